This design comes from an exercise in tuning for a short achievable clock period and few clock cycles on the open sky130 flow, not from production work.
In this exercise RTL edits were held to simulation tests only and were not proved equivalent to the original.
Runs are listed by start time; runs that overlapped did not see each other's results, and the first one shown may already differ from the original design.
The series may have gaps, and a smaller design here may also do less where the tests do not look.
Power figures rest on the tool's default switching activity, not on a simulated workload.

==> flow/design.v <==
module ipc_rx_deframer (
    input  wire       clk,
    input  wire       rst,         
    input  wire       s_valid,
    output wire       s_ready,
    input  wire [7:0] s_data,
    output reg        m_valid,
    input  wire       m_ready,
    output reg  [7:0] m_data,
    output reg        m_last,
    output reg        hdr_err,     
    output reg        crc_err      
);
    localparam [15:0] MAX_LEN = 16'd128;
    localparam [1:0] S_SCAN = 2'd0,    
                     S_OUT  = 2'd1;    
    function [15:0] crc_byte;
        input [15:0] acc_in;
        input [7:0]  b;
        integer k;
        reg [15:0] acc;
        begin
            acc = acc_in ^ {b, 8'h00};
            for (k = 0; k < 8; k = k + 1)
                acc = acc[15] ? ((acc << 1) ^ 16'h1021) : (acc << 1);
            crc_byte = acc;
        end
    endfunction
    reg [7:0] mem [0:255];
    reg [7:0] head;             
    reg [8:0] count;            
    wire       push = s_valid && s_ready;
    assign s_ready = (count != 9'd256);
    reg [1:0]  state;
    reg [7:0]  idx;             
    reg [7:0]  len_hi;
    reg [7:0]  len;             
    reg [15:0] crc;
    wire [7:0] rd_addr = head + idx;
    wire [7:0] rdata   = mem[rd_addr];
    wire       avail   = ({1'b0, idx} < count);
    wire [15:0] len_field = {len_hi, rdata};
    wire [7:0]  crc_pos   = len + 8'd10;           
    wire [7:0]  last_pos  = len + 8'd11;           
    reg        drop;
    reg  [7:0] drop_n;
    always @(*) begin
        drop   = 1'b0;
        drop_n = 8'd1;
        if (state == S_SCAN && avail) begin
            case (idx)
                8'd0: drop = (rdata != 8'hFF);
                8'd1: drop = (rdata != 8'h55);
                8'd2: drop = (rdata != 8'hAA);
                8'd9: drop = (len_field > MAX_LEN);
                default: begin
                    if (idx == crc_pos)
                        drop = (rdata != crc[15:8]);
                    else if (idx == last_pos)
                        drop = (rdata != crc[7:0]);
                end
            endcase
        end else if (state == S_OUT && m_valid && m_ready && m_last) begin
            drop   = 1'b1;
            drop_n = last_pos + 8'd1;
        end
    end
    always @(posedge clk) begin
        if (push)
            mem[head + count[7:0]] <= s_data;
    end
    always @(posedge clk) begin
        if (rst) begin
            head  <= 8'd0;
            count <= 9'd0;
        end else begin
            if (drop)
                head <= head + drop_n;
            count <= count + {8'd0, push} - (drop ? {1'b0, drop_n} : 9'd0);
        end
    end
    always @(posedge clk) begin
        if (rst) begin
            state     <= S_SCAN;
            idx       <= 8'd0;
            len_hi    <= 8'd0;
            len       <= 8'd0;
            crc       <= 16'd0;
            m_valid   <= 1'b0;
            m_data    <= 8'd0;
            m_last    <= 1'b0;
            hdr_err   <= 1'b0;
            crc_err   <= 1'b0;
        end else begin
            hdr_err <= 1'b0;
            crc_err <= 1'b0;
            case (state)
                S_SCAN: begin
                    if (avail) begin
                        if (drop) begin
                            idx <= 8'd0;
                            if (idx == 8'd9)
                                hdr_err <= 1'b1;
                            else if (idx > 8'd9)
                                crc_err <= 1'b1;
                        end else begin
                            idx <= idx + 8'd1;
                            if (idx == 8'd2)
                                crc <= 16'd0;
                            if (idx >= 8'd3 && idx < crc_pos && !(idx == 8'd9 && len_field > MAX_LEN))
                                crc <= crc_byte(crc, rdata);
                            if (idx == 8'd8)
                                len_hi <= rdata;
                            if (idx == 8'd9)
                                len <= rdata;
                            if (idx == last_pos && idx > 8'd9) begin
                                state <= S_OUT;
                                idx   <= 8'd3;
                            end
                        end
                    end
                end
                S_OUT: begin
                    if (m_valid && m_ready && m_last) begin
                        m_valid <= 1'b0;
                        m_last  <= 1'b0;
                        state   <= S_SCAN;
                        idx     <= 8'd0;
                    end else if (!m_valid || m_ready) begin
                        m_valid <= 1'b1;
                        m_data  <= rdata;
                        m_last  <= (idx == last_pos);
                        idx     <= idx + 8'd1;
                    end
                end
                default: state <= S_SCAN;
            endcase
        end
    end
endmodule
==> flow/run.sh <==
#!/bin/bash
# synth_recipe.tcl (not shown) runs the flow's synth.tcl, then flattens the netlist and writes it again
# the make line also repeats each setting of config.mk as NAME=value (left out here)
make -C /OpenROAD-flow-scripts/flow DESIGN_CONFIG=/design/flow/config.mk WORK_HOME=/design/flow/orfs CLKGATE_MAP_FILE= SYNTH_SCRIPT=/design/flow/synth_recipe.tcl finish
==> flow/config.mk <==
export PLATFORM = sky130hd
export DESIGN_NAME = ipc_rx_deframer
export DESIGN_NICKNAME = ipc_rx_deframer
export VERILOG_FILES = /design/flow/design.v
export SDC_FILE = /design/flow/constraint.sdc
export NUM_CORES = 4
export LEC_CHECK = 0
export CAP_MARGIN = 20
export CORE_MARGIN = 2
export CORE_UTILIZATION = 40
export PLACE_DENSITY = 0.6
export SLEW_MARGIN = 20
==> flow/constraint.sdc <==
create_clock -name core_clock -period 10.0 [get_ports {clk}]
set_input_delay 2.0000 -clock core_clock [delete_from_list [all_inputs] [get_ports {clk}]]
set_output_delay 2.0000 -clock core_clock [all_outputs]
set_load 0.01 [all_outputs]
==> impl_metrics.py, run 1 <==
metrics = {
    "status": {
        "run_status": "no timing/DRC/antenna violations",
    },
    "timing": {
        "whs_ns": 0.4669,
        "tns_ns": 0,
        "hold_violations": 0,
        "period_share_pct": 92.36,
        "tightest_slew_ns": 1.090,
        "rsz0062_at_grt": "no",
        "setup_viol": 0,
        "max_freq_ghz": 0.1083,
        "finalWorstSetupSlack_ns": 0.7643,
        "finalMaxSlewViolations": 0,
        "final.setup_skew_ns": 0.03839,
        "max-slew-margin-rel_pct": 27.35,
        "min_period_ns": 9.236,
    },
    "clock_tree": {
        "clkTransAtPathRegs_ns": 0.07,
        "cts_resized": 0,
        "clk_latency_ns": 0.86,
        "cts_hold_buf": 0,
        "cts.sinks": 2118,
        "h-tree-depth": 4,
        "tritoncts": "done",
        "cts_setup_buffers": 0,
        "cts_root_buffer": "clkbuf_16",
        "cts_buffer_depth": 3,
        "cts_made_buffers": 209,
    },
    "logic_synthesis": {
        "yosysSeqAreaShare_pct": 72.77,
        "synth_flop_cell": "edfxtp_1",
        "synth.distinct_cells": 101,
        "synth_edf_count": 2048,
        "yosysWarnings": 1,
        "ys_ff_latch": 2118,
        "post-synth-top-area-cell": "edfxtp_1",
        "synth_top_area_share_pct": 71.15,
        "syn_avg_cell_area_um2": 19.32,
        "syn_area_um2": 86440,
        "synth_common_cells": "2048 x edfxtp_1, 517 x mux4_2, 339 x nand2_1, 329 x nor2_1, 86 x clkbuf_1",
        "syn_nets": 4550,
        "netlist_instances": 4474,
        "async_flop_share_pct": 0,
        "synth.most_common_cell": "edfxtp_1",
        "synth_area_leaders": "edfxtp_1 71%, mux4_2 13%, dfxtp_1 1.6%, nand2_1 1.5%, nor2_1 1.4%",
    },
    "pwr": {
        "p_int_uw": 18310,
        "ir_drop_uv": 212.0,
        "power_switching_uw": 8610,
        "combPwrFrac_pct": 34.9,
        "clock_power_share_pct": 28.2,
        "powerDensity_nw_per_um2": 278.7,
        "leakage_uw": 0.03018,
        "p_seq_share_pct": 36.9,
        "sw_frac_of_total_pct": 31.98,
    },
    "setup_path": {
        "critical_path.max_fanout": 37,
        "crit_arrival_ns": 9.97,
        "slowest_delay_ns": 1.18,
        "critical_path.slowest_cell": "fa_4",
        "startpoint_type": "flop",
        "required_ns": 10.73,
        "path_class": "reg2reg",
        "end_kind": "flop",
    },
    "route": {
        "drt_iter0_drc": 5686,
        "first_pass_iters": 6,
        "wirelength_um": 233400,
        "postRouteAntennaNets": 0,
        "avgRoutedWirePerCell_um": 30.72,
        "dr_total_vias": 44960,
        "drcViolationCount": 0,
        "avgViaCountPerCell": 5.919,
    },
    "grt": {
        "grt_use_total_pct": 21.15,
        "grt_pass1_vias": 44450,
        "overflow": 0,
        "grt_max_degree": 141,
        "grt_pass1_wl_um": 332800,
        "antenna_found_initial": 7,
    },
    "floorplan": {
        "start_util_pct": 40.28,
        "rows": 170,
        "die_area_um2": 219800,
        "ios": 25,
        "core_area_um2": 214600,
        "fp.dieH_um": 468.9,
        "die_w_um": 468.9,
    },
    "run": {
        "cap_violations": 0,
    },
    "place": {
        "post-place-cells": 7206,
        "dp_slack_ns": 0.8475,
        "port_buffers": 24,
        "place_congestion": 0.8882,
        "dpl.hpwl_um": 139600,
    },
    "layout": {
        "areaGrowthSynthToFinish_pct": 11.73,
        "layout-drive-gt1-share_pct": 21.25,
        "utilization_pct": 45.00,
        "layout.cells.non_filler": 7596,
        "fin_nets": 4656,
        "num-fill-cells": 17960,
    },
    "hold_path": {
        "hold_class": "reg2reg",
    },
}
-- power by group through the flow --
stage                     Combinational [µW]  Clock [µW]  Sequential, µW
after CTS                               9460        7670            9940
final                                   9400        7580            9940
after global routing                    9910        8000            9950
after global placement                  9410           0           10100
after detailed placement                9430           0           10100
after floorplan                         6810           0           10100
-- kinds of logic after synthesis --
| logic type | synth area share [%] |
|---|---|
| buf+inv | 2.286 |
| mux | 14.88 |
| fa+ha+maj | 0.9612 |
| simple gates | 4.869 |
| xor+xnor | 0.9800 |
| compound gates | 3.257 |
| flops | 72.77 |
-- registers in the layout (all words and copies together), names as in the netlist --
register	count
mem	2048
crc	16
count	9
head	8
idx	8
len	8
len_hi	8
m_data	8
crc_err	1
hdr_err	1
m_last	1
m_valid	1
state	1
-- cell usage in the layout, fill, tap and decap left out, types with 10 or more instances in the layout --
cell type | Yosys | final
clkinv_1 | 0 | 55
bufinv_16 | 0 | 13
a31oi_1 | 22 | 22
a311oi_1 | 22 | 22
clkdlybuf4s50_1 | 0 | 15
o2111ai_1 | 11 | 11
xor2_1 | 28 | 26
buf_4 | 36 | 103
nor2_1 | 329 | 327
clkbuf_16 | 0 | 212
nand2_1 | 339 | 323
a21oi_1 | 44 | 44
nand3_1 | 61 | 61
o32ai_1 | 12 | 12
nor2b_1 | 23 | 23
nor3_1 | 26 | 26
mux4_1 | 36 | 36
o211ai_1 | 25 | 25
clkbuf_1 | 86 | 56
xnor2_1 | 60 | 58
or3_1 | 18 | 18
nor4_1 | 10 | 10
a2111oi_0 | 34 | 33
inv_1 | 52 | 52
mux4_2 | 517 | 517
a21o_1 | 19 | 19
mux2i_1 | 18 | 18
dfxtp_1 | 70 | 70
nand4_1 | 37 | 37
and2_1 | 32 | 32
buf_12 | 11 | 29
and3_1 | 14 | 14
ha_1 | 60 | 59
nand2_2 | 0 | 16
edfxtp_1 | 2048 | 2048
a211oi_1 | 21 | 21
o21ai_0 | 47 | 46
clkinv_2 | 0 | 34
-- cell type report --
| class | count | area [µm²] | area share (%) |
|---|---|---|---|
| clock buffers | 270 | 5543 | 5.739 |
| well taps | 2838 | 3551 | 3.677 |
| clock inverters | 115 | 960.9 | 0.9950 |
| repair buffers | 159 | 1673 | 1.732 |
| diodes | 4 | 10.01 | 0.01036 |
| multi-input cells | 2040 | 21740 | 22.52 |
| flip-flops and latches | 2118 | 62900 | 65.13 |
| inverters | 52 | 195.2 | 0.2021 |
-- metal layers --
metal	up-vias	global-route usage [%]	part of all wire, %
li1	18490	-	-
met1	24000	29.92	42
met2	2082	32.55	46
met3	395	4.550	8.5
met4	2	7.254	3.4
met5	-	0	0.0056
-- stage by stage --
stage	instance area (µm²)	total power, µW
finish	96580	26920
global route	96570	27860
CTS	96530	27080
detailed placement	90030	19560
global placement	90000	19540
floorplan	86440	16900
-- path summary, 6_finish.rpt --
check        startpoint  depth (start not counted)  slack [ns]        end
max reg2reg      idx[1]                         28        0.76   count[8]
max              idx[1]                         28        0.76   count[8]
min reg2reg   m_data[2]                          2        0.47  m_data[2]
min           m_data[2]                          2        0.47  m_data[2]
-- critical path, delay by kind of cell, from the launching register on --
kind                     cells  cell delay [ns]
XOR/XNOR                     2             0.44
AND/OR/NAND/NOR              5             1.03
AO/OA/AOI/OAI               10             2.80
adder cells (fa/ha/maj)      4             2.18
buffers and inverters        5             1.09
flip-flops                   1             0.53
multiplexers                 2             0.94
Testbench counts, summed over its fixed seeds: cycles 65,375.
==> run 2: changes to the inputs <==
==> flow/design.v (replaced) <==
module ipc_rx_deframer (
    input  wire       clk,
    input  wire       rst,         
    input  wire       s_valid,
    output wire       s_ready,
    input  wire [7:0] s_data,
    output reg        m_valid,
    input  wire       m_ready,
    output reg  [7:0] m_data,
    output reg        m_last,
    output reg        hdr_err,     
    output reg        crc_err      
);
    localparam       AW  = 8;             
    localparam       CAP = 256;           
    localparam       PW  = 10;            
    localparam       K   = 4;             
    localparam       KW  = 2;
    localparam       OD  = 8;             
    localparam [PW-1:0] MARGIN = 10'd16;  
    localparam [1:0] PH_HDR = 2'd0, PH_PAY = 2'd1, PH_CRCH = 2'd2, PH_CRCL = 2'd3;
    localparam [1:0] V_OK = 2'd0, V_HDR = 2'd1, V_CRC = 2'd2;
    function [15:0] crc_byte;
        input [15:0] acc_in;
        input [7:0]  b;
        integer k;
        reg [15:0] acc;
        begin
            acc = acc_in ^ {b, 8'h00};
            for (k = 0; k < 8; k = k + 1)
                acc = acc[15] ? ((acc << 1) ^ 16'h1021) : (acc << 1);
            crc_byte = acc;
        end
    endfunction
    reg          s_ready_r;
    reg          in_v;
    reg  [7:0]   in_d;
    assign s_ready = s_ready_r;
    always @(posedge clk) begin
        in_d <= s_data;
        if (rst) in_v <= 1'b0;
        else     in_v <= s_valid & s_ready_r;
    end
    reg  [7:0]    mem [0:CAP-1];
    reg  [PW-1:0] wp;                     
    always @(posedge clk)
        if (in_v) mem[wp[AW-1:0]] <= in_d;
    always @(posedge clk)
        if (rst)       wp <= {PW{1'b0}};
        else if (in_v) wp <= wp + 1'b1;
    reg  [PW-1:0] sp;                     
    reg           ovf;                    
    reg  [PW-1:0] ovf_p;                  
    reg  [KW:0]   t_cnt;                  
    wire          rewind = ovf && (t_cnt == 0);
    wire          sc_issue = (sp != wp) && !rewind;
    reg           s1_v;
    reg  [PW-1:0] s1_pos;
    reg  [7:0]    s1_grp [0:15];
    reg           s2_v;
    reg  [PW-1:0] s2_pos;
    reg  [7:0]    s2_b;
    reg  [7:0]    h1, h2;                 
    integer j;
    always @(posedge clk) begin
        for (j = 0; j < 16; j = j + 1)
            s1_grp[j] <= mem[{j[3:0], sp[3:0]}];
        s1_pos <= sp;
        s2_b   <= s1_grp[s1_pos[7:4]];
        s2_pos <= s1_pos;
    end
    always @(posedge clk) begin
        if (rst) begin
            sp   <= {PW{1'b0}};
            s1_v <= 1'b0;
            s2_v <= 1'b0;
            h1   <= 8'h00;
            h2   <= 8'h00;
        end else if (rewind) begin
            sp   <= ovf_p;
            s1_v <= 1'b0;
            s2_v <= 1'b0;
            h1   <= 8'h00;
            h2   <= 8'h00;
        end else begin
            if (sc_issue) sp <= sp + 1'b1;
            s1_v <= sc_issue;
            s2_v <= s1_v;
            if (s2_v) begin
                h1 <= s2_b;
                h2 <= h1;
            end
        end
    end
    wire          mark   = s2_v && (h2 == 8'hFF) && (h1 == 8'h55) && (s2_b == 8'hAA);
    wire [PW-1:0] mark_p = s2_pos - 2'd2;
    reg           t_done [0:K-1];
    reg  [1:0]    t_ver  [0:K-1];
    reg  [1:0]    t_ph   [0:K-1];
    reg  [7:0]    t_n    [0:K-1];
    reg  [7:0]    t_lhi  [0:K-1];
    reg  [7:0]    t_len  [0:K-1];
    reg  [15:0]   t_crc  [0:K-1];
    reg           t_mhi  [0:K-1];
    reg  [PW-1:0] t_p    [0:K-1];
    reg  [PW-1:0] t_end  [0:K-1];
    reg  [K-1:0]  t_busy;
    reg  [KW-1:0] t_hd, t_tl;
    wire          alloc = mark && !ovf && (t_cnt != K);
    reg  [PW-1:0] pos;                    
    reg           pos_old;                
    reg  [3:0]    pf;                     
    reg  [PW-1:0] oq_p   [0:3];
    reg  [7:0]    oq_len [0:3];
    reg  [2:0]    oq_wr, oq_rd;
    wire          oq_full  = (oq_wr[1:0] == oq_rd[1:0]) && (oq_wr[2] != oq_rd[2]);
    wire          oq_empty = (oq_wr == oq_rd);
    reg           d_v;
    reg  [1:0]    d_ver;
    reg  [PW-1:0] d_p, d_end;
    reg  [7:0]    d_len;
    wire [PW-1:0] d_diff  = d_p - pos;
    wire          hd_kill = !pos_old && d_diff[PW-1];
    wire [1:0]    hd_ver  = d_ver;
    wire          retire  = d_v && (hd_kill ||
                                    (d_ver == V_OK ? !oq_full : (pf == 4'd0)));
    wire          push_frame = retire && !hd_kill && (d_ver == V_OK);
    always @(posedge clk) begin
        if (rst || retire)
            d_v <= 1'b0;
        else
            d_v <= t_busy[t_hd] && t_done[t_hd];
        d_ver <= t_ver[t_hd];
        d_p   <= t_p[t_hd];
        d_end <= t_end[t_hd];
        d_len <= t_len[t_hd];
    end
    integer k;
    always @(posedge clk) begin
        for (k = 0; k < K; k = k + 1) begin
            if (alloc && t_tl == k) begin
                t_done[k] <= 1'b0;
                t_ph[k]   <= PH_HDR;
                t_n[k]    <= 8'd0;
                t_crc[k]  <= 16'd0;
                t_p[k]    <= mark_p;
            end else if (s2_v && t_busy[k] && !t_done[k]) begin
                case (t_ph[k])
                    PH_HDR: begin
                        t_crc[k] <= crc_byte(t_crc[k], s2_b);
                        t_n[k]   <= t_n[k] + 1'b1;
                        if (t_n[k] == 8'd5)
                            t_lhi[k] <= s2_b;
                        if (t_n[k] == 8'd6) begin
                            if (t_lhi[k] != 8'd0 || s2_b > 8'd128) begin
                                t_done[k] <= 1'b1;
                                t_ver[k]  <= V_HDR;
                            end
                            t_len[k] <= s2_b;
                            t_n[k]   <= s2_b;
                            t_ph[k]  <= (s2_b == 8'd0) ? PH_CRCH : PH_PAY;
                            t_end[k] <= t_p[k] + 4'd12 + s2_b;
                        end
                    end
                    PH_PAY: begin
                        t_crc[k] <= crc_byte(t_crc[k], s2_b);
                        t_n[k]   <= t_n[k] - 1'b1;
                        if (t_n[k] == 8'd1)
                            t_ph[k] <= PH_CRCH;
                    end
                    PH_CRCH: begin
                        t_mhi[k] <= (s2_b == t_crc[k][15:8]);
                        t_ph[k]  <= PH_CRCL;
                    end
                    default: begin
                        t_done[k] <= 1'b1;
                        t_ver[k]  <= (t_mhi[k] && s2_b == t_crc[k][7:0]) ? V_OK : V_CRC;
                    end
                endcase
            end
        end
    end
    always @(posedge clk) begin
        if (rst) begin
            t_busy <= {K{1'b0}};
            t_hd   <= {KW{1'b0}};
            t_tl   <= {KW{1'b0}};
            t_cnt  <= {(KW+1){1'b0}};
            ovf    <= 1'b0;
            ovf_p  <= {PW{1'b0}};
        end else begin
            if (alloc) begin
                t_busy[t_tl] <= 1'b1;
                t_tl <= t_tl + 1'b1;
            end
            if (retire) begin
                t_busy[t_hd] <= 1'b0;
                t_hd <= t_hd + 1'b1;
            end
            t_cnt <= t_cnt + alloc - retire;
            if (rewind)
                ovf <= 1'b0;
            else if (mark && !ovf && (t_cnt == K)) begin
                ovf   <= 1'b1;
                ovf_p <= mark_p;
            end
        end
    end
    wire [PW-1:0] pos_age = wp - pos;
    reg           pf_dec;
    always @(posedge clk) begin
        if (rst) begin
            pos     <= {PW{1'b0}};
            pos_old <= 1'b1;
            pf      <= 4'd0;
            hdr_err <= 1'b0;
            crc_err <= 1'b0;
            oq_wr   <= 3'd0;
        end else begin
            hdr_err <= retire && !hd_kill && (hd_ver == V_HDR);
            crc_err <= retire && !hd_kill && (hd_ver == V_CRC);
            if (push_frame) begin
                pos     <= d_end;
                pos_old <= 1'b0;
                oq_wr   <= oq_wr + 1'b1;
            end else if (pos_age[PW-1]) begin
                pos_old <= 1'b1;
            end
            pf <= pf + push_frame - pf_dec;
        end
    end
    always @(posedge clk)
        if (push_frame) begin
            oq_p[oq_wr[1:0]]   <= d_p;
            oq_len[oq_wr[1:0]] <= d_len;
        end
    reg           ra;                     
    reg  [PW-1:0] rp;
    reg  [7:0]    rrem;
    reg           rfirst;
    reg  [3:0]    occ;                    
    wire          r_issue = ra && (occ < OD);
    wire          m_take  = m_valid && m_ready;
    reg           r1_v, r1_last, r1_first;
    reg  [3:0]    r1_hi;
    reg  [7:0]    r1_grp [0:15];
    always @(posedge clk) begin
        if (rst) begin
            ra    <= 1'b0;
            oq_rd <= 3'd0;
            occ   <= 4'd0;
            r1_v  <= 1'b0;
        end else begin
            if (!ra) begin
                if (!oq_empty) begin
                    ra     <= 1'b1;
                    rp     <= oq_p[oq_rd[1:0]] + 2'd3;
                    rrem   <= oq_len[oq_rd[1:0]] + 4'd9;
                    rfirst <= 1'b1;
                    oq_rd  <= oq_rd + 1'b1;
                end
            end else if (r_issue) begin
                rp     <= rp + 1'b1;
                rrem   <= rrem - 1'b1;
                rfirst <= 1'b0;
                if (rrem == 8'd1)
                    ra <= 1'b0;
            end
            occ  <= occ + r_issue - m_take;
            r1_v <= r_issue;
        end
    end
    always @(posedge clk) begin
        for (j = 0; j < 16; j = j + 1)
            r1_grp[j] <= mem[{j[3:0], rp[3:0]}];
        r1_hi    <= rp[7:4];
        r1_last  <= (rrem == 8'd1);
        r1_first <= rfirst;
    end
    reg  [9:0]    of [0:7];               
    reg  [3:0]    of_wr, of_rd;
    wire          of_empty = (of_wr == of_rd);
    reg           m_first;
    wire          m_load = (!m_valid || m_ready) && !of_empty;
    always @(posedge clk)
        if (r1_v) of[of_wr[2:0]] <= {r1_first, r1_last, r1_grp[r1_hi]};
    always @(posedge clk) begin
        if (rst) begin
            of_wr   <= 4'd0;
            of_rd   <= 4'd0;
            m_valid <= 1'b0;
            m_data  <= 8'd0;
            m_last  <= 1'b0;
            m_first <= 1'b0;
            pf_dec  <= 1'b0;
        end else begin
            if (r1_v) of_wr <= of_wr + 1'b1;
            if (m_load) begin
                {m_first, m_last, m_data} <= of[of_rd[2:0]];
                m_valid <= 1'b1;
                of_rd   <= of_rd + 1'b1;
            end else if (m_ready) begin
                m_valid <= 1'b0;
            end
            pf_dec <= m_take && m_first;
        end
    end
    reg  [PW-1:0] a_sc, a_rp, a_oq, a_hd, a_ov;
    reg  [PW-1:0] m1, m2, m3;
    reg  [PW-1:0] used;
    always @(posedge clk) begin
        a_sc <= wp - sp + 3'd4;
        a_rp <= ra ? (wp - rp) : {PW{1'b0}};
        a_oq <= !oq_empty ? (wp - oq_p[oq_rd[1:0]]) : {PW{1'b0}};
        a_hd <= (t_cnt != 0) ? (wp - t_p[t_hd]) : {PW{1'b0}};
        a_ov <= ovf ? (wp - ovf_p) : {PW{1'b0}};
        m1   <= (a_sc > a_rp) ? a_sc : a_rp;
        m2   <= (a_oq > a_hd) ? a_oq : a_hd;
        m3   <= a_ov;
        used <= (m1 > m2) ? ((m1 > m3) ? m1 : m3) : ((m2 > m3) ? m2 : m3);
    end
    always @(posedge clk) begin
        if (rst)
            s_ready_r <= 1'b0;
        else
            s_ready_r <= (used < CAP - MARGIN);
    end
endmodule
--- a/flow/config.mk
+++ b/flow/config.mk
@@ -7,2 +7,3 @@
 export LEC_CHECK = 0
+export ABC_CLOCK_PERIOD_IN_PS = 3000
 export CAP_MARGIN = 20
@@ -11,2 +12,3 @@
 export PLACE_DENSITY = 0.6
+export SETUP_SLACK_MARGIN = 5
 export SLEW_MARGIN = 20
==> impl_metrics.py, run 2 <==
metrics = {
    "grt": {
        "gr-usage-met2_pct": 35.48,
        "grt-busiest-layer": "met2",
        "grt_max_degree": 209,
        "use_met1_pct": 29.86,
        "grt_pass1_wl_um": 544000,
        "antenna_found_initial": 15,
        "grt_use_total_pct": 22.12,
        "grt_util_met3_pct": 4.500,
        "grt_pass1_vias": 75740,
        "overflow": 0,
    },
    "hold_path": {
        "min_from": "s1_pos[3]",
        "hold_depth": 0,
        "holdPathEnd": "s2_pos[3]",
        "hold_class": "reg2reg",
    },
    "route": {
        "drt_iter0_drc": 8766,
        "avgViaCountPerCell": 6.019,
        "first_pass_iters": 7,
        "dr_total_vias": 74830,
        "avgRoutedWirePerCell_um": 30.49,
        "wirelength_um": 379000,
        "postRouteAntennaNets": 0,
        "drcViolationCount": 0,
    },
    "place": {
        "post-place-cells": 11820,
        "port_buffers": 24,
        "dpl.hpwl_um": 238300,
        "place_area_um2": 139700,
        "place_congestion": 0.8925,
    },
    "logic_synthesis": {
        "synth_common_cells": "2375 x edfxtp_1, 1319 x mux4_2, 642 x nor2_1, 636 x dfxtp_1, 336 x clkbuf_1",
        "syn_area_um2": 134100,
        "synth_area_leaders": "edfxtp_1 53%, mux4_2 22%, dfxtp_1 9.5%, ha_1 2.4%, nor2_1 1.8%",
        "async_flop_share_pct": 0,
        "post-synth-top-area-cell": "edfxtp_1",
        "syn_avg_cell_area_um2": 17.41,
        "ys_ff_latch": 3011,
        "synth.distinct_cells": 80,
        "synth_edf_count": 2375,
        "yosysWarnings": 13,
        "synth.most_common_cell": "edfxtp_1",
        "syn_nets": 7979,
        "netlist_instances": 7700,
        "synth_top_area_share_pct": 53.20,
        "yosysSeqAreaShare_pct": 62.70,
        "synth_flop_cell": "edfxtp_1",
    },
    "layout": {
        "fin_nets": 8040,
        "layout-drive-gt1-share_pct": 27.21,
        "final_area_um2": 150800,
        "layout.cells.non_filler": 12430,
        "final_common_cell": "edfxtp_1",
        "areaGrowthSynthToFinish_pct": 12.47,
        "mostFrequentLayoutCells": "2375 x edfxtp_1, 1319 x mux4_2, 611 x dfxtp_1",
        "largest_reg_flops": 2048,
        "utilization_pct": 45.22,
    },
    "timing": {
        "setup_viol": 0,
        "period_share_pct": 41.76,
        "tightest_slew_ns": 1.231,
        "final.setup_skew_ns": 0.03297,
        "min_period_ns": 4.176,
        "hold_violations": 0,
        "max_freq_ghz": 0.2395,
        "finalMaxSlewViolations": 0,
        "rsz0062_at_grt": "no",
        "tns_ns": 0,
        "max-slew-margin-rel_pct": 17.91,
    },
    "setup_path": {
        "startpoint_type": "flop",
        "cp_top_family": "simple AND/OR/NAND/NOR gates",
        "reg2reg_depth": 7,
        "path_class": "reg2reg",
        "critical_path.slowest_cell": "dfxtp_1",
        "required_ns": 10.53,
        "critPathBufInv": 1,
        "end_kind": "flop",
        "reg2reg_to": "t_len[0][0]",
        "rrSetupSlack_ns": 5.82,
        "path_cells": "nand2_1, or4_1, a211oi_2, and2_1, buf_4, nor2_1, and3_1",
        "critical_path.max_fanout": 38,
        "crit_arrival_ns": 4.71,
        "slowest_delay_ns": 1.03,
        "r2r_start": "s2_v",
    },
    "floorplan": {
        "ios": 25,
        "fp.dieH_um": 582.9,
        "rows": 212,
        "die_w_um": 582.9,
        "die_area_um2": 339800,
        "start_util_pct": 40.21,
        "core_area_um2": 333400,
    },
    "clock_tree": {
        "cts_root_buffer": "clkbuf_16",
        "cts.sinks": 3011,
        "cts_made_buffers": 325,
        "cts_resized": 0,
        "clk_latency_ns": 0.92,
        "cts_buffer_depth": 4,
        "h-tree-depth": 5,
        "clkTransAtPathRegs_ns": 0.06,
        "cts_setup_buffers": 0,
        "tritoncts": "done",
        "cts_hold_buf": 0,
    },
    "run": {
        "cap_violations": 0,
    },
    "status": {
        "run_status": "no timing/DRC/antenna violations",
    },
    "pwr": {
        "ir_drop_uv": 146.3,
        "powerDensity_nw_per_um2": 228.0,
        "leakage_uw": 0.04847,
        "total_power_uw": 34380,
    },
}
## run 2: changes by cell type after synthesis, moves of 89 or more
cell	before	now
mux2i_1	18	107
mux4_2	517	1319
edfxtp_1	2048	2375
nor2_1	329	642
dfxtp_1	70	636
inv_1	52	216
ha_1	60	255
xnor2_1	60	156
xor2_1	28	135
a21oi_1	44	200
clkbuf_1	86	336
## run 2: per-stage QoR
stage / hold slack [ns] / worst slack (ns)
6_report: 0.3217 / 5.824
5_1_grt: 0.3297 / 5.547
4_1_cts: 0.3233 / 5.820
3_5_place_dp: 0.3121 / 5.845
3_3_place_gp: 0.3105 / 5.776
2_1_floorplan: 0.3096 / 5.766
## run 2: cell families (layout without fill, tap and decap cells)
group,count (synthesis),count (layout),synth area share [%]
flops,3011,3011,62.70
compound gates,621,621,3.002
other cells,0,8,0
simple gates,1340,1340,4.491
mux,1467,1467,23.30
buf+inv,703,1040,2.049
fa+ha+maj,267,267,2.559
xor+xnor,291,291,1.901
## run 2: worst max-delay path by stage
| stage | endpoint | slack (ns) | start | depth (start not counted) |
|---|---|---|---|---|
| floorplan | mem[0][0] | 5.77 | in_d[0] | 0 |
| global placement | occ[2] | 5.78 | m_ready | 9 |
| detailed placement | t_end[0][9] | 5.84 | s2_v | 7 |
| CTS | t_len[0][0] | 5.82 | s2_v | 7 |
| global route | t_len[0][0] | 5.55 | s2_v | 7 |
| finish | t_len[0][0] | 5.82 | s2_v | 7 |
## run 2: where the power goes
part | internal [µW] | switching [µW]
combinational | 3290 | 3630
clock | 7280 | 5030
sequential | 14200 | 930
## run 2: area by class of cell
| cell class | count | area [µm²] |
|---|---|---|
| inverter | 219 | 837.1 |
| fill | 28180 | 182600 |
| timing repair buffer | 218 | 1958 |
| clock inverter | 151 | 1635 |
| tap | 4387 | 5489 |
| antenna | 8 | 20.02 |
| sequential | 3011 | 84110 |
| multi-input combinational | 3986 | 47460 |
| clock buffer | 452 | 9273 |
## run 2: layer usage
metal  share of wire (%)  vias to the layer above
met1                  40                    39480
met3                 8.9                      729
met4                 4.1                        0
met5                   0                        -
li1                    -                    31160
met2                  47                     3464
## run 2: worst register-to-register path: cells and delay by family, from the launching register on
kind	cells	cell delay [ns]
compound gates	1	0.70
buf+inv	1	0.43
flops	1	1.03
simple gates	5	1.63
Testbench counts for the RTL of run 2, summed over its fixed seeds: cycles 34,061.
==> run 3: changes to the inputs <==
==> flow/flow/run.sh (new file) <==
#!/bin/bash
set -euo pipefail
bash standard.sh SETUP_SLACK_MARGIN=7 finish > standard_finish.log 2>&1
==> flow/standard.sh (new file) <==
#!/bin/bash
# synth_recipe.tcl (not shown) runs the flow's synth.tcl, then flattens the netlist and writes it again
# the make line also repeats each setting of config.mk as NAME=value (left out here)
make -C /OpenROAD-flow-scripts/flow DESIGN_CONFIG=/design/flow/config.mk WORK_HOME=/design/flow/orfs CLKGATE_MAP_FILE= SYNTH_SCRIPT=/design/flow/synth_recipe.tcl "${@:-finish}"
--- a/flow/config.mk
+++ b/flow/config.mk
@@ -12,3 +12,2 @@
 export PLACE_DENSITY = 0.6
-export SETUP_SLACK_MARGIN = 5
 export SLEW_MARGIN = 20
removed: flow/run.sh
==> impl_metrics.py, run 3 <==
metrics = {
    "status": {
        "run_status": "no timing/DRC/antenna violations",
    },
    "floorplan": {
        "rows": 212,
        "die_w_um": 582.9,
        "core_area_um2": 333400,
        "fp.dieH_um": 582.9,
        "die_area_um2": 339800,
        "start_util_pct": 40.21,
        "ios": 25,
    },
    "timing": {
        "setup_viol": 0,
        "period_share_pct": 33.51,
        "rsz0062_at_grt": "yes",
        "hold_violations": 0,
        "max_freq_ghz": 0.2984,
        "max-slew-margin-rel_pct": 24.80,
        "min_period_ns": 3.351,
        "finalWorstSetupSlack_ns": 6.649,
        "finalMaxSlewViolations": 0,
        "tightest_slew_ns": 1.128,
        "tns_ns": 0,
        "final.setup_skew_ns": 0.06406,
    },
    "setup_path": {
        "path_cells": "buf_6",
        "r2r_start": "s1_pos[5]",
        "crit_arrival_ns": 1.35,
        "rrSetupSlack_ns": 6.90,
        "critical_path.max_fanout": 2,
        "cp_top_family": "flip-flops",
        "startpoint_type": "flop",
        "end_kind": "output pin",
        "critPathBufInv": 1,
        "slowest_delay_ns": 0.35,
        "path_class": "reg2out",
        "reg2reg_depth": 6,
        "critical_path.slowest_cell": "dfxtp_2",
        "required_ns": 8.00,
        "reg2reg_to": "s2_b[1]",
    },
    "pwr": {
        "p_seq_share_pct": 43.9,
        "leakage_uw": 0.04953,
        "p_int_uw": 24800,
        "powerDensity_nw_per_um2": 225.1,
        "clock_power_share_pct": 35.3,
        "sw_frac_of_total_pct": 28.57,
        "ir_drop_uv": 126.9,
        "combPwrFrac_pct": 20.9,
        "power_switching_uw": 9920,
    },
    "route": {
        "avgRoutedWirePerCell_um": 31.86,
        "top_layer_used": "met5",
        "drt_iter0_drc": 9060,
        "first_pass_iters": 10,
        "postRouteAntennaNets": 0,
        "dr_total_vias": 76440,
        "routedLengthMet1_um": 155600,
        "met3_length_um": 38530,
        "wl_met2_um": 188400,
        "avgViaCountPerCell": 6.094,
        "drcViolationCount": 0,
        "wirelength_um": 399600,
    },
    "logic_synthesis": {
        "syn_area_um2": 134100,
        "synth_common_cells": "2375 x edfxtp_1, 1319 x mux4_2, 642 x nor2_1, 636 x dfxtp_1, 336 x clkbuf_1",
        "synth_flop_cell": "edfxtp_1",
        "synth.most_common_cell": "edfxtp_1",
        "yosysWarnings": 13,
        "syn_nets": 7979,
        "post-synth-top-area-cell": "edfxtp_1",
        "async_flop_share_pct": 0,
        "synth_top_area_share_pct": 53.20,
        "synth_edf_count": 2375,
        "synth_area_leaders": "edfxtp_1 53%, mux4_2 22%, dfxtp_1 9.5%, ha_1 2.4%, nor2_1 1.8%",
        "ys_ff_latch": 3011,
        "syn_avg_cell_area_um2": 17.41,
        "yosysSeqAreaShare_pct": 62.70,
        "synth.distinct_cells": 80,
        "netlist_instances": 7700,
    },
    "clock_tree": {
        "cts_hold_buf": 0,
        "h-tree-depth": 5,
        "cts_made_buffers": 324,
        "cts_root_buffer": "clkbuf_16",
        "cts.sinks": 3011,
        "tritoncts": "done",
        "cts_buffer_depth": 4,
        "clkTransAtPathRegs_ns": 0.06,
        "clk_latency_ns": 0.93,
    },
    "layout": {
        "layout-drive-gt1-share_pct": 31.96,
        "multi_input_area_um2": 49170,
        "mostFrequentLayoutCells": "2375 x edfxtp_1, 1319 x mux4_2, 575 x dfxtp_1",
        "final_common_cell": "edfxtp_1",
        "utilization_pct": 46.26,
        "seq_area_um2": 84180,
        "num-fill-cells": 27890,
        "areaGrowthSynthToFinish_pct": 15.04,
        "largest_reg_flops": 2048,
        "fin_nets": 8150,
    },
    "place": {
        "port_buffers": 24,
        "dp_slack_ns": 5.666,
        "dpl.hpwl_um": 240700,
        "place_congestion": 0.9332,
    },
    "grt": {
        "grt_pass1_wl_um": 564600,
        "overflow": 0,
        "grt_max_degree": 193,
        "grt_use_total_pct": 23.09,
        "antenna_found_initial": 18,
        "grt_pass1_vias": 76780,
    },
    "hold_path": {
        "min_from": "s1_pos[2]",
        "holdPathEnd": "s2_pos[2]",
        "hold_class": "reg2reg",
        "hold_depth": 0,
    },
    "run": {
        "cap_violations": 0,
    },
}
## run 3: cell counts after synthesis
Identical to the previous run, type by type.
## run 3: power by group through the flow
stage | clock (µW) | combinational (µW) | sequential [µW]
floorplan | 0 | 5010 | 14700
global placement | 0 | 6780 | 15500
detailed placement | 0 | 6830 | 15500
CTS | 12400 | 7160 | 15200
global route | 12900 | 7680 | 15200
finish | 12200 | 7250 | 15200
## run 3: cell families after synthesis
logic type                 after synthesis  share of synthesized area, %
AOI/OAI and AO/OA                      621                         3.002
xor gates and xnor gates               291                         1.901
adders and majority gates              267                         2.559
buffers and inverters                  703                         2.049
DFF                                   3011                         62.70
muxes                                 1467                         23.30
and+or+nand+nor                       1340                         4.491
## run 3: per-stage QoR
stage | cells | total power [µW] | cell area, µm² | hold WS [ns]
after floorplan | 7700 | 19730 | 134200 | 0.3096
after global placement | 11820 | 22240 | 139700 | 0.3122
after detailed placement | 11820 | 22280 | 139700 | 0.3121
after CTS | 12500 | 34760 | 153300 | 0.3213
after global routing | 12540 | 35760 | 154200 | 0.3318
final | 12540 | 34720 | 154200 | 0.3225
## run 3: worst max-delay path by stage
stage / startpoint / endpoint / slack (ns) / depth (start not counted)
6_report: m_last / m_last / 6.65 / 1
5_1_grt: m_last / m_last / 6.59 / 1
4_1_cts: m_last / m_last / 6.57 / 1
3_5_place_dp: r1_hi[1] / of[4][1] / 5.67 / 6
3_3_place_gp: r1_hi[1] / of[4][1] / 5.73 / 6
2_1_floorplan: m_ready / occ[1] / 6.76 / 7
## run 3: layout make-up
cell class              instances  share of cell area [%]
diodes                          7                 0.01136
clock buffers                 436                   5.809
clock inverters               169                   1.216
inverters                     219                  0.5776
multi-input cells            3993                   31.88
flip-flops and latches       3011                   54.58
well taps                    4387                   3.559
repair buffers                321                   2.355
repair inverters                1                0.005679
## run 3: worst register-to-register path: cells and delay by family, from the launching register on
kind / cells / cell delay (ns)
AO/OA/AOI/OAI: 2 / 0.89
buffers and inverters: 2 / 0.95
flip-flops: 1 / 0.44
multiplexers: 1 / 0.49
AND/OR/NAND/NOR: 1 / 0.09
## run 3: routing by layer
layer,up-vias,global-route usage (%)
met3,771,5.160
met5,-,0
met4,6,8.839
li1,31450,-
met2,3728,36.51
met1,40490,31.21
## run 3: what timing repair did
| item | in CTS | in global routing |
|---|---|---|
| gates cloned | 21 | 7 |
| pin swaps | 29 | 32 |
| setup buffers | 48 | 35 |
| gates resized for setup | 568 | 133 |
| setup endpoints to repair | 2476 | 573 |
==> run 4: changes to the inputs <==
--- a/flow/design.v
+++ b/flow/design.v
@@ -13,4 +13,4 @@
 );
-    localparam       AW  = 8;             
-    localparam       CAP = 256;           
+    localparam       NG  = 11;            
+    localparam       CAP = 16 * NG;       
     localparam       PW  = 10;            
@@ -34,2 +34,6 @@
     endfunction
+    function [7:0] inc_i;
+        input [7:0] i;
+        inc_i = (i == CAP - 1) ? 8'd0 : i + 1'b1;
+    endfunction
     reg          s_ready_r;
@@ -45,10 +49,18 @@
     reg  [PW-1:0] wp;                     
+    reg  [7:0]    wi;                     
     always @(posedge clk)
-        if (in_v) mem[wp[AW-1:0]] <= in_d;
+        if (in_v) mem[wi] <= in_d;
     always @(posedge clk)
-        if (rst)       wp <= {PW{1'b0}};
-        else if (in_v) wp <= wp + 1'b1;
+        if (rst) begin
+            wp <= {PW{1'b0}};
+            wi <= 8'd0;
+        end else if (in_v) begin
+            wp <= wp + 1'b1;
+            wi <= inc_i(wi);
+        end
     reg  [PW-1:0] sp;                     
+    reg  [7:0]    si;                     
     reg           ovf;                    
     reg  [PW-1:0] ovf_p;                  
+    reg  [7:0]    ovf_i;                  
     reg  [KW:0]   t_cnt;                  
@@ -58,5 +70,7 @@
     reg  [PW-1:0] s1_pos;
-    reg  [7:0]    s1_grp [0:15];
+    reg  [7:0]    s1_i;
+    reg  [7:0]    s1_grp [0:NG-1];
     reg           s2_v;
     reg  [PW-1:0] s2_pos;
+    reg  [7:0]    s2_i;
     reg  [7:0]    s2_b;
@@ -65,7 +79,9 @@
     always @(posedge clk) begin
-        for (j = 0; j < 16; j = j + 1)
-            s1_grp[j] <= mem[{j[3:0], sp[3:0]}];
+        for (j = 0; j < NG; j = j + 1)
+            s1_grp[j] <= mem[{j[3:0], si[3:0]}];
         s1_pos <= sp;
-        s2_b   <= s1_grp[s1_pos[7:4]];
+        s1_i   <= si;
+        s2_b   <= s1_grp[s1_i[7:4]];
         s2_pos <= s1_pos;
+        s2_i   <= s1_i;
     end
@@ -74,2 +90,3 @@
             sp   <= {PW{1'b0}};
+            si   <= 8'd0;
             s1_v <= 1'b0;
@@ -80,2 +97,3 @@
             sp   <= ovf_p;
+            si   <= ovf_i;
             s1_v <= 1'b0;
@@ -85,3 +103,6 @@
         end else begin
-            if (sc_issue) sp <= sp + 1'b1;
+            if (sc_issue) begin
+                sp <= sp + 1'b1;
+                si <= inc_i(si);
+            end
             s1_v <= sc_issue;
@@ -96,2 +117,4 @@
     wire [PW-1:0] mark_p = s2_pos - 2'd2;
+    wire [7:0]    mark_i = (s2_i >= 8'd2) ? s2_i - 8'd2 : s2_i + (CAP - 2);
+    wire [7:0]    mark_s = inc_i(s2_i);   
     reg           t_done [0:K-1];
@@ -105,2 +128,3 @@
     reg  [PW-1:0] t_p    [0:K-1];
+    reg  [7:0]    t_si   [0:K-1];
     reg  [PW-1:0] t_end  [0:K-1];
@@ -113,2 +137,3 @@
     reg  [PW-1:0] oq_p   [0:3];
+    reg  [7:0]    oq_si  [0:3];
     reg  [7:0]    oq_len [0:3];
@@ -120,2 +145,3 @@
     reg  [PW-1:0] d_p, d_end;
+    reg  [7:0]    d_si;
     reg  [7:0]    d_len;
@@ -134,2 +160,3 @@
         d_p   <= t_p[t_hd];
+        d_si  <= t_si[t_hd];
         d_end <= t_end[t_hd];
@@ -146,2 +173,3 @@
                 t_p[k]    <= mark_p;
+                t_si[k]   <= mark_s;
             end else if (s2_v && t_busy[k] && !t_done[k]) begin
@@ -190,2 +218,3 @@
             ovf_p  <= {PW{1'b0}};
+            ovf_i  <= 8'd0;
         end else begin
@@ -205,2 +234,3 @@
                 ovf_p <= mark_p;
+                ovf_i <= mark_i;
             end
@@ -234,2 +264,3 @@
             oq_p[oq_wr[1:0]]   <= d_p;
+            oq_si[oq_wr[1:0]]  <= d_si;
             oq_len[oq_wr[1:0]] <= d_len;
@@ -238,2 +269,3 @@
     reg  [PW-1:0] rp;
+    reg  [7:0]    ri;
     reg  [7:0]    rrem;
@@ -245,3 +277,3 @@
     reg  [3:0]    r1_hi;
-    reg  [7:0]    r1_grp [0:15];
+    reg  [7:0]    r1_grp [0:NG-1];
     always @(posedge clk) begin
@@ -257,2 +289,3 @@
                     rp     <= oq_p[oq_rd[1:0]] + 2'd3;
+                    ri     <= oq_si[oq_rd[1:0]];
                     rrem   <= oq_len[oq_rd[1:0]] + 4'd9;
@@ -263,2 +296,3 @@
                 rp     <= rp + 1'b1;
+                ri     <= inc_i(ri);
                 rrem   <= rrem - 1'b1;
@@ -273,5 +307,5 @@
     always @(posedge clk) begin
-        for (j = 0; j < 16; j = j + 1)
-            r1_grp[j] <= mem[{j[3:0], rp[3:0]}];
-        r1_hi    <= rp[7:4];
+        for (j = 0; j < NG; j = j + 1)
+            r1_grp[j] <= mem[{j[3:0], ri[3:0]}];
+        r1_hi    <= ri[7:4];
         r1_last  <= (rrem == 8'd1);
@@ -311,11 +345,23 @@
     always @(posedge clk) begin
-        a_sc <= wp - sp + 3'd4;
-        a_rp <= ra ? (wp - rp) : {PW{1'b0}};
-        a_oq <= !oq_empty ? (wp - oq_p[oq_rd[1:0]]) : {PW{1'b0}};
-        a_hd <= (t_cnt != 0) ? (wp - t_p[t_hd]) : {PW{1'b0}};
-        a_ov <= ovf ? (wp - ovf_p) : {PW{1'b0}};
-        m1   <= (a_sc > a_rp) ? a_sc : a_rp;
-        m2   <= (a_oq > a_hd) ? a_oq : a_hd;
-        m3   <= a_ov;
-        used <= (m1 > m2) ? ((m1 > m3) ? m1 : m3) : ((m2 > m3) ? m2 : m3);
+        if (rst) begin
+            a_sc <= {PW{1'b0}};
+            a_rp <= {PW{1'b0}};
+            a_oq <= {PW{1'b0}};
+            a_hd <= {PW{1'b0}};
+            a_ov <= {PW{1'b0}};
+            m1   <= {PW{1'b0}};
+            m2   <= {PW{1'b0}};
+            m3   <= {PW{1'b0}};
+            used <= {PW{1'b0}};
+        end else begin
+            a_sc <= wp - sp + 3'd4;
+            a_rp <= ra ? (wp - rp) : {PW{1'b0}};
+            a_oq <= !oq_empty ? (wp - oq_p[oq_rd[1:0]]) : {PW{1'b0}};
+            a_hd <= (t_cnt != 0) ? (wp - t_p[t_hd]) : {PW{1'b0}};
+            a_ov <= ovf ? (wp - ovf_p) : {PW{1'b0}};
+            m1   <= (a_sc > a_rp) ? a_sc : a_rp;
+            m2   <= (a_oq > a_hd) ? a_oq : a_hd;
+            m3   <= a_ov;
+            used <= (m1 > m2) ? ((m1 > m3) ? m1 : m3) : ((m2 > m3) ? m2 : m3);
+        end
     end
@@ -323,3 +369,3 @@
         if (rst)
-            s_ready_r <= 1'b0;
+            s_ready_r <= 1'b1;
         else
==> impl_metrics.py, run 4 <==
metrics = {
    "place": {
        "post-place-cells": 10130,
        "dp_slack_ns": 5.593,
        "place_congestion": 0.8877,
        "place_area_um2": 113100,
        "dpl.hpwl_um": 182000,
        "port_buffers": 24,
    },
    "logic_synthesis": {
        "async_flop_share_pct": 0,
        "synth_common_cells": "1807 x edfxtp_1, 925 x mux4_2, 603 x dfxtp_1, 560 x nor2_1, 294 x nand2_1",
        "netlist_instances": 6823,
        "yosysWarnings": 14,
        "ys_ff_latch": 2410,
        "synth_flop_cell": "edfxtp_1",
        "yosysSeqAreaShare_pct": 60.96,
        "syn_avg_cell_area_um2": 15.95,
        "synth.distinct_cells": 94,
        "syn_area_um2": 108800,
        "synth_area_leaders": "edfxtp_1 50%, mux4_2 19%, dfxtp_1 11%, ha_1 3.0%, nor2_1 1.9%",
        "post-synth-top-area-cell": "edfxtp_1",
        "synth_top_area_share_pct": 49.86,
        "synth.most_common_cell": "edfxtp_1",
        "synth_edf_count": 1807,
        "syn_nets": 7109,
    },
    "floorplan": {
        "start_util_pct": 40.19,
        "die_w_um": 525.6,
        "die_area_um2": 276200,
        "fp.dieH_um": 525.6,
        "core_area_um2": 270800,
        "rows": 191,
        "ios": 25,
    },
    "grt": {
        "grt_pass1_wl_um": 436000,
        "overflow": 0,
        "grt_pass1_vias": 63280,
        "grt_use_total_pct": 21.35,
        "grt_max_degree": 146,
        "antenna_found_initial": 12,
    },
    "pwr": {
        "leakage_uw": 0.04053,
        "powerDensity_nw_per_um2": 219.1,
        "ir_drop_uv": 159.5,
    },
    "run": {
        "cap_violations": 0,
    },
    "setup_path": {
        "critical_path.max_fanout": 1,
        "critical_path.slowest_cell": "dfxtp_2",
        "path_class": "reg2out",
        "cp_top_family": "flip-flops",
        "reg2reg_depth": 7,
        "required_ns": 8.00,
        "startpoint_type": "flop",
        "path_cells": "buf_6",
        "slowest_delay_ns": 0.32,
        "worst-path-stages": 1,
        "critPathBufInv": 1,
        "end_kind": "output pin",
        "crit_arrival_ns": 1.34,
    },
    "clock_tree": {
        "cts_root_buffer": "clkbuf_16",
        "h-tree-depth": 4,
        "clk_latency_ns": 0.94,
        "clkTransAtPathRegs_ns": 0.07,
        "tritoncts": "done",
        "cts_buffer_depth": 4,
        "cts.sinks": 2410,
        "cts_made_buffers": 249,
    },
    "layout": {
        "fin_nets": 7196,
        "mostFrequentLayoutCells": "1807 x edfxtp_1, 925 x mux4_2, 548 x dfxtp_1",
        "layout-drive-gt1-share_pct": 26.61,
        "final_common_cell": "edfxtp_1",
        "layout.cells.non_filler": 10700,
        "largest_reg_flops": 1408,
        "final_area_um2": 123900,
        "areaGrowthSynthToFinish_pct": 13.84,
    },
    "timing": {
        "finalWorstSetupSlack_ns": 6.656,
        "min_period_ns": 3.344,
        "whs_ns": 0.3251,
        "setup_viol": 0,
        "max-slew-margin-rel_pct": 20.93,
        "period_share_pct": 33.44,
        "max_freq_ghz": 0.2990,
        "hold_violations": 0,
        "tightest_slew_ns": 1.178,
        "final.setup_skew_ns": 0.08644,
        "rsz0062_at_grt": "yes",
        "finalMaxSlewViolations": 0,
        "tns_ns": 0,
    },
    "route": {
        "drt_iter0_drc": 7200,
        "avgViaCountPerCell": 5.891,
        "wirelength_um": 299900,
        "dr_total_vias": 63030,
        "avgRoutedWirePerCell_um": 28.03,
        "postRouteAntennaNets": 0,
        "first_pass_iters": 6,
        "drcViolationCount": 0,
    },
    "hold_path": {
        "hold_depth": 0,
        "hold_class": "reg2reg",
    },
    "status": {
        "run_status": "no timing/DRC/antenna violations",
    },
}
run 4: cell types whose count changed after synthesis, moves of 25 or more:
cell,before,now
and3_1,18,43
buf_1,99,45
buf_2,41,96
clkbuf_1,336,267
dfxtp_1,636,603
edfxtp_1,2375,1807
mux4_2,1319,925
nand2_1,264,294
nand2b_1,28,93
nor2_1,642,560
nor2_2,1,28
run 4: power by group:
part	total, µW	switching (µW)	internal [µW]
Clock	9700	3990	5700
Sequential	11800	577	11200
Combinational	5630	2860	2770
run 4: cell families (layout without fill, tap and decap cells):
| logic type | Yosys count | count (layout) | share of synthesized area [%] |
|---|---|---|---|
| buffers and inverters | 661 | 961 | 2.512 |
| DFF | 2410 | 2410 | 60.96 |
| adders and majority gates | 274 | 274 | 3.233 |
| AOI/OAI and AO/OA | 675 | 676 | 4.171 |
| and+or+nand+nor | 1447 | 1447 | 6.321 |
| other | 0 | 4 | 0 |
| xor gates and xnor gates | 284 | 284 | 2.286 |
| muxes | 1072 | 1072 | 20.52 |
run 4: metal layers:
metal	share of wire (%)	up-vias	global-route usage, %
met4	4.1	8	8.143
met2	48	2590	34.61
met1	40	32800	28.34
met5	0.020	-	0
li1	-	27040	-
met3	8.0	591	4.277
run 4: worst paths after layout:
check            start        end  slack, ns
min          s1_pos[4]  s2_pos[4]       0.33
min reg2reg  s1_pos[4]  s2_pos[4]       0.33
max            crc_err    crc_err       6.66
max reg2reg    s1_i[4]    s2_b[7]       6.87
run 4: worst reg2reg max path: stages, from the launching register on:
cell and delay [ns]:
dfxtp_2 0.31, buf_4 0.48, nor2_1 0.49, a22o_1 0.42
a221oi_1 0.28, nor2_1 0.08, a211oi_1 0.65, nor2_1 0.22
run 4: cell type report:
cell class	instances	area, µm²
clock buffers	329	6942
multi-input cells	3753	40560
diodes	4	10.01
repair buffers	259	2913
fillers	23080	146900
clock inverters	136	1615
well taps	3570	4467
flip-flops and latches	2410	66470
inverters	237	915.9
run 4: through the flow:
step                      util (%)  power [µW]
after floorplan                  -       15670
after global placement       41.72       17270
after detailed placement     41.77       17320
after CTS                    45.49       27280
after global routing         45.75       28070
final                        45.75       27140
run 4: timing repair:
action	in CTS	in global routing
gates cloned	15	1
setup buffers	53	26
resized for setup	224	102
hold buffers	0	0
pin swaps	27	36
endpoints found under the setup margin	729	398
Testbench counts for the RTL of run 4, summed over its fixed seeds: cycles 34,053.
==> run 5: changes to the inputs <==
--- a/flow/design.v
+++ b/flow/design.v
@@ -34,2 +34,20 @@
     endfunction
+    function [NG-1:0] grp_sel;
+        input [3:0] g;
+        integer n;
+        begin
+            for (n = 0; n < NG; n = n + 1)
+                grp_sel[n] = (g == n);
+        end
+    endfunction
+    function [7:0] grp_pick;
+        input [8*NG-1:0] grps;
+        input [NG-1:0]   sel;
+        integer n;
+        begin
+            grp_pick = 8'd0;
+            for (n = 0; n < NG; n = n + 1)
+                grp_pick = grp_pick | (grps[8*n +: 8] & {8{sel[n]}});
+        end
+    endfunction
     function [7:0] inc_i;
@@ -71,3 +89,4 @@
     reg  [7:0]    s1_i;
-    reg  [7:0]    s1_grp [0:NG-1];
+    reg  [8*NG-1:0] s1_grp;
+    reg  [NG-1:0] s1_sel;
     reg           s2_v;
@@ -80,6 +99,7 @@
         for (j = 0; j < NG; j = j + 1)
-            s1_grp[j] <= mem[{j[3:0], si[3:0]}];
+            s1_grp[8*j +: 8] <= mem[{j[3:0], si[3:0]}];
+        s1_sel <= grp_sel(si[7:4]);
         s1_pos <= sp;
         s1_i   <= si;
-        s2_b   <= s1_grp[s1_i[7:4]];
+        s2_b   <= grp_pick(s1_grp, s1_sel);
         s2_pos <= s1_pos;
@@ -276,4 +296,4 @@
     reg           r1_v, r1_last, r1_first;
-    reg  [3:0]    r1_hi;
-    reg  [7:0]    r1_grp [0:NG-1];
+    reg  [NG-1:0] r1_sel;
+    reg  [8*NG-1:0] r1_grp;
     always @(posedge clk) begin
@@ -308,4 +328,4 @@
         for (j = 0; j < NG; j = j + 1)
-            r1_grp[j] <= mem[{j[3:0], ri[3:0]}];
-        r1_hi    <= ri[7:4];
+            r1_grp[8*j +: 8] <= mem[{j[3:0], ri[3:0]}];
+        r1_sel   <= grp_sel(ri[7:4]);
         r1_last  <= (rrem == 8'd1);
@@ -319,3 +339,3 @@
     always @(posedge clk)
-        if (r1_v) of[of_wr[2:0]] <= {r1_first, r1_last, r1_grp[r1_hi]};
+        if (r1_v) of[of_wr[2:0]] <= {r1_first, r1_last, grp_pick(r1_grp, r1_sel)};
     always @(posedge clk) begin
==> flow/flow/run.sh (replaced) <==
#!/bin/bash
set -euo pipefail
bash standard.sh SETUP_SLACK_MARGIN=7 \
  "CTS_ARGS=-sink_clustering_enable -repair_clock_nets -sink_clustering_size 24 -sink_clustering_max_diameter 80 -sink_clustering_levels 1 -balance_levels" \
  finish > standard_finish.log 2>&1
--- a/flow/config.mk
+++ b/flow/config.mk
@@ -10,4 +10,4 @@
 export CORE_MARGIN = 2
-export CORE_UTILIZATION = 40
-export PLACE_DENSITY = 0.6
+export CORE_UTILIZATION = 55
+export PLACE_DENSITY = 0.7
 export SLEW_MARGIN = 20
==> impl_metrics.py, run 5 <==
metrics = {
    "status": {
        "run_status": "no timing/DRC/antenna violations",
    },
    "logic_synthesis": {
        "ys_ff_latch": 2428,
        "synth_top_area_share_pct": 50.28,
        "post-synth-top-area-cell": "edfxtp_1",
        "synth_common_cells": "1807 x edfxtp_1, 925 x mux4_2, 621 x dfxtp_1, 546 x nor2_1, 282 x clkbuf_1",
        "synth_edf_count": 1807,
        "netlist_instances": 6609,
        "synth_flop_cell": "edfxtp_1",
        "synth_area_leaders": "edfxtp_1 50%, mux4_2 19%, dfxtp_1 12%, ha_1 3.0%, nor2_1 1.9%",
        "async_flop_share_pct": 0,
        "syn_area_um2": 107900,
        "syn_avg_cell_area_um2": 16.33,
        "yosysWarnings": 12,
        "synth.most_common_cell": "edfxtp_1",
        "syn_nets": 6895,
        "synth.distinct_cells": 84,
        "yosysSeqAreaShare_pct": 61.79,
    },
    "setup_path": {
        "cp_top_family": "flip-flops",
        "critical_path.max_fanout": 2,
        "path_class": "reg2out",
        "crit_arrival_ns": 1.41,
        "end_kind": "output pin",
        "critical_path.slowest_cell": "dfxtp_4",
        "critPathBufInv": 1,
        "slowest_delay_ns": 0.46,
        "required_ns": 8.00,
        "path_cells": "buf_6",
        "reg2reg_depth": 3,
        "worst-path-stages": 1,
        "startpoint_type": "flop",
    },
    "layout": {
        "antenna_cells": 0,
        "layout-drive-gt1-share_pct": 24.13,
        "mostFrequentLayoutCells": "1807 x edfxtp_1, 925 x mux4_2, 570 x dfxtp_1",
        "final_common_cell": "edfxtp_1",
        "largest_reg_flops": 1408,
        "fin_nets": 6871,
        "final_area_um2": 117500,
        "areaGrowthSynthToFinish_pct": 8.839,
        "layout.cells.non_filler": 9318,
        "utilization_pct": 60.24,
    },
    "place": {
        "dpl.hpwl_um": 175700,
        "place_area_um2": 111100,
        "post-place-cells": 8982,
        "port_buffers": 24,
        "place_congestion": 0.9594,
    },
    "floorplan": {
        "die_area_um2": 199800,
        "rows": 162,
        "fp.dieH_um": 447.0,
        "core_area_um2": 195000,
        "start_util_pct": 55.35,
        "die_w_um": 447.0,
        "ios": 25,
    },
    "timing": {
        "hold_violations": 0,
        "min_period_ns": 3.407,
        "max-slew-margin-rel_pct": 13.22,
        "finalMaxSlewViolations": 0,
        "rsz0062_at_grt": "yes",
        "setup_viol": 0,
        "tightest_slew_ns": 1.302,
        "max_freq_ghz": 0.2935,
        "tns_ns": 0,
        "period_share_pct": 34.07,
        "final.setup_skew_ns": 0.04172,
    },
    "grt": {
        "grt_pass1_vias": 60590,
        "grt_max_degree": 139,
        "grt_use_total_pct": 28.17,
        "overflow": 0,
        "grt_pass1_wl_um": 408100,
        "antenna_found_initial": 8,
    },
    "route": {
        "avgViaCountPerCell": 6.539,
        "first_pass_iters": 8,
        "wirelength_um": 282700,
        "drcViolationCount": 0,
        "avgRoutedWirePerCell_um": 30.34,
        "postRouteAntennaNets": 0,
        "dr_total_vias": 60930,
        "drt_iter0_drc": 6431,
    },
    "clock_tree": {
        "tritoncts": "done",
        "cts_made_buffers": 130,
        "cts_buffer_depth": 3,
        "clkTransAtPathRegs_ns": 0.09,
        "h-tree-depth": 4,
        "cts_hold_buf": 0,
        "cts.sinks": 2428,
        "clk_latency_ns": 0.84,
        "cts_root_buffer": "clkbuf_16",
    },
    "pwr": {
        "total_power_uw": 23450,
        "leakage_uw": 0.03820,
        "powerDensity_nw_per_um2": 199.6,
        "ir_drop_uv": 240.3,
    },
    "run": {
        "cap_violations": 0,
    },
    "hold_path": {
        "hold_class": "reg2reg",
        "hold_depth": 0,
    },
}
==> run 5: path summary, 6_finish.rpt <==
kind              startpoint     endpoint  slack (ns)
hold reg to reg    s1_pos[7]    s2_pos[7]        0.33
hold / removal     s1_pos[7]    s2_pos[7]        0.33
setup reg to reg       wi[4]  mem[102][3]        6.88
setup / recovery   s_ready_r      s_ready        6.59
==> run 5: stage by stage <==
step / setup WS [ns] / hold WS (ns)
6_report: 6.593 / 0.3313
5_1_grt: 6.544 / 0.3389
4_1_cts: 6.505 / 0.3334
3_5_place_dp: 5.353 / 0.3121
3_3_place_gp: 5.415 / 0.3105
2_1_floorplan: 6.626 / 0.3096
==> run 5: what timing repair did <==
action                                  4_1_cts  5_1_grt
setup buffers                                35       45
pin swaps                                    20       29
endpoints found under the setup margin     1081      486
cloned                                        7        6
gates resized for setup                     240      110
==> run 5: layout make-up <==
| type | instances | area [µm²] |
|---|---|---|
| fillers | 14200 | 77520 |
| flip-flops and latches | 2428 | 66820 |
| multi-input cells | 3555 | 39570 |
| clock buffers | 198 | 3656 |
| well taps | 2624 | 3283 |
| repair buffers | 245 | 2700 |
| inverters | 225 | 865.8 |
| clock inverters | 43 | 565.5 |
==> run 5: metal layers <==
| layer | global-route usage [%] | up-vias | part of all wire (%) |
|---|---|---|---|
| li1 | - | 25960 | - |
| met1 | 36.55 | 31620 | 37 |
| met2 | 46.51 | 2725 | 49 |
| met3 | 5.606 | 620 | 8.5 |
| met4 | 12.16 | 4 | 5.1 |
| met5 | 0 | - | 0.0078 |
==> run 5: cell families after synthesis <==
kind of cell    share of synthesized area [%]
buf+inv                                 2.270
flops                                   61.79
simple gates                            5.824
fa+ha+maj                               3.260
xor+xnor                                2.337
compound gates                          3.909
mux                                     20.61
==> run 5: power by group <==
group          total, µW  internal (µW)  switching [µW]
clock               6100           2750            3350
combinational       5520           2720            2800
sequential         11800          11300             533
total              23400          16800            6690
Testbench counts for the RTL of run 5, summed over its fixed seeds: cycles 34,053.
==> run 6: changes to the inputs <==
==> flow/flow/run.sh (replaced) <==
#!/bin/bash
set -euo pipefail
bash standard.sh SETUP_SLACK_MARGIN=7 \
  "CTS_ARGS=-sink_clustering_enable -repair_clock_nets -sink_clustering_size 20 -sink_clustering_max_diameter 80 -sink_clustering_levels 1 -balance_levels" \
  finish > standard_finish.log 2>&1
--- a/flow/config.mk
+++ b/flow/config.mk
@@ -10,4 +10,4 @@
 export CORE_MARGIN = 2
-export CORE_UTILIZATION = 55
-export PLACE_DENSITY = 0.7
+export CORE_UTILIZATION = 40
+export PLACE_DENSITY = 0.6
 export SLEW_MARGIN = 20
==> impl_metrics.py, run 6 <==
metrics = {
    "logic_synthesis": {
        "synth_area_leaders": "edfxtp_1 50%, mux4_2 19%, dfxtp_1 12%, ha_1 3.0%, nor2_1 1.9%",
        "yosysSeqAreaShare_pct": 61.79,
        "synth_top_area_share_pct": 50.28,
        "ys_ff_latch": 2428,
        "async_flop_share_pct": 0,
        "syn_area_um2": 107900,
        "synth.most_common_cell": "edfxtp_1",
        "synth_flop_cell": "edfxtp_1",
        "synth_edf_count": 1807,
        "syn_avg_cell_area_um2": 16.33,
        "yosysWarnings": 12,
        "syn_nets": 6895,
        "synth.distinct_cells": 84,
        "synth_common_cells": "1807 x edfxtp_1, 925 x mux4_2, 621 x dfxtp_1, 546 x nor2_1, 282 x clkbuf_1",
        "netlist_instances": 6609,
        "post-synth-top-area-cell": "edfxtp_1",
    },
    "floorplan": {
        "die_w_um": 523.4,
        "fp.dieH_um": 523.4,
        "rows": 190,
        "die_area_um2": 274000,
        "start_util_pct": 40.25,
        "core_area_um2": 268200,
        "ios": 25,
    },
    "layout": {
        "num-fill-cells": 23250,
        "final_common_cell": "edfxtp_1",
        "layout-drive-gt1-share_pct": 24.36,
        "mostFrequentLayoutCells": "1807 x edfxtp_1, 925 x mux4_2, 568 x dfxtp_1",
        "final_area_um2": 118900,
        "largest_reg_flops": 1408,
        "fin_nets": 6887,
        "areaGrowthSynthToFinish_pct": 10.20,
    },
    "timing": {
        "min_period_ns": 3.342,
        "tns_ns": 0,
        "max_freq_ghz": 0.2992,
        "max-slew-margin-rel_pct": 12.74,
        "setup_viol": 0,
        "rsz0062_at_grt": "yes",
        "tightest_slew_ns": 1.309,
        "finalWorstSetupSlack_ns": 6.658,
        "whs_ns": 0.3275,
        "finalMaxSlewViolations": 0,
        "final.setup_skew_ns": 0.04979,
        "hold_violations": 0,
        "period_share_pct": 33.42,
    },
    "grt": {
        "overflow": 0,
        "grt_use_total_pct": 20.95,
        "grt_max_degree": 121,
        "grt_pass1_wl_um": 421100,
        "antenna_found_initial": 12,
        "grt_pass1_vias": 60660,
    },
    "place": {
        "dpl.hpwl_um": 176800,
        "dp_slack_ns": 5.537,
        "place_area_um2": 112500,
        "place_congestion": 0.8425,
        "port_buffers": 24,
    },
    "setup_path": {
        "critical_path.max_fanout": 2,
        "worst-path-stages": 1,
        "path_class": "reg2out",
        "slowest_delay_ns": 0.40,
        "critical_path.slowest_cell": "dfxtp_4",
        "path_cells": "buf_6",
        "critPathBufInv": 1,
        "required_ns": 8.00,
        "startpoint": "m_data[5]",
        "cp_top_family": "flip-flops",
        "crit_arrival_ns": 1.34,
        "crit_end": "m_data[5]",
        "end_kind": "output pin",
        "r2r_start": "wi[0]",
        "rrSetupSlack_ns": 6.94,
        "reg2reg_to": "mem[137][5]",
        "startpoint_type": "flop",
        "reg2reg_depth": 4,
    },
    "clock_tree": {
        "cts.sinks": 2428,
        "h-tree-depth": 4,
        "tritoncts": "done",
        "cts_root_buffer": "clkbuf_16",
        "clk_latency_ns": 0.86,
        "cts_made_buffers": 147,
        "clkTransAtPathRegs_ns": 0.09,
        "cts_buffer_depth": 3,
    },
    "status": {
        "run_status": "no timing/DRC/antenna violations",
    },
    "hold_path": {
        "min_from": "s1_pos[1]",
        "hold_class": "reg2reg",
    },
    "route": {
        "dr_total_vias": 60320,
        "drt_iter0_drc": 7156,
        "drcViolationCount": 0,
        "avgViaCountPerCell": 5.869,
        "first_pass_iters": 7,
        "postRouteAntennaNets": 0,
        "avgRoutedWirePerCell_um": 28.19,
        "wirelength_um": 289800,
    },
    "run": {
        "cap_violations": 0,
    },
    "pwr": {
        "leakage_uw": 0.03835,
        "ir_drop_uv": 238.4,
        "powerDensity_nw_per_um2": 199.6,
    },
}
## run 6: how the worst min path moves through the flow
stage,end,depth (start not counted)
floorplan,s2_i[0],0
detailed placement,s2_i[7],0
global placement,s2_i[2],0
finish,s2_pos[1],0
CTS,s2_i[2],0
global route,s2_pos[1],0
## run 6: layer usage
metal	up-vias	share of wire, %	track usage (%)
met5	-	0.019	0
met2	2120	49	35.18
met3	448	6.3	2.973
met1	31720	41	28.21
met4	10	3.3	6.596
li1	26020	-	-
## run 6: layout make-up
cell class / count / area (µm²) / area share (%)
Antenna cell: 1 / 2.502 / 0.002104
Clock buffer: 242 / 4194 / 3.526
Clock inverter: 31 / 332.8 / 0.2798
Inverter: 225 / 860.8 / 0.7238
Multi-Input combinational cell: 3555 / 39650 / 33.34
Sequential cell: 2428 / 66830 / 56.19
Tap cell: 3552 / 4444 / 3.737
Timing Repair Buffer: 244 / 2615 / 2.199
## run 6: what timing repair did
item                       CTS  global route
hold buffers                 0             0
setup buffers               30            22
resized for setup          282            84
pin swaps                   25            29
cloned                       9             3
setup endpoints to repair  919           420
## run 6: per-stage QoR
step / utilization (%) / total power [µW] / instances
floorplan: - / 15640 / 6609
finish: 44.35 / 23730 / 10280
global placement: 41.91 / 17200 / 9929
CTS: 44.10 / 23840 / 10240
global route: 44.35 / 24620 / 10280
detailed placement: 41.94 / 17230 / 9931
## run 6: cells by family (layout without fill, tap and decap cells)
family,count (synthesis),after routing,synth area share [%]
other cells,0,1,0
flops,2428,2428,61.79
simple gates,1318,1318,5.824
fa+ha+maj,274,274,3.260
compound gates,610,611,3.909
mux,1064,1064,20.61
xor+xnor,288,288,2.337
buf+inv,627,742,2.270
## run 6: power by group
group	switching (µW)	leakage [µW]	internal (µW)
registers	482	0.0214	11300
clock network	3470	0.00216	2940
logic	2790	0.0148	2750

static timing again, ports no longer ideal:
The flow's constraints put no driver on any port. The routed layouts listed below were extracted and timed again, unchanged, in two steps.
Step 1 (the two cells are an assumption about what drives the block):
set clk [get_ports {clk}]
set_driving_cell -lib_cell sky130_fd_sc_hd__clkbuf_16 $clk
set_driving_cell -lib_cell sky130_fd_sc_hd__buf_2 [delete_from_list [all_inputs] $clk]
Step 2 times the ports against the registers' clock, not the clock port: input delays grow and output delays shrink by t, the midpoint of the rising clock arrivals with the driver on.
a / b / c = ideal ports / drivers / drivers and shift; a / b = the first two.
run	t, ns	setup WS [ns]	clock arrival spread, ns	worst register clock-pin slew, ns	pins driven straight from the clock port
run 1	0.935	0.764 / 0.764 / 0.764	0.040 / 0.040	0.07 / 0.07	1
run 2	1.003	5.824 / 5.824 / 5.824	0.039 / 0.040	0.07 / 0.07	1
run 3	0.996	6.649 / 6.546 / 6.194	0.066 / 0.065	0.07 / 0.07	1
run 4	0.989	6.656 / 6.556 / 6.192	0.092 / 0.092	0.07 / 0.07	1
run 5	0.912	6.593 / 6.495 / 6.238	0.051 / 0.051	0.10 / 0.10	1
run 6	0.926	6.658 / 6.566 / 6.156	0.052 / 0.052	0.09 / 0.09	1
After both steps every run listed still meets setup and hold. The setup slack of run 6, which loses most, moves by -0.092 ns with the drivers and by -0.502 ns with both steps.
